What follows belongs to an exercise in optimizing a design on an open flow for small area; a production flow would make more cautious choices.
At most, simulation tests tie the RTL to the original design; equivalence was not proved.
The runs stand in the order in which they began. Some may have run side by side, so a run need not build on the results above it, and the first need not be the original design.
Not every run is shown, and edits may drop behaviour that the tests do not exercise.
For run 1, only the layout was checked, not whether the RTL still works.

### flow/config.mk
export PLATFORM = sky130hd
export DESIGN_NAME = pdock_core
export DESIGN_NICKNAME = pdock_core
export VERILOG_FILES = /design/flow/design.v
export SDC_FILE = /design/flow/constraint.sdc
export NUM_CORES = 4
export LEC_CHECK = 0
export CAP_MARGIN = 20
export CORE_MARGIN = 2
export CORE_UTILIZATION = 30
export SLEW_MARGIN = 20
### flow/constraint.sdc
create_clock -name core_clock -period 15.0 [get_ports {clk}]
set_input_delay 3.0000 -clock core_clock [delete_from_list [all_inputs] [get_ports {clk}]]
set_output_delay 3.0000 -clock core_clock [all_outputs]
set_load 0.01 [all_outputs]
### flow/design.v
module pdock_cur64 (
    input  wire [31:0] f,
    output reg  [63:0] d
);
  wire        sgn  = f[31];
  wire [7:0]  ex   = f[30:23];
  wire [22:0] frac = f[22:0];
  wire [23:0] sig  = (ex == 8'd0) ? {1'b0, frac} : {1'b1, frac};
  wire [28:0] prod = sig * 5'd25;
  reg  [4:0]  lead;
  integer     i;
  always @(*) begin
    lead = 5'd0;
    for (i = 0; i < 29; i = i + 1)
      if (prod[i]) lead = i[4:0];
  end
  wire [10:0] exp64 = {6'd0, lead} + ((ex == 8'd0) ? 11'd875 : ({3'd0, ex} + 11'd874));
  wire [51:0] shifted = {23'd0, prod} << (6'd52 - {1'b0, lead});
  always @(*) begin
    if (ex == 8'hFF) begin
      if (frac == 23'd0) d = {sgn, 11'h7FF, 52'd0};
      else               d = {sgn, 11'h7FF, 1'b1, frac[21:0], 29'd0};
    end else if (ex == 8'd0 && frac == 23'd0) begin
      d = {sgn, 63'd0};
    end else begin
      d = {sgn, exp64, shifted[51:0]};
    end
  end
endmodule
module pdock_core (
    input  wire        clk,
    input  wire        rst,
    input  wire        cmd_valid,
    output wire        cmd_ready,
    input  wire [7:0]  cmd_op,
    input  wire [15:0] cmd_len,
    input  wire [31:0] cmd_ts,
    input  wire [31:0] cmd_detail,
    input  wire        w_valid,
    output wire        w_ready,
    input  wire [15:0] w_data,
    output wire        ev_valid,
    input  wire        ev_ready,
    output reg  [31:0] ev_data,
    output wire        ev_last,
    output wire        err_valid,
    input  wire        err_ready,
    output reg  [31:0] err_data,
    output wire        err_last,
    input  wire [5:0]  rd_addr,
    output reg  [31:0] rd_data
);
  localparam integer L = 29;
  localparam [2:0] OP_REGISTER   = 3'd1;
  localparam [2:0] OP_CYCLE      = 3'd2;
  localparam [2:0] OP_CYCLE_FAIL = 3'd3;
  localparam [2:0] OP_DECODE     = 3'd4;
  localparam [2:0] S_IDLE  = 3'd0;
  localparam [2:0] S_WORDS = 3'd1;
  localparam [2:0] S_EXEC  = 3'd2;
  localparam [2:0] S_EVENT = 3'd3;
  localparam [2:0] S_ERROR = 3'd4;
  localparam [2:0] EK_NONE      = 3'd0;
  localparam [2:0] EK_TRANSPORT = 3'd1;
  localparam [2:0] EK_DECODE    = 3'd2;
  localparam [2:0] EK_ILLEGAL   = 3'd3;
  localparam [1:0] ER_NONE  = 2'd0;
  localparam [1:0] ER_SHORT = 2'd1;
  localparam [1:0] ER_LONG  = 2'd2;
  reg [2:0]  state;
  reg [7:0]  cmd_q;
  reg [15:0] len_q;
  reg [31:0] ts_q;
  reg [31:0] detail_q;
  reg [15:0] wcnt;
  reg [15:0] blk [0:L-1];
  reg [31:0] tel_f [0:11];
  reg [7:0]  tel_d [0:7];
  reg [15:0] tel_addr;
  reg        tel_valid;
  reg [2:0]  prev_status;
  reg        prev_weld;
  reg [15:0] last_addr;
  reg [2:0]  err_kind;
  reg [1:0]  err_reason;
  reg [1:0]  ev_count;
  reg        sc_pend;       
  reg        wc_pend;       
  reg [1:0]  rec;           
  reg [3:0]  widx;          
  integer k;    
  integer kd;   
  integer kw;   
  wire       cmd_fire   = cmd_valid && cmd_ready;
  wire       cmd_rsv_ok = (cmd_op[7:3] == 5'd0);
  wire [2:0] cmd_code   = cmd_op[2:0];
  wire       cmd_is_reg = cmd_rsv_ok && (cmd_code == OP_REGISTER);
  reg [31:0] dec_f [0:11];
  reg [7:0]  dec_d [0:7];
  wire [15:0] dec_addr = blk[28];
  always @(*) begin
    for (kd = 0; kd < 12; kd = kd + 1)
      dec_f[kd] = {blk[2*kd+1][7:0], blk[2*kd+1][15:8], blk[2*kd][7:0], blk[2*kd][15:8]};
    for (kd = 0; kd < 4; kd = kd + 1) begin
      dec_d[2*kd]   = blk[24+kd][7:0];
      dec_d[2*kd+1] = blk[24+kd][15:8];
    end
  end
  wire len_short = (len_q < 16'd29);
  wire len_long  = (len_q > 16'd29);
  reg       new_weld;
  reg [2:0] new_status;
  always @(*) begin
    new_weld = 1'b0;
    for (kw = 0; kw < 4; kw = kw + 1)
      if (dec_f[kw] >= 32'h3F19999A && dec_f[kw] <= 32'h7F800000)
        new_weld = 1'b1;
  end
  always @(*) begin
    new_status = prev_status;
    if (dec_d[7] != 8'd0) new_status = 3'd5;
    if (dec_d[5] == 8'd1) new_status = 3'd2;
    if (dec_d[5] == 8'd2) new_status = 3'd1;
    if (dec_d[6] == 8'd1) new_status = 3'd4;
    if (dec_d[6] == 8'd2) new_status = 3'd3;
    if (dec_d[5] == 8'd0 && dec_d[6] == 8'd0 && dec_d[7] == 8'd0) new_status = 3'd0;
  end
  wire new_sc = (new_status != prev_status);
  wire new_wc = (new_weld != prev_weld);
  assign cmd_ready = (state == S_IDLE);
  assign w_ready   = (state == S_WORDS);
  always @(posedge clk) begin
    if (state == S_WORDS && w_valid && wcnt < 16'd29)
      blk[wcnt[4:0]] <= w_data;
  end
  always @(posedge clk) begin
    if (rst || (cmd_fire && cmd_is_reg)) begin
      state       <= S_IDLE;
      cmd_q       <= 8'd0;
      len_q       <= 16'd0;
      ts_q        <= 32'd0;
      detail_q    <= 32'd0;
      wcnt        <= 16'd0;
      for (k = 0; k < 12; k = k + 1) tel_f[k] <= 32'd0;
      for (k = 0; k < 8; k = k + 1)  tel_d[k] <= 8'd0;
      tel_addr    <= 16'd0;
      tel_valid   <= 1'b0;
      prev_status <= 3'd0;
      prev_weld   <= 1'b0;
      last_addr   <= 16'd0;
      err_kind    <= EK_NONE;
      err_reason  <= ER_NONE;
      ev_count    <= 2'd0;
      sc_pend     <= 1'b0;
      wc_pend     <= 1'b0;
      rec         <= 2'd0;
      widx        <= 4'd0;
    end else begin
      case (state)
        S_IDLE: begin
          if (cmd_fire) begin
            cmd_q    <= cmd_op;
            len_q    <= cmd_len;
            ts_q     <= cmd_ts;
            detail_q <= cmd_detail;
            wcnt     <= 16'd0;
            widx     <= 4'd0;
            if (!cmd_rsv_ok || cmd_code > OP_DECODE) begin
              err_kind   <= EK_ILLEGAL;
              err_reason <= ER_NONE;
              ev_count   <= 2'd0;
              state      <= S_ERROR;
            end else begin
              case (cmd_code)
                OP_CYCLE_FAIL: begin
                  tel_valid  <= 1'b0;
                  err_kind   <= EK_TRANSPORT;
                  err_reason <= ER_NONE;
                  ev_count   <= 2'd0;
                  state      <= S_ERROR;
                end
                OP_CYCLE, OP_DECODE: begin
                  state <= (cmd_len == 16'd0) ? S_EXEC : S_WORDS;
                end
                default: ;  
              endcase
            end
          end
        end
        S_WORDS: begin
          if (w_valid) begin
            wcnt <= wcnt + 16'd1;
            if (wcnt == len_q - 16'd1)
              state <= S_EXEC;
          end
        end
        S_EXEC: begin
          if (len_short || len_long) begin
            tel_valid  <= 1'b0;
            err_kind   <= EK_DECODE;
            err_reason <= len_short ? ER_SHORT : ER_LONG;
            ev_count   <= 2'd0;
            state      <= S_ERROR;
          end else begin
            for (k = 0; k < 12; k = k + 1) tel_f[k] <= dec_f[k];
            for (k = 0; k < 8; k = k + 1)  tel_d[k] <= dec_d[k];
            tel_addr   <= dec_addr;
            tel_valid  <= 1'b1;
            err_kind   <= EK_NONE;
            err_reason <= ER_NONE;
            if (cmd_q[2:0] == OP_CYCLE) begin
              prev_status <= new_status;
              prev_weld   <= new_weld;
              last_addr   <= dec_addr;
              sc_pend     <= new_sc;
              wc_pend     <= new_wc;
              ev_count    <= 2'd1 + {1'b0, new_sc} + {1'b0, new_wc};
              rec         <= 2'd0;
              widx        <= 4'd0;
              state       <= S_EVENT;
            end else begin
              ev_count <= 2'd0;
              state    <= S_IDLE;
            end
          end
        end
        S_EVENT: begin
          if (ev_ready) begin
            if (ev_last) begin
              widx <= 4'd0;
              if (rec == 2'd0 && sc_pend) begin
                rec <= 2'd1;
              end else if (rec != 2'd2 && wc_pend) begin
                rec <= 2'd2;
              end else begin
                state <= S_IDLE;
              end
            end else begin
              widx <= widx + 4'd1;
            end
          end
        end
        S_ERROR: begin
          if (err_ready) begin
            if (err_last) begin
              widx  <= 4'd0;
              state <= S_IDLE;
            end else begin
              widx <= widx + 4'd1;
            end
          end
        end
        default: state <= S_IDLE;
      endcase
    end
  end
  wire [63:0] cur [0:3];
  pdock_cur64 u_cur0 (.f(tel_f[0]), .d(cur[0]));
  pdock_cur64 u_cur1 (.f(tel_f[1]), .d(cur[1]));
  pdock_cur64 u_cur2 (.f(tel_f[2]), .d(cur[2]));
  pdock_cur64 u_cur3 (.f(tel_f[3]), .d(cur[3]));
  assign ev_valid = (state == S_EVENT);
  assign ev_last  = (rec == 2'd0) ? (widx == 4'd13) : (widx == 4'd1);
  always @(*) begin
    ev_data = 32'd0;
    case (rec)
      2'd0: begin
        case (widx)
          4'd0:  ev_data = {last_addr, 10'd0, prev_weld, prev_status, 2'd0};
          4'd1:  ev_data = tel_f[8];
          4'd2:  ev_data = tel_f[9];
          4'd3:  ev_data = tel_f[10];
          4'd4:  ev_data = tel_f[11];
          4'd5:  ev_data = cur[0][63:32];
          4'd6:  ev_data = cur[0][31:0];
          4'd7:  ev_data = cur[1][63:32];
          4'd8:  ev_data = cur[1][31:0];
          4'd9:  ev_data = cur[2][63:32];
          4'd10: ev_data = cur[2][31:0];
          4'd11: ev_data = cur[3][63:32];
          4'd12: ev_data = cur[3][31:0];
          default: ev_data = ts_q;
        endcase
      end
      2'd1: ev_data = (widx == 4'd0) ? {last_addr, 10'd0, 1'b0, prev_status, 2'd1} : ts_q;
      default: ev_data = (widx == 4'd0) ? {last_addr, 10'd0, prev_weld, 3'd0, 2'd2} : ts_q;
    endcase
  end
  wire err_has_ts  = (err_kind == EK_TRANSPORT) ||
                     (err_kind == EK_DECODE && cmd_q[2:0] == OP_CYCLE);
  wire err_has_det = (err_kind == EK_TRANSPORT);
  wire [3:0] err_end = err_has_det ? 4'd2 : (err_has_ts ? 4'd1 : 4'd0);
  assign err_valid = (state == S_ERROR);
  assign err_last  = (widx == err_end);
  always @(*) begin
    case (widx)
      4'd0:    err_data = {14'd0, err_has_det, err_has_ts, cmd_q, 3'd0, err_reason, err_kind};
      4'd1:    err_data = ts_q;
      default: err_data = detail_q;
    endcase
  end
  always @(*) begin
    rd_data = 32'd0;
    case (rd_addr)
      6'h00: rd_data = 32'h1D01080C;
      6'h01: rd_data = {last_addr, 12'd0, prev_weld, prev_status};
      6'h02: rd_data = {24'd0, ev_count, tel_valid, err_reason, err_kind};
      6'h10, 6'h11, 6'h12, 6'h13, 6'h14, 6'h15,
      6'h16, 6'h17, 6'h18, 6'h19, 6'h1A, 6'h1B:
             rd_data = tel_f[rd_addr[3:0]];
      6'h20, 6'h21, 6'h22, 6'h23, 6'h24, 6'h25, 6'h26, 6'h27:
             rd_data = {24'd0, tel_d[rd_addr[2:0]]};
      6'h28: rd_data = {16'd0, tel_addr};
      default: rd_data = 32'd0;
    endcase
  end
endmodule
### flow/run.sh
#!/bin/bash
# synth_recipe.tcl (not shown) runs the flow's synth.tcl, then flattens the netlist and writes it again
# the make line also repeats each setting of config.mk as NAME=value (left out here)
make -C /OpenROAD-flow-scripts/flow DESIGN_CONFIG=/design/flow/config.mk WORK_HOME=/design/flow/orfs CLKGATE_MAP_FILE= SYNTH_SCRIPT=/design/flow/synth_recipe.tcl finish
==> results of run 1 <==
[tightest hold or removal path, stage by stage, from the launching register on]
cell and delay (ns):
dfxtp_1 0.30, nand2_1 0.05, a21oi_1 0.05
[flip-flops by register name (all words and copies together) (netlist names), 2 cells and up]
| signal | cells |
|---|---|
| last_addr | 16 |
| rec | 2 |
| err_reason | 2 |
| tel_d | 64 |
| wcnt | 16 |
| widx | 4 |
| cmd_q | 8 |
| tel_addr | 16 |
| tel_f | 380 |
| ts_q | 32 |
| ev_count | 2 |
| blk | 464 |
| len_q | 16 |
| detail_q | 32 |
| state | 3 |
| err_kind | 2 |
| prev_status | 3 |
[synthesized netlist by cell type, types with 44 or more instances]
cell type     n  area [sq um]
fa_1         80          1600
mux2i_1     125          1250
a21oi_1     931          4660
and2_1       47           294
nor2_1      397          1490
o21ai_0     283          1420
ha_1        399          4990
nor3_1      132           661
a21o_1       69           518
clkbuf_1    450          1690
o22ai_1      54           338
mux2_2       51           574
xor2_1       74           648
nand4_1     111           694
o221ai_1     67           587
a31oi_1      59           369
or3_1        58           363
edfxtp_1    464         13900
inv_1       376          1410
xnor2_1      87           762
a22oi_1     231          1730
nand3_1     175           876
mux4_2       44           991
dfxtp_1     606         12100
nand2b_1     46           288
a211oi_1     70           526
nor4_1       74           463
o211ai_1     87           653
nand2_1    1593          5980
[through the flow]
step	instance area (sq um)	worst slack, ns	std cells	utilization [%]
finish	77500	0.934	11117	34.1
global route	77500	0.462	11106	34.1
CTS	77400	1.13	11104	34.1
detailed placement	73700	1.94	10903	32.4
global placement	73700	1.39	10902	32.4
floorplan	68500	4.46	8025	-
[area by class of cell]
class	count	area (sq um)	area share, %
Antenna cell	11	27.5	0.0355
Clock buffer	147	2970	3.83
Clock inverter	54	736	0.949
Inverter	383	1440	1.85
Multi-Input combinational cell	6065	39100	50.5
Sequential cell	1070	26100	33.6
Tap cell	3009	3760	4.86
Timing Repair Buffer	378	3400	4.38
[worst min path at each step]
stage | to | slack (ns) | depth (start not counted)
after floorplan | tel_d[4][7] | 0.43 | 2
after global placement | tel_d[0][6] | 0.44 | 2
after detailed placement | tel_d[7][5] | 0.44 | 2
after CTS | tel_d[7][5] | 0.45 | 2
after global routing | detail_q[25] | 0.47 | 2
final | tel_d[7][3] | 0.45 | 2
[routing by layer]
metal,GRT usage (%),part of all wire (%),up-vias
met4,14.2,6.4,30
met2,39.4,43,3868
li1,-,-,29247
met5,0,0.068,-
met1,34.8,40,32770
met3,6.14,11,758
[logic make-up after synthesis]
group | share of synthesized area, %
flip-flops | 38.1
buffers and inverters | 5.00
XOR/XNOR | 2.12
adder cells (fa/ha/maj) | 9.69
AO/OA/AOI/OAI | 22.9
multiplexers | 4.11
AND/OR/NAND/NOR | 18.2
==> impl_metrics.json, run 1 <==
{
  "first_iter_violations": 9407,
  "cp_data_arrival_time_ns": 11.07,
  "max_freq_mhz": 71.1,
  "worstMarginPinSlew_ns": 1.42,
  "hp-class": "reg -> reg",
  "rr_worst_depth": 9,
  "cp.depth": 27,
  "yosysSeqAreaShare_pct": 38.1,
  "numCtsBuffers": 106,
  "cp-endpoint": "ev_data[4]",
  "via_per_inst": 6.00,
  "final_cell_mix": "1592 x nand2_1, 930 x a21oi_1, 606 x dfxtp_1",
  "io_buffers": 217,
  "detail-route-antenna-nets": 0,
  "grt_max_degree": 231,
  "synth_area_sq_mm": 0.0685,
  "firstDrtPassIters": 10,
  "maxCapViolations": 0,
  "drcViolationCount": 0,
  "area_growth_syn_to_layout_pct": 13.2,
  "setup_violations": 0,
  "path_clk_slew_ns": 0.06,
  "fillers": 23608,
  "die_h_microns": 482,
  "worst_ep_required_time_ns": 12.00,
  "synthCells": 8025,
  "finalSetupTns_ns": 0,
  "hold_buffers": 0,
  "die-area_sq_mm": 0.232,
  "dp_hpwl_microns": 235000,
  "fin_skew_ns": 0.0464,
  "max_stage_delay_ns": 0.84,
  "drive_gt1_share_pct": 6.95,
  "synth_flop_cell": "dfxtp_1",
  "grt_pass1_wl_microns": 451000,
  "synthesis.nets": 8620,
  "wl_microns": 319000,
  "synth_cell_type_count": 117,
  "rsz0062_at_grt": "false",
  "routedWlPerCell_microns": 28.7,
  "start_util_pct": 30.1,
  "core_sq_mm": 0.227,
  "critical_path_peak_fanout": 21,
  "cts_tree": "done",
  "fp.dieW_microns": 482,
  "grt_antenna_before_repair": 28,
  "final_nets": 8599,
  "grtUsageTotal_pct": 26.3,
  "relSlewSlack_pct": 5.50,
  "yosysWarnings": 10,
  "clock_latency_ns": 0.74,
  "cts.repair.resized": 0,
  "reg2reg_slack_ns": 10.66,
  "hp-start": "tel_d[7][3]",
  "cts_htree_levels": 3,
  "period_share_pct": 93.8,
  "synth_edf_count": 464,
  "whs_ns": 0.453,
  "hold_viol_final": 0,
  "cts.path.max_buffers": 3,
  "crit_family": "compound AO/OA/AOI/OAI gates",
  "vias": 66673,
  "crit_start": "tel_f[3][2]",
  "status": "complete, no violations",
  "ys_ff_latch": 1070,
  "slowest_stage": "nor4_2",
  "crit_path_start_kind": "register",
  "critPathBufInv": 6,
  "clock-sinks": 1070,
  "rows": 175,
  "avgSynthCellArea_sq_um": 8.54,
  "grt_pass1_vias": 62250,
  "grt.overflow.total": 0,
  "ios": 218,
  "cts_setup_buffers": 0,
  "r2r-start": "len_q[5]",
  "worst-setup-path-type": "reg -> out",
  "cts_root_buf": "clkbuf_16",
  "fin_crit_ns": 14.07,
  "gp_congestion": 1.06,
  "final_common_cell": "nand2_1",
  "crit_path_end_kind": "output port",
  "maxSlewViolCount": 0,
  "synthArstFlopShare_pct": 0,
  "r2r_end": "tel_f[2][2]"
}
Power of run 1 is not shown: the default activity estimate is doubtful for this run.
==> run 2, diff against run 1 <==
==> flow/design.v (replaced) <==
module pdock_cur64 (
    input  wire [31:0] f,
    output wire [31:0] hi,
    output wire [7:0]  lo
);
  wire        sgn  = f[31];
  wire [7:0]  ex   = f[30:23];
  wire [22:0] frac = f[22:0];
  wire sub  = (ex == 8'd0);
  wire spec = (ex == 8'hFF);
  wire fnz  = (frac != 23'd0);
  wire zero = sub & ~fnz;
  reg [4:0] lz;
  integer i;
  always @(*) begin
    lz = 5'd0;
    for (i = 0; i < 23; i = i + 1)
      if (frac[i]) lz = 5'd22 - i[4:0];
  end
  wire [23:0] x  = sub ? {frac, 1'b0} : {1'b1, frac};
  wire [23:0] q  = sub ? (x << lz) : x;
  wire [28:0] p  = {5'd0, q} + {2'd0, q, 3'd0} + {1'b0, q, 4'd0};
  wire        l28 = p[28];
  wire [27:0] m  = l28 ? p[27:0] : {p[26:0], 1'b0};
  wire [10:0] ee  = sub ? (11'd0 - {6'd0, lz}) : {3'd0, ex};
  wire [10:0] e64 = ee + 11'd901 + {10'd0, l28};
  assign hi = spec ? {sgn, 11'h7FF, fnz, frac[21:3]} :
              zero ? {sgn, 31'd0} : {sgn, e64, m[27:8]};
  assign lo = spec ? {frac[2:0], 5'd0} : m[7:0];
endmodule
module pdock_core (
    input  wire        clk,
    input  wire        rst,
    input  wire        cmd_valid,
    output wire        cmd_ready,
    input  wire [7:0]  cmd_op,
    input  wire [15:0] cmd_len,
    input  wire [31:0] cmd_ts,
    input  wire [31:0] cmd_detail,
    input  wire        w_valid,
    output wire        w_ready,
    input  wire [15:0] w_data,
    output wire        ev_valid,
    input  wire        ev_ready,
    output wire [31:0] ev_data,
    output wire        ev_last,
    output wire        err_valid,
    input  wire        err_ready,
    output wire [31:0] err_data,
    output wire        err_last,
    input  wire [5:0]  rd_addr,
    output wire [31:0] rd_data
);
  localparam [2:0] S_CLR   = 3'd0;
  localparam [2:0] S_IDLE  = 3'd1;
  localparam [2:0] S_WORDS = 3'd2;
  localparam [2:0] S_EVENT = 3'd3;
  localparam [2:0] S_ERROR = 3'd4;
  reg [2:0]  state;
  reg [15:0] tel [0:28];
  reg [15:0] cnt;         
  reg [15:0] dhi;         
  reg [31:0] ts_q;        
  reg        l29;         
  reg        is_cyc;      
  reg        wacc;        
  reg [2:0]  prev_status;
  reg        prev_weld;
  reg [15:0] last_addr;
  reg        tel_valid;
  reg [1:0]  err_kind;
  reg [1:0]  err_reason;
  reg [1:0]  ev_count;
  reg        sc_pend;
  reg        wc_pend;
  reg [4:0]  widx;        
  integer k;
  wire clr     = (state == S_CLR);
  wire idle    = (state == S_IDLE);
  wire words   = (state == S_WORDS);
  wire emit_ev = (state == S_EVENT);
  wire emit_er = (state == S_ERROR);
  wire cnt_zero = (cnt == 16'd0);
  assign cmd_ready = idle;
  assign w_ready   = words & ~cnt_zero;
  wire cmd_fire = cmd_valid & idle;
  wire w_fire   = w_valid & w_ready;
  wire       op_legal = (cmd_op[7:3] == 5'd0) && (cmd_op[2:0] <= 3'd4);
  wire [2:0] op       = cmd_op[2:0];
  wire shift = clr | (w_fire & l29);
  wire [15:0] d0 = clr ? 16'd0 : w_data;
  always @(posedge clk) begin
    if (shift) begin
      tel[0] <= d0;
      for (k = 1; k < 29; k = k + 1) tel[k] <= tel[k-1];
    end
  end
  wire [31:0] wf = {w_data[7:0], w_data[15:8], tel[0][7:0], tel[0][15:8]};
  wire wf_in = ~wf[31] && (wf[30:0] >= 31'h3F19999A) && (wf[30:0] <= 31'h7F800000);
  wire wf_at = (cnt[4:0] == 5'd28) | (cnt[4:0] == 5'd26) |
               (cnt[4:0] == 5'd24) | (cnt[4:0] == 5'd22);
  wire [7:0] d5 = tel[2][15:8];
  wire [7:0] d6 = tel[1][7:0];
  wire [7:0] d7 = tel[1][15:8];
  reg  [2:0] new_status;
  always @(*) begin
    if      (d6 == 8'd2) new_status = 3'd3;
    else if (d6 == 8'd1) new_status = 3'd4;
    else if (d5 == 8'd2) new_status = 3'd1;
    else if (d5 == 8'd1) new_status = 3'd2;
    else if (d7 != 8'd0) new_status = 3'd5;
    else if (d5 == 8'd0 && d6 == 8'd0) new_status = 3'd0;
    else new_status = prev_status;
  end
  wire new_sc = (new_status != prev_status);
  wire new_wc = (wacc != prev_weld);
  wire done_words = words & cnt_zero;
  wire commit     = done_words & l29 & is_cyc;
  wire [1:0] er_end = (err_kind == 2'd1) ? 2'd2 : ((err_kind == 2'd2 && is_cyc) ? 2'd1 : 2'd0);
  wire ev_end = (widx == 5'd13) | (widx == 5'd15) | (widx == 5'd17);
  wire er_end_hit = (widx[1:0] == er_end);
  wire last = emit_er ? er_end_hit : ev_end;
  always @(posedge clk) begin
    if (rst || (cmd_fire && op_legal && op == 3'd1)) begin
      state       <= S_CLR;
      cnt         <= 16'd28;
      prev_status <= 3'd0;
      prev_weld   <= 1'b0;
      tel_valid   <= 1'b0;
      err_kind    <= 2'd0;
      err_reason  <= 2'd0;
      ev_count    <= 2'd0;
    end else begin
      case (state)
        S_CLR: begin
          cnt <= cnt - 16'd1;
          if (cnt_zero) state <= S_IDLE;
        end
        S_IDLE: begin
          widx <= 5'd0;
          if (cmd_valid) begin
            ts_q   <= op_legal ? cmd_ts : {cmd_ts[31:8], cmd_op};
            dhi    <= cmd_detail[31:16];
            cnt    <= (op == 3'd3) ? cmd_detail[15:0] : cmd_len;
            is_cyc <= (op == 3'd2);
            l29    <= (cmd_len == 16'd29);
            wacc   <= 1'b0;
            if (!op_legal) begin
              err_kind   <= 2'd3;
              err_reason <= 2'd0;
              ev_count   <= 2'd0;
              state      <= S_ERROR;
            end else if (op == 3'd3) begin
              tel_valid  <= 1'b0;
              err_kind   <= 2'd1;
              err_reason <= 2'd0;
              ev_count   <= 2'd0;
              state      <= S_ERROR;
            end else if (op == 3'd2 || op == 3'd4) begin
              tel_valid  <= (cmd_len == 16'd29);
              err_kind   <= (cmd_len == 16'd29) ? 2'd0 : 2'd2;
              err_reason <= (cmd_len == 16'd29) ? 2'd0 : ((cmd_len < 16'd29) ? 2'd1 : 2'd2);
              ev_count   <= 2'd0;
              state      <= S_WORDS;
            end
          end
        end
        S_WORDS: begin
          if (w_fire) begin
            cnt <= cnt - 16'd1;
            if (l29 && wf_at && wf_in) wacc <= 1'b1;
          end
          if (cnt_zero) begin
            if (!l29) state <= S_ERROR;
            else if (is_cyc) begin
              prev_status <= new_status;
              prev_weld   <= wacc;
              sc_pend     <= new_sc;
              wc_pend     <= new_wc;
              ev_count    <= 2'd1 + {1'b0, new_sc} + {1'b0, new_wc};
              state       <= S_EVENT;
            end else
              state <= S_IDLE;
          end
        end
        S_EVENT: begin
          if (ev_ready) begin
            if (widx == 5'd13) begin
              if (sc_pend)      widx <= 5'd14;
              else if (wc_pend) widx <= 5'd16;
              else              state <= S_IDLE;
            end else if (widx == 5'd15) begin
              if (wc_pend) widx <= 5'd16;
              else         state <= S_IDLE;
            end else if (widx == 5'd17) begin
              state <= S_IDLE;
            end else
              widx <= widx + 5'd1;
          end
        end
        S_ERROR: begin
          if (err_ready) begin
            if (er_end_hit) state <= S_IDLE;
            else            widx <= widx + 5'd1;
          end
        end
        default: state <= S_CLR;
      endcase
    end
  end
  always @(posedge clk) begin
    if (clr || commit) last_addr <= tel[0];
  end
  reg [3:0] fsel;
  always @(*) begin
    if (emit_ev) begin
      if (widx <= 5'd4) fsel = widx[3:0] + 4'd7;
      else              fsel = {2'b00, widx[2:1] - 2'd2 - {1'b0, ~widx[0]}};
    end else
      fsel = rd_addr[3:0];
  end
  reg [31:0] tf;
  always @(*) begin
    case (fsel)
      4'd0:  tf = {tel[27][7:0], tel[27][15:8], tel[28][7:0], tel[28][15:8]};
      4'd1:  tf = {tel[25][7:0], tel[25][15:8], tel[26][7:0], tel[26][15:8]};
      4'd2:  tf = {tel[23][7:0], tel[23][15:8], tel[24][7:0], tel[24][15:8]};
      4'd3:  tf = {tel[21][7:0], tel[21][15:8], tel[22][7:0], tel[22][15:8]};
      4'd4:  tf = {tel[19][7:0], tel[19][15:8], tel[20][7:0], tel[20][15:8]};
      4'd5:  tf = {tel[17][7:0], tel[17][15:8], tel[18][7:0], tel[18][15:8]};
      4'd6:  tf = {tel[15][7:0], tel[15][15:8], tel[16][7:0], tel[16][15:8]};
      4'd7:  tf = {tel[13][7:0], tel[13][15:8], tel[14][7:0], tel[14][15:8]};
      4'd8:  tf = {tel[11][7:0], tel[11][15:8], tel[12][7:0], tel[12][15:8]};
      4'd9:  tf = {tel[9][7:0],  tel[9][15:8],  tel[10][7:0], tel[10][15:8]};
      4'd10: tf = {tel[7][7:0],  tel[7][15:8],  tel[8][7:0],  tel[8][15:8]};
      4'd11: tf = {tel[5][7:0],  tel[5][15:8],  tel[6][7:0],  tel[6][15:8]};
      default: tf = 32'd0;
    endcase
  end
  wire [31:0] cur_hi;
  wire [7:0]  cur_lo;
  pdock_cur64 u_cur (.f(tf), .hi(cur_hi), .lo(cur_lo));
  reg [31:0] ow;
  always @(*) begin
    ow = 32'd0;
    if (emit_ev) begin
      if (widx == 5'd0)       ow = {last_addr, 10'd0, prev_weld, prev_status, 2'd0};
      else if (widx <= 5'd4)  ow = tf;
      else if (widx <= 5'd12) ow = widx[0] ? cur_hi : {cur_lo, 24'd0};
      else if (widx == 5'd14) ow = {last_addr, 10'd0, 1'b0, prev_status, 2'd1};
      else if (widx == 5'd16) ow = {last_addr, 10'd0, prev_weld, 3'd0, 2'd2};
      else                    ow = ts_q;
    end else if (emit_er) begin
      case (widx[1:0])
        2'd0: ow = {14'd0, err_kind == 2'd1, err_kind == 2'd1 || (err_kind == 2'd2 && is_cyc),
                    (err_kind == 2'd3) ? ts_q[7:0] :
                    (err_kind == 2'd1) ? 8'd3 : (is_cyc ? 8'd2 : 8'd4),
                    3'd0, err_reason, 1'b0, err_kind};
        2'd1: ow = ts_q;
        default: ow = {dhi, cnt};
      endcase
    end else begin
      case (rd_addr)
        6'h00: ow = 32'h1D01080C;
        6'h01: ow = {last_addr, 12'd0, prev_weld, prev_status};
        6'h02: ow = {24'd0, ev_count, tel_valid, err_reason, 1'b0, err_kind};
        6'h10, 6'h11, 6'h12, 6'h13, 6'h14, 6'h15,
        6'h16, 6'h17, 6'h18, 6'h19, 6'h1A, 6'h1B: ow = tf;
        6'h20: ow = {24'd0, tel[4][7:0]};
        6'h21: ow = {24'd0, tel[4][15:8]};
        6'h22: ow = {24'd0, tel[3][7:0]};
        6'h23: ow = {24'd0, tel[3][15:8]};
        6'h24: ow = {24'd0, tel[2][7:0]};
        6'h25: ow = {24'd0, tel[2][15:8]};
        6'h26: ow = {24'd0, tel[1][7:0]};
        6'h27: ow = {24'd0, tel[1][15:8]};
        6'h28: ow = {16'd0, tel[0]};
        default: ow = 32'd0;
      endcase
    end
  end
  assign rd_data   = ow;
  assign ev_data   = ow;
  assign err_data  = ow;
  assign ev_valid  = emit_ev;
  assign err_valid = emit_er;
  assign ev_last   = last;
  assign err_last  = last;
endmodule
==> run 2 against run 1 <==
Effect of this change:
- the layout now fails its checks (setup timing)
- first-iteration DRC count fell by 66%
- sequential share of layout area rose by 7.2 points
- count of clock-buffer cells in the layout fell by 78
- non-clock buffer count rose by 406
- cell count fell by 57%
- area after synthesis fell by 55%
- clock skew fell by 0.0051 ns
==> impl_metrics.json, run 2 <==
{
  "synthesis.nets": 2916,
  "worst_slack_ns": -0.736,
  "crit_path_start_kind": "primary input",
  "wl_microns": 115000,
  "yosysWarnings": 3,
  "rr_worst_depth": 8,
  "drive_gt1_share_pct": 27.3,
  "ios": 218,
  "area_growth_syn_to_layout_pct": 32.8,
  "rsz0062_at_grt": "true",
  "fin_area_sq_mm": 0.0411,
  "hp-class": "reg -> reg",
  "relSlewSlack_pct": 21.4,
  "synth_top_area_share_pct": 52.2,
  "core_sq_mm": 0.102,
  "path_clk_slew_ns": 0.06,
  "final_nets": 3527,
  "firstDrtPassIters": 7,
  "clock_latency_ns": 0.67,
  "synth_area_leader_cell": "edfxtp_1",
  "synth_area_sq_mm": 0.0310,
  "io_buffers": 217,
  "r2r-start": "cnt[2]",
  "so.violations": "setup timing",
  "synthArstFlopShare_pct": 0,
  "numCtsBuffers": 60,
  "r2r_end": "tel[14][4]",
  "fin_skew_ns": 0.0412,
  "top_layer": "met5",
  "crit_start": "rd_addr[2]",
  "wl_met3_microns": 9850,
  "worst-setup-path-type": "in -> out",
  "slowest_stage": "or4_4",
  "cts_htree_levels": 2,
  "grtUsageTotal_pct": 20.9,
  "gp_congestion": 0.967,
  "dp_hpwl_microns": 85300,
  "fin_crit_ns": 15.74,
  "ys_top_cells_by_count": "538 x edfxtp_1, 221 x nand2_1, 199 x a21oi_1, 196 x nor2_1, 148 x mux2i_1",
  "cts.path.max_buffers": 3,
  "critPathMostFrequentCell": "buf_4",
  "grt.overflow.total": 0,
  "worstMarginPinSlew_ns": 1.18,
  "routedWlPerCell_microns": 24.1,
  "cp-endpoint": "err_data[4]",
  "max_stage_delay_ns": 0.43,
  "setup_violations": 91,
  "rows": 117,
  "worst_ep_required_time_ns": 12.00,
  "detail-route-antenna-nets": 0,
  "max_freq_mhz": 63.5,
  "first_iter_violations": 3172,
  "avgSynthCellArea_sq_um": 11.3,
  "fp.dieW_microns": 325,
  "die_h_microns": 325,
  "final_common_cell": "edfxtp_1",
  "grt_antenna_before_repair": 3,
  "yosysSeqAreaShare_pct": 54.1,
  "clock-sinks": 568,
  "hold_viol_final": 0,
  "synth_area_leaders": "edfxtp_1 52%, mux2i_1 4.8%, a21oi_1 3.2%, nand2_1 2.7%, nor2_1 2.4%",
  "synth_cell_type_count": 105,
  "cts_root_buf": "clkbuf_16",
  "yosysMostFrequentCell": "edfxtp_1",
  "vias": 26724,
  "final_cell_mix": "538 x edfxtp_1, 522 x buf_4, 215 x nand2_1",
  "routed-wl-met2_microns": 52200,
  "largest_reg_flops": 464,
  "cts_tree": "done",
  "grt_pass1_vias": 26201,
  "synth_edf_count": 538,
  "ys_ff_latch": 568,
  "maxSlewViolCount": 0,
  "synthCells": 2740,
  "reg2reg_slack_ns": 10.42,
  "status": "finished with violations",
  "cp_data_arrival_time_ns": 12.74,
  "met1_length_microns": 46100,
  "die-area_sq_mm": 0.106,
  "period_share_pct": 105,
  "maxCapViolations": 0,
  "crit_path_end_kind": "output port",
  "via_per_inst": 5.60,
  "synth_flop_cell": "edfxtp_1",
  "place_area_sq_mm": 0.0377,
  "hold_buffers": 0,
  "drcViolationCount": 0,
  "start_util_pct": 30.3,
  "whs_ns": 0.434,
  "critical_path_peak_fanout": 19,
  "grt_max_degree": 177,
  "grt_pass1_wl_microns": 169000
}
-- run 2: repair_timing --
action | CTS | global route
setup buffers | 63 | 10
pin swaps | 94 | 50
endpoints found under the setup margin | 96 | 96
cloned | 4 | 0
gates resized for setup | 355 | 44
-- run 2: critical path: cells and delay by family --
family	cells	cell delay [ns]
mux	4	0.83
buf+inv	13	2.04
simple gates	10	1.56
xor+xnor	1	0.18
fa+ha+maj	3	0.90
compound gates	23	4.20
-- run 2: how the worst min path moves through the flow --
stage                     start          end  slack, ns  cells after the start
floorplan           tel[20][13]  tel[21][13]       0.42                      0
global placement      tel[3][0]    tel[4][0]       0.43                      0
detailed placement   tel[17][3]   tel[18][3]       0.43                      0
CTS                  tel[26][4]   tel[27][4]       0.43                      0
global route          tel[6][1]    tel[7][1]       0.44                      0
finish               tel[26][4]   tel[27][4]       0.43                      0
-- run 2: layer usage --
layer | GRT usage (%) | up-vias
met4 | 10.7 | 4
li1 | - | 11924
met5 | 0 | -
met2 | 33.8 | 1428
met3 | 3.57 | 331
met1 | 27.0 | 13037
-- run 2: layout make-up --
cell class	count	area, sq um
multi-input cells	1884	13700
clock buffers	69	1560
diodes	1	2.50
fillers	9735	60900
flip-flops and latches	568	16800
inverters	53	204
repair buffers	784	6690
clock inverters	44	502
well taps	1368	1710
-- run 2: cells by family after synthesis --
group                    Yosys count  synth area share (%)
adder cells (fa/ha/maj)           60                  2.47
flip-flops                       568                  54.1
XOR/XNOR                          47                  1.35
AND/OR/NAND/NOR                  747                  11.8
multiplexers                     190                  6.60
AO/OA/AOI/OAI                    840                  18.8
buffers and inverters            288                  4.83
-- run 2: per-stage QoR --
step,setup TNS [ns],cells,util (%),setup WS (ns)
finish,-41.16,4771,40.3,-0.736
global route,-80.21,4770,40.3,-1.12
CTS,-28.09,4761,40.0,-0.587
detailed placement,-141.17,4584,37.0,-1.72
global placement,-132.83,4584,37.0,-1.64
floorplan,-5.18,2740,-,-0.395
Power of run 2 is not shown: the default activity estimate is doubtful for this run.
==> run 3, diff against run 2 <==
==> flow/design.v (replaced) <==
module pdock_cur64 (
    input  wire [31:0] f,        
    input  wire [31:0] r,        
    input  wire [3:0]  h,        
    input  wire [1:0]  c,        
    input  wire [4:0]  j,        
    input  wire        l28,      
    output wire [31:0] r_load,   
    output wire        p,        
    output wire [1:0]  c_next,
    output wire        stop,     
    output wire        stop28,   
    output wire [31:0] hi,
    output wire [7:0]  lo
);
  wire        sgn  = f[31];
  wire [7:0]  ex   = f[30:23];
  wire [22:0] frac = f[22:0];
  wire sub  = (ex == 8'd0);
  wire spec = (ex == 8'hFF);
  wire fnz  = (frac != 23'd0);
  wire zero = sub & ~fnz;
  reg [4:0] lead;
  integer i;
  always @(*) begin
    lead = 5'd0;
    for (i = 0; i < 23; i = i + 1)
      if (frac[i]) lead = i[4:0];
    if (!sub) lead = 5'd23;
  end
  assign r_load = {8'd0, ~sub, frac};
  wire [2:0] s = {2'b00, r[0]} + {2'b00, h[2]} + {2'b00, h[3]} + {1'b0, c};
  assign p      = s[0];
  assign c_next = s[2:1];
  assign stop28 = (j == lead + 5'd5);
  assign stop   = stop28 | ((j == lead + 5'd4) & (s[2:1] == 2'd0));
  wire [10:0] e64 = {6'd0, lead} + 11'd878 + {10'd0, l28} + (sub ? 11'd1 : {3'd0, ex});
  assign hi = spec ? {sgn, 11'h7FF, fnz, frac[21:3]} :
              zero ? {sgn, 31'd0} : {sgn, e64, r[30:11]};
  assign lo = spec ? {frac[2:0], 5'd0} : zero ? 8'd0 : r[10:3];
endmodule
module pdock_core (
    input  wire        clk,
    input  wire        rst,
    input  wire        cmd_valid,
    output wire        cmd_ready,
    input  wire [7:0]  cmd_op,
    input  wire [15:0] cmd_len,
    input  wire [31:0] cmd_ts,
    input  wire [31:0] cmd_detail,
    input  wire        w_valid,
    output wire        w_ready,
    input  wire [15:0] w_data,
    output wire        ev_valid,
    input  wire        ev_ready,
    output wire [31:0] ev_data,
    output wire        ev_last,
    output wire        err_valid,
    input  wire        err_ready,
    output wire [31:0] err_data,
    output wire        err_last,
    input  wire [5:0]  rd_addr,
    output wire [31:0] rd_data
);
  localparam [2:0] S_CLR   = 3'd0;
  localparam [2:0] S_IDLE  = 3'd1;
  localparam [2:0] S_WORDS = 3'd2;
  localparam [2:0] S_EVENT = 3'd3;
  localparam [2:0] S_ERROR = 3'd4;
  reg [2:0]  state;
  reg [15:0] lo [0:14];
  reg [15:0] hi [0:14];
  reg [3:0]  c;
  reg [31:0] r;
  wire [15:0] cnt = r[15:0];
  reg [31:0] ts_q;        
  reg        l29;         
  reg        is_cyc;      
  reg        wacc;        
  reg [2:0]  prev_status;
  reg        prev_weld;
  reg        tel_valid;
  reg [1:0]  err_kind;
  reg [1:0]  err_reason;
  reg [1:0]  ev_count;
  reg        sc_pend;
  reg        wc_pend;
  reg [4:0]  widx;        
  localparam [1:0] CV_DONE = 2'd0;
  localparam [1:0] CV_LOAD = 2'd1;
  localparam [1:0] CV_STEP = 2'd2;
  reg [1:0]  cvs;
  reg [4:0]  cj;
  reg [3:0]  ch;
  reg [1:0]  cc;
  reg        cl28;
  integer k;
  wire clr     = (state == S_CLR);
  wire idle    = (state == S_IDLE);
  wire words   = (state == S_WORDS);
  wire emit_ev = (state == S_EVENT);
  wire emit_er = (state == S_ERROR);
  wire cnt_zero = (cnt == 16'd0);
  wire [3:0] wslot   = (cnt[4:0] >= 5'd15) ? (5'd29 - cnt[4:0]) : (5'd14 - cnt[4:0]);
  wire       aligned = (wslot == c);
  assign cmd_ready = idle;
  assign w_ready   = words & ~cnt_zero & (~l29 | aligned);
  wire cmd_fire = cmd_valid & idle;
  wire w_fire   = w_valid & w_ready;
  wire       op_legal = (cmd_op[7:3] == 5'd0) && (cmd_op[2:0] <= 3'd4);
  wire [2:0] op       = cmd_op[2:0];
  wire done_words = words & cnt_zero;
  wire commit     = done_words & l29 & is_cyc;      
  wire wr_lo = w_fire & l29 & cnt[0];                
  wire wr_hi = w_fire & l29 & ~cnt[0];               
  wire [15:0] lo_in = wr_lo ? w_data : (clr ? 16'd0 : lo[14]);
  wire [15:0] hi_in = wr_hi  ? w_data :
                      commit ? {lo[0][7:0], lo[0][15:8]} :
                      clr    ? 16'd0 : hi[14];
  always @(posedge clk) begin
    lo[0] <= lo_in;
    hi[0] <= hi_in;
    for (k = 1; k < 15; k = k + 1) begin
      lo[k] <= lo[k-1];
      hi[k] <= hi[k-1];
    end
  end
  always @(posedge clk) begin
    if (rst || c == 4'd14) c <= 4'd0;
    else                   c <= c + 4'd1;
  end
  wire [31:0] wf = {w_data[7:0], w_data[15:8], lo[0][7:0], lo[0][15:8]};
  wire wf_in = ~wf[31] && (wf[30:0] >= 31'h3F19999A) && (wf[30:0] <= 31'h7F800000);
  wire wf_at = (cnt[4:0] == 5'd28) | (cnt[4:0] == 5'd26) |
               (cnt[4:0] == 5'd24) | (cnt[4:0] == 5'd22);
  wire [7:0] d5 = lo[2][15:8];
  wire [7:0] d6 = hi[1][7:0];
  wire [7:0] d7 = hi[1][15:8];
  reg  [2:0] new_status;
  always @(*) begin
    if      (d6 == 8'd2) new_status = 3'd3;
    else if (d6 == 8'd1) new_status = 3'd4;
    else if (d5 == 8'd2) new_status = 3'd1;
    else if (d5 == 8'd1) new_status = 3'd2;
    else if (d7 != 8'd0) new_status = 3'd5;
    else if (d5 == 8'd0 && d6 == 8'd0) new_status = 3'd0;
    else new_status = prev_status;
  end
  wire new_sc = (new_status != prev_status);
  wire new_wc = (wacc != prev_weld);
  wire [1:0] er_end = (err_kind == 2'd1) ? 2'd2 : ((err_kind == 2'd2 && is_cyc) ? 2'd1 : 2'd0);
  wire ev_end = (widx == 5'd13) | (widx == 5'd15) | (widx == 5'd17);
  wire er_end_hit = (widx[1:0] == er_end);
  wire last = emit_er ? er_end_hit : ev_end;
  always @(posedge clk) begin
    if (rst || (cmd_fire && op_legal && op == 3'd1)) begin
      state       <= S_CLR;
      r[15:0]     <= 16'd14;
      prev_status <= 3'd0;
      prev_weld   <= 1'b0;
      tel_valid   <= 1'b0;
      err_kind    <= 2'd0;
      err_reason  <= 2'd0;
      ev_count    <= 2'd0;
    end else begin
      case (state)
        S_CLR: begin
          r[15:0] <= cnt - 16'd1;
          if (cnt_zero) state <= S_IDLE;
        end
        S_IDLE: begin
          widx <= 5'd0;
          cvs  <= CV_DONE;
          if (cmd_valid) begin
            ts_q   <= op_legal ? cmd_ts : {cmd_ts[31:8], cmd_op};
            r      <= {cmd_detail[31:16], (op == 3'd3) ? cmd_detail[15:0] : cmd_len};
            is_cyc <= (op == 3'd2);
            l29    <= (cmd_len == 16'd29);
            wacc   <= 1'b0;
            if (!op_legal) begin
              err_kind   <= 2'd3;
              err_reason <= 2'd0;
              ev_count   <= 2'd0;
              state      <= S_ERROR;
            end else if (op == 3'd3) begin
              tel_valid  <= 1'b0;
              err_kind   <= 2'd1;
              err_reason <= 2'd0;
              ev_count   <= 2'd0;
              state      <= S_ERROR;
            end else if (op == 3'd2 || op == 3'd4) begin
              tel_valid  <= (cmd_len == 16'd29);
              err_kind   <= (cmd_len == 16'd29) ? 2'd0 : 2'd2;
              err_reason <= (cmd_len == 16'd29) ? 2'd0 : ((cmd_len < 16'd29) ? 2'd1 : 2'd2);
              ev_count   <= 2'd0;
              state      <= S_WORDS;
            end
          end
        end
        S_WORDS: begin
          if (w_fire) begin
            r[15:0] <= cnt - 16'd1;
            if (l29 && wf_at && wf_in) wacc <= 1'b1;
          end
          if (cnt_zero) begin
            if (!l29) state <= S_ERROR;
            else if (is_cyc) begin
              prev_status <= new_status;
              prev_weld   <= wacc;
              sc_pend     <= new_sc;
              wc_pend     <= new_wc;
              ev_count    <= 2'd1 + {1'b0, new_sc} + {1'b0, new_wc};
              state       <= S_EVENT;
            end else
              state <= S_IDLE;
          end
        end
        S_EVENT: begin
          if (cvs == CV_LOAD) begin
            r   <= cv_r_load;
            cj  <= 5'd0;
            ch  <= 4'd0;
            cc  <= 2'd0;
            cvs <= CV_STEP;
          end else if (cvs == CV_STEP) begin
            r   <= {cv_p, r[31:1]};
            ch  <= {ch[2:0], r[0]};
            cc  <= cv_c_next;
            cj  <= cj + 5'd1;
            cl28 <= cv_stop28;
            if (cv_stop) cvs <= CV_DONE;
          end else if (ev_ready) begin
            if (widx == 5'd4 || widx == 5'd6 || widx == 5'd8 || widx == 5'd10) begin
              widx <= widx + 5'd1;
              cvs  <= CV_LOAD;
            end else if (widx == 5'd13) begin
              if (sc_pend)      widx <= 5'd14;
              else if (wc_pend) widx <= 5'd16;
              else              state <= S_IDLE;
            end else if (widx == 5'd15) begin
              if (wc_pend) widx <= 5'd16;
              else         state <= S_IDLE;
            end else if (widx == 5'd17) begin
              state <= S_IDLE;
            end else
              widx <= widx + 5'd1;
          end
        end
        S_ERROR: begin
          if (err_ready) begin
            if (er_end_hit) state <= S_IDLE;
            else            widx <= widx + 5'd1;
          end
        end
        default: state <= S_CLR;
      endcase
    end
  end
  reg [3:0] fsel;
  always @(*) begin
    if (emit_ev) begin
      if (widx == 5'd0 || widx >= 5'd13) fsel = 4'd14;
      else if (widx <= 5'd4)             fsel = widx[3:0] + 4'd7;
      else                               fsel = {2'b00, widx[2:1] - 2'd2 - {1'b0, ~widx[0]}};
    end else if (rd_addr[5])
      fsel = rd_addr[3] ? 4'd14 : {3'b110, rd_addr[2]};
    else
      fsel = rd_addr[4] ? rd_addr[3:0] : 4'd14;
  end
  wire [5:0] pd = {2'd0, c} + 6'd29 - {1'b0, fsel, 1'b0};       
  wire [5:0] pm = (pd >= 6'd30) ? (pd - 6'd30) : (pd >= 6'd15) ? (pd - 6'd15) : pd;
  wire [3:0] b  = pm[3:0];
  reg [15:0] lw, hw;
  always @(*) begin
    lw = 16'd0;
    hw = 16'd0;
    for (k = 0; k < 15; k = k + 1)
      if (b == k[3:0]) begin
        lw = lo[k];
        hw = hi[(k + 14) % 15];
      end
  end
  wire [31:0] tf = {hw[7:0], hw[15:8], lw[7:0], lw[15:8]};
  wire [31:0] cur_hi;
  wire [7:0]  cur_lo;
  wire [31:0] cv_r_load;
  wire        cv_p, cv_stop, cv_stop28;
  wire [1:0]  cv_c_next;
  pdock_cur64 u_cur (.f(tf), .r(r), .h(ch), .c(cc), .j(cj), .l28(cl28),
                     .r_load(cv_r_load), .p(cv_p), .c_next(cv_c_next),
                     .stop(cv_stop), .stop28(cv_stop28), .hi(cur_hi), .lo(cur_lo));
  wire [15:0] last_addr = tf[31:16];    
  reg [31:0] ow;
  always @(*) begin
    ow = 32'd0;
    if (emit_ev) begin
      if (widx == 5'd0)       ow = {last_addr, 10'd0, prev_weld, prev_status, 2'd0};
      else if (widx <= 5'd4)  ow = tf;
      else if (widx <= 5'd12) ow = widx[0] ? cur_hi : {cur_lo, 24'd0};
      else if (widx == 5'd14) ow = {last_addr, 10'd0, 1'b0, prev_status, 2'd1};
      else if (widx == 5'd16) ow = {last_addr, 10'd0, prev_weld, 3'd0, 2'd2};
      else                    ow = ts_q;
    end else if (emit_er) begin
      case (widx[1:0])
        2'd0: ow = {14'd0, err_kind == 2'd1, err_kind == 2'd1 || (err_kind == 2'd2 && is_cyc),
                    (err_kind == 2'd3) ? ts_q[7:0] :
                    (err_kind == 2'd1) ? 8'd3 : (is_cyc ? 8'd2 : 8'd4),
                    3'd0, err_reason, 1'b0, err_kind};
        2'd1: ow = ts_q;
        default: ow = r;
      endcase
    end else begin
      case (rd_addr)
        6'h00: ow = 32'h1D01080C;
        6'h01: ow = {last_addr, 12'd0, prev_weld, prev_status};
        6'h02: ow = {24'd0, ev_count, tel_valid, err_reason, 1'b0, err_kind};
        6'h10, 6'h11, 6'h12, 6'h13, 6'h14, 6'h15,
        6'h16, 6'h17, 6'h18, 6'h19, 6'h1A, 6'h1B: ow = tf;
        6'h20, 6'h24: ow = {24'd0, tf[15:8]};
        6'h21, 6'h25: ow = {24'd0, tf[7:0]};
        6'h22, 6'h26: ow = {24'd0, tf[31:24]};
        6'h23, 6'h27: ow = {24'd0, tf[23:16]};
        6'h28: ow = {16'd0, tf[7:0], tf[15:8]};
        default: ow = 32'd0;
      endcase
    end
  end
  assign rd_data   = ow;
  assign ev_data   = ow;
  assign err_data  = ow;
  assign ev_valid  = emit_ev & (cvs == CV_DONE);
  assign err_valid = emit_er;
  assign ev_last   = last;
  assign err_last  = last;
endmodule
==> run 3 against run 2 <==
Effect of this change:
- area after synthesis down 12%
- register-to-register slack worse by 4.5 ns
- critical path type unchanged
- utilization fell by 0.58 points
- critical path depth decreased by 13
- sequential share of layout area shrank 5.9 points
- count of clock-buffer cells in the layout rose by 11
- die area fell by 12%
- routed wire length is 13% higher
- flip-flop and latch count rose by 18
- cell count fell by 3.5%
- via count up 2.2%
- worst hold slack got worse by 0.13 ns
- now clean on timing, DRC and antenna
==> impl_metrics.json, run 3 <==
{
  "grt.overflow.total": 0,
  "use_met3_pct": 5.33,
  "busiest_layer": "met2",
  "grt_pass1_vias": 26063,
  "core_sq_mm": 0.0899,
  "clock_latency_ns": 0.68,
  "grt_max_degree": 65,
  "synthArstFlopShare_pct": 0,
  "slowest_stage": "or4_4",
  "r2r_end": "cvs[0]",
  "ys_top_cells_by_count": "514 x dfxtp_1, 211 x a21oi_1, 206 x o21ai_0, 200 x nor2_1, 195 x nand2_1",
  "routedWlPerCell_microns": 28.3,
  "maxSlewViolCount": 0,
  "synth_top_area_share_pct": 37.9,
  "crit_start": "rd_addr[4]",
  "synthCells": 2918,
  "hold_buffers": 0,
  "period_share_pct": 97.8,
  "firstDrtPassIters": 6,
  "critPathMostFrequentCell": "buf_4",
  "final_nets": 3538,
  "synthesis.nets": 3085,
  "critical_path_peak_fanout": 17,
  "synth_flop_cell": "dfxtp_1",
  "fin_util_pct": 39.7,
  "numCtsBuffers": 61,
  "hold_viol_final": 0,
  "worst_ep_required_time_ns": 12.00,
  "hp-class": "reg -> reg",
  "synth_area_leader_cell": "dfxtp_1",
  "max_freq_mhz": 68.2,
  "rsz0062_at_grt": "false",
  "ys_ff_latch": 586,
  "met2_usage_pct": 41.1,
  "rr_worst_depth": 35,
  "die-area_sq_mm": 0.0930,
  "detail-route-antenna-nets": 0,
  "relSlewSlack_pct": 15.6,
  "first_iter_violations": 3706,
  "start_util_pct": 30.2,
  "yosysWarnings": 4,
  "r2r-start": "widx[0]",
  "grt_pass1_wl_microns": 185000,
  "worstMarginPinSlew_ns": 1.26,
  "yosysSeqAreaShare_pct": 45.8,
  "fin_skew_ns": 0.0480,
  "cp_data_arrival_time_ns": 11.66,
  "grtUsageTotal_pct": 26.9,
  "cts_htree_levels": 2,
  "drive_gt1_share_pct": 20.8,
  "gp_congestion": 1.07,
  "worst-setup-path-type": "in -> out",
  "holdPathEnd": "lo[7][1]",
  "vias": 27322,
  "fp.dieW_microns": 305,
  "crit_path_end_kind": "output port",
  "max_stage_delay_ns": 0.54,
  "finalSetupTns_ns": 0,
  "crit_path_start_kind": "primary input",
  "setup_violations": 0,
  "yosysMostFrequentCell": "dfxtp_1",
  "fin_crit_ns": 14.66,
  "hold_depth": 0,
  "clock-sinks": 586,
  "maxCapViolations": 0,
  "dp_hpwl_microns": 99500,
  "io_buffers": 217,
  "via_per_inst": 5.94,
  "path_clk_slew_ns": 0.07,
  "grt_antenna_before_repair": 3,
  "synth_edf_count": 72,
  "area_growth_syn_to_layout_pct": 31.3,
  "synth_cell_type_count": 117,
  "synth_area_sq_mm": 0.0272,
  "avgSynthCellArea_sq_um": 9.31,
  "final_cell_mix": "514 x dfxtp_1, 412 x buf_4, 204 x clkdlybuf4s50_1",
  "wl_microns": 130000,
  "cts_root_buf": "clkbuf_16",
  "ios": 218,
  "synth_area_leaders": "dfxtp_1 38%, edfxtp_1 8.0%, a21oi_1 3.9%, o21ai_0 3.8%, nor2_1 2.8%",
  "cts_tree": "done",
  "hp-start": "lo[6][1]",
  "reg2reg_slack_ns": 5.88,
  "rows": 110,
  "use_met1_pct": 35.9,
  "final_common_cell": "dfxtp_1",
  "drcViolationCount": 0,
  "die_h_microns": 305,
  "status": "complete, no violations",
  "cts.path.max_buffers": 3
}
==> run 3: changes by cell type after synthesis, moves of 15 or more <==
cell	delta
edfxtp_1	-466
and3_1	+16
o22ai_1	+20
a211oi_1	+24
a22oi_1	-15
mux2i_1	-84
inv_1	+37
o21ai_0	+83
dfxtp_1	+484
clkbuf_1	+19
mux2_2	-17
nand2_1	-26
==> run 3: area by class of cell <==
type,count,area (sq um)
diodes,4,10.0
flip-flops and latches,586,12500
clock buffers,80,1800
fillers,8919,54200
clock inverters,35,469
inverters,89,334
repair buffers,648,5660
multi-input cells,1985,13500
well taps,1176,1470
==> run 3: how the worst max path moves through the flow <==
stage	cells after the start	slack, ns	end
final	41	0.34	ev_data[27]
after global routing	41	0.02	ev_data[28]
after CTS	42	0.02	ev_data[29]
after detailed placement	42	-0.22	ev_data[29]
after global placement	43	-0.20	ev_data[29]
after floorplan	41	0.89	ev_data[29]
==> run 3: logic make-up (layout without fill, tap and decap cells) <==
kind of cell    Yosys count  count (layout)  share of synthesized area [%]
compound gates         1056            1056                           27.1
simple gates            761             761                           13.9
flops                   586             586                           45.8
buf+inv                 347             852                           6.32
mux                      80              80                           3.06
fa+ha+maj                51              51                           2.49
xor+xnor                 37              37                           1.30
other cells               0               4                              0
==> run 3: routing by layer <==
layer  part of all wire, %  vias up
met5                 0.048        -
met4                   6.0        4
met3                    10      405
met2                    43     1850
met1                    40    13191
li1                      -    11872
==> run 3: timing repair <==
item | CTS | global route
pin swaps | 0 | 23
endpoints found under the hold margin | 0 | 0
endpoints found under the setup margin | 15 | 21
setup buffers | 0 | 6
resized for setup | 14 | 83
==> run 3: worst max-delay path: cells and delay by family <==
| family | cells | cell delay (ns) |
|---|---|---|
| xor gates and xnor gates | 2 | 0.13 |
| AOI/OAI and AO/OA | 14 | 2.72 |
| and+or+nand+nor | 6 | 1.68 |
| adders and majority gates | 5 | 1.48 |
| buffers and inverters | 14 | 2.66 |
==> run 3: stage by stage <==
step | cell area, sq um | worst slack (ns) | hold WS (ns) | cells
after floorplan | 27200 | 0.890 | 0.323 | 2918
after global placement | 32900 | -0.196 | 0.328 | 4478
after detailed placement | 32900 | -0.223 | 0.328 | 4478
after CTS | 35200 | 0.0159 | 0.312 | 4593
after global routing | 35700 | 0.0152 | 0.320 | 4599
final | 35700 | 0.337 | 0.304 | 4603
Power of run 3 is not shown: the default activity estimate is doubtful for this run.
==> run 4, diff against run 3 <==
--- a/flow/config.mk
+++ b/flow/config.mk
@@ -7,5 +7,7 @@
 export LEC_CHECK = 0
 export CAP_MARGIN = 20
 export CORE_MARGIN = 2
-export CORE_UTILIZATION = 30
+export CORE_UTILIZATION = 40
+export CTS_BUF_LIST = sky130_fd_sc_hd__clkbuf_8
+export GPL_TIMING_DRIVEN = 0
 export SLEW_MARGIN = 20
==> run 4 against run 3 <==
Effect of this change:
- flip-flop and latch count unchanged
- worst hold slack gained 0.012 ns
- die area decreased by 25%
- utilization rose by 13 points
- critical endpoint is now ev_data[28]
==> impl_metrics.json, run 4 <==
{
  "worstMarginPinSlew_ns": 1.20,
  "final_cell_mix": "514 x dfxtp_1, 212 x buf_4, 208 x clkdlybuf4s50_1",
  "critPathMostFrequentCell": "a21o_1",
  "hold_viol_final": 0,
  "fp.dieW_microns": 265,
  "slowest_stage": "a222oi_1",
  "max_stage_delay_ns": 0.57,
  "core_sq_mm": 0.0673,
  "die_h_microns": 265,
  "ys_top_cells_by_count": "514 x dfxtp_1, 211 x a21oi_1, 206 x o21ai_0, 200 x nor2_1, 195 x nand2_1",
  "synth_area_leader_cell": "dfxtp_1",
  "ys_ff_latch": 586,
  "yosysSeqAreaShare_pct": 45.8,
  "numCtsBuffers": 98,
  "cts_htree_levels": 3,
  "cp_data_arrival_time_ns": 11.78,
  "start_util_pct": 40.4,
  "area_growth_syn_to_layout_pct": 30.7,
  "r2r-start": "widx[0]",
  "max_freq_mhz": 67.7,
  "hp-class": "reg -> reg",
  "wl_microns": 149000,
  "critical_path_peak_fanout": 10,
  "grtUsageTotal_pct": 41.2,
  "grt.overflow.total": 0,
  "synthSimpleGateAreaFrac_pct": 13.9,
  "hp-start": "lo[13][9]",
  "synth_xor_xnor_area_share_pct": 1.30,
  "fin_crit_ns": 14.78,
  "period_share_pct": 98.5,
  "crit_start": "rd_addr[4]",
  "firstDrtPassIters": 10,
  "dp_hpwl_microns": 109000,
  "fin_skew_ns": 0.0618,
  "worst-setup-path-type": "in -> out",
  "setup_violations": 0,
  "maxCapViolations": 0,
  "synth_adder_area_share_pct": 2.49,
  "status": "complete, no violations",
  "vias": 28229,
  "avgSynthCellArea_sq_um": 9.31,
  "drcViolationCount": 0,
  "relSlewSlack_pct": 18.7,
  "crit_path_end_kind": "output port",
  "clock-sinks": 586,
  "yosysMostFrequentCell": "dfxtp_1",
  "io_buffers": 214,
  "synth_area_leaders": "dfxtp_1 38%, edfxtp_1 8.0%, a21oi_1 3.9%, o21ai_0 3.8%, nor2_1 2.8%",
  "fin_util_pct": 52.8,
  "maxSlewViolCount": 0,
  "first_iter_violations": 3300,
  "clock_latency_ns": 0.77,
  "worst_ep_required_time_ns": 12.00,
  "synth_mux_area_share_pct": 3.06,
  "grt_max_degree": 30,
  "yosysWarnings": 4,
  "grt_pass1_wl_microns": 206000,
  "synth_top_area_share_pct": 37.9,
  "final_common_cell": "dfxtp_1",
  "via_per_inst": 6.53,
  "crit_family": "compound AO/OA/AOI/OAI gates",
  "gp_congestion": 1.03,
  "grt_pass1_vias": 27773,
  "final_nets": 3536,
  "synth-compound-area-share_pct": 27.1,
  "cts.path.max_buffers": 3,
  "cts_tree": "done",
  "cts_root_buf": "clkbuf_8",
  "drive_gt1_share_pct": 20.7,
  "synthCells": 2918,
  "synth_comb_area_leader": "compound AO/OA/AOI/OAI gates",
  "die-area_sq_mm": 0.0700,
  "synth_cell_type_count": 117,
  "synthArstFlopShare_pct": 0,
  "ios": 218,
  "critPathBufInv": 8,
  "hold_buffers": 0,
  "path_clk_slew_ns": 0.07,
  "synth_flop_cell": "dfxtp_1",
  "crit_path_start_kind": "primary input",
  "synthesis.nets": 3085,
  "rows": 95,
  "synth_area_sq_mm": 0.0272,
  "grt_antenna_before_repair": 5,
  "synth_edf_count": 72,
  "routedWlPerCell_microns": 34.4,
  "detail-route-antenna-nets": 0
}
==> run 4: cell counts after synthesis <==
No cell type changed its count.
==> run 4: final timing paths <==
| kind | to | cells past startpoint | slack (ns) |
|---|---|---|---|
| setup / recovery | ev_data[28] | 38 | 0.22 |
| hold / removal | lo[14][9] | 0 | 0.32 |
| hold reg to reg | lo[14][9] | 0 | 0.32 |
| setup reg to reg | cvs[1] | 35 | 4.99 |
==> run 4: cell type report <==
class | instances | area, sq um
well taps | 873 | 1090
clock inverters | 50 | 498
multi-input cells | 1985 | 14300
clock buffers | 130 | 1790
diodes | 3 | 7.51
plain buffers | 250 | 1680
inverters | 89 | 342
repair buffers | 359 | 3340
flip-flops and latches | 586 | 12500
fillers | 6052 | 31700
==> run 4: routing by layer <==
layer | wire length (microns) | share of wire (%) | GRT usage (%)
met5 | 43 | 0.029 | 0
met4 | 13700 | 9.2 | 31.5
met3 | 14300 | 9.6 | 8.49
met2 | 65600 | 44 | 65.4
met1 | 55100 | 37 | 49.1
==> run 4: repair_timing <==
action,4_1_cts,5_1_grt
setup buffers,95,35
resized for setup,306,77
pin swaps,64,40
hold endpoints to repair,0,0
gates cloned,0,1
endpoints found under the setup margin,96,20
==> run 4: cell families after synthesis <==
group,after synthesis
xor gates and xnor gates,37
DFF,586
AOI/OAI and AO/OA,1056
muxes,80
and+or+nand+nor,761
adders and majority gates,51
buffers and inverters,347
==> run 4: metrics by stage <==
step / TNS [ns] / setup slack (ns) / std cells / cell area, sq um / hold slack (ns)
2_1_floorplan: 0 / 0.890 / 2918 / 27200 / 0.323
3_3_place_gp: -245.63 / -3.86 / 4005 / 30400 / 0.329
3_5_place_dp: -180.53 / -3.57 / 4020 / 30700 / 0.330
4_1_cts: 0 / 0.0365 / 4288 / 35000 / 0.325
5_1_grt: -0.129 / -0.0570 / 4323 / 35500 / 0.339
6_report: 0 / 0.224 / 4325 / 35500 / 0.316
Power of run 4 is not shown: the default activity estimate is doubtful for this run.
==> run 5, diff against run 4 <==
==> flow/config.mk (replaced) <==
export PLATFORM = sky130hd
export DESIGN_NAME = pdock_core
export DESIGN_NICKNAME = pdock_core
export VERILOG_FILES = /design/flow/design.v
export SDC_FILE = /design/flow/constraint.sdc
export NUM_CORES = 4
export LEC_CHECK = 0
export ABC_AREA = 1
export CAP_MARGIN = 20
export CORE_MARGIN = 2
export CORE_UTILIZATION = 50
export CTS_BUF_LIST = sky130_fd_sc_hd__clkbuf_4
export CTS_CLUSTER_SIZE = 20
export GPL_TIMING_DRIVEN = 0
export SLEW_MARGIN = 20
==> run 5 against run 4 <==
Effect of this change:
- count of clock-buffer cells in the layout rose by 79
- largest cell class is now sequential cells
- flip-flop and latch count unchanged
- first-iteration DRC count decreased by 12%
- critical endpoint is now ev_data[30]
==> impl_metrics.json, run 5 <==
{
  "cts_root_buf": "clkbuf_4",
  "period_share_pct": 98.1,
  "area_growth_syn_to_layout_pct": 23.6,
  "slowest_stage": "clkdlybuf4s50_1",
  "yosysWarnings": 4,
  "grt_pass1_vias": 23731,
  "fin_util_pct": 62.9,
  "crit_path_start_kind": "primary input",
  "ys_ff_latch": 586,
  "fillers": 4259,
  "regArea_sq_mm": 0.0125,
  "maxCapViolations": 0,
  "multi_input_area_sq_mm": 0.0108,
  "relSlewSlack_pct": 24.7,
  "synth_area_sq_mm": 0.0250,
  "synthesis.nets": 3204,
  "hold_buffers": 0,
  "fin_skew_ns": 0.0541,
  "worstMarginPinSlew_ns": 1.12,
  "synth_area_leader_cell": "dfxtp_1",
  "grt_max_degree": 25,
  "yosysSeqAreaShare_pct": 49.7,
  "setup_violations": 0,
  "dp_hpwl_microns": 76800,
  "worst-setup-path-type": "in -> out",
  "ys_top_cells_by_count": "635 x nand2_1, 514 x dfxtp_1, 294 x inv_1, 251 x o21ai_0, 222 x nor2_1",
  "crit_family": "simple AND/OR/NAND/NOR gates",
  "die-area_sq_mm": 0.0519,
  "cp_data_arrival_time_ns": 11.72,
  "synth_cell_type_count": 81,
  "core_sq_mm": 0.0492,
  "status": "complete, no violations",
  "hold_viol_final": 0,
  "ios": 218,
  "synthArstFlopShare_pct": 0,
  "crit_path_end_kind": "output port",
  "critPathBufInv": 18,
  "clock_latency_ns": 0.98,
  "drive_gt1_share_pct": 16.7,
  "firstDrtPassIters": 10,
  "start_util_pct": 50.9,
  "critical_path_peak_fanout": 10,
  "max_freq_mhz": 67.9,
  "hp-class": "reg -> reg",
  "drcViolationCount": 0,
  "cts_htree_levels": 4,
  "whs_ns": 0.309,
  "numCtsBuffers": 148,
  "rows": 81,
  "yosysMostFrequentCell": "nand2_1",
  "final_cell_mix": "624 x nand2_1, 514 x dfxtp_1, 288 x inv_1",
  "max_stage_delay_ns": 0.52,
  "grt_pass1_wl_microns": 147000,
  "routedWlPerCell_microns": 23.9,
  "synth_area_leaders": "dfxtp_1 41%, nand2_1 9.5%, edfxtp_1 8.6%, o21ai_0 5.0%, inv_1 4.4%",
  "cts.path.max_buffers": 3,
  "gp_congestion": 1.02,
  "grtUsageTotal_pct": 37.7,
  "synth_edf_count": 72,
  "final_common_cell": "nand2_1",
  "maxSlewViolCount": 0,
  "grt.overflow.total": 0,
  "first_iter_violations": 2891,
  "die_h_microns": 228,
  "via_per_inst": 5.82,
  "cts_tree": "done",
  "worst_ep_required_time_ns": 12.00,
  "synth_top_area_share_pct": 41.1,
  "io_buffers": 217,
  "fin_crit_ns": 14.72,
  "synth_flop_cell": "dfxtp_1",
  "synthCells": 3037,
  "clock-sinks": 586,
  "critPathMostFrequentCell": "inv_2",
  "vias": 24611,
  "grt_antenna_before_repair": 4,
  "wl_microns": 101000,
  "final_nets": 3633,
  "detail-route-antenna-nets": 0,
  "path_clk_slew_ns": 0.07,
  "avgSynthCellArea_sq_um": 8.24,
  "fp.dieW_microns": 228,
  "rsz0062_at_grt": "true"
}
## run 5: cell types whose count changed after synthesis, moves of 51 or more
cell     change
mux2i_1     -58
nand4_1     +63
inv_1      +207
nand2_1    +440
a21oi_1     -57
a22oi_1     -51
## run 5: per-layer routing
layer | part of all wire (%) | vias up | GRT usage [%]
met4 | 3.5 | 6 | 15.2
met3 | 11 | 242 | 11.2
met1 | 42 | 11800 | 50.9
li1 | - | 11149 | -
met5 | 0.042 | - | 0
met2 | 43 | 1414 | 56.4
## run 5: through the flow
step	setup slack (ns)	instances	TNS, ns	instance area [sq um]
2_1_floorplan	2.27	3037	0	25000
5_1_grt	-0.100	4230	-0.467	30900
6_report	0.281	4231	0	30900
3_5_place_dp	-1.24	3923	-20.27	28100
4_1_cts	0.00904	4191	0	30300
3_3_place_gp	-1.42	3918	-25.41	28000
## run 5: logic make-up after synthesis
group	share of synthesized area (%)
and+or+nand+nor	20.9
AOI/OAI and AO/OA	16.2
DFF	49.7
buffers and inverters	9.24
adders and majority gates	2.70
xor gates and xnor gates	0.975
muxes	0.240
## run 5: layout make-up
| cell class | count | area share, % |
|---|---|---|
| repair buffers | 280 | 8.64 |
| well taps | 664 | 2.69 |
| plain buffers | 189 | 3.62 |
| clock inverters | 39 | 0.797 |
| flip-flops and latches | 586 | 40.3 |
| multi-input cells | 1934 | 34.9 |
| diodes | 3 | 0.0243 |
| inverters | 327 | 4.01 |
| clock buffers | 209 | 5.07 |
## run 5: repair_timing
| item | 4_1_cts | 5_1_grt |
|---|---|---|
| setup endpoints to repair | 30 | 26 |
| setup buffers | 20 | 38 |
| gates resized for setup | 60 | 92 |
| pin swaps | 16 | 41 |
## run 5: worst paths after layout
path | from | end | slack [ns] | depth (start not counted)
hold reg to reg | hi[2][9] | hi[3][9] | 0.31 | 0
setup reg to reg | widx[0] | cvs[0] | 5.43 | 62
setup / recovery | rd_addr[5] | ev_data[30] | 0.28 | 59
hold / removal | hi[2][9] | hi[3][9] | 0.31 | 0
## run 5: worst register-to-register path, delay by kind of cell, from the launching register on
kind                       cells  cell delay, ns
DFF                            1            0.63
buffers and inverters         12            2.04
adders and majority gates      5            1.35
and+or+nand+nor               33            3.06
xor gates and xnor gates       2            0.37
AOI/OAI and AO/OA             10            1.86
Power of run 5 is not shown: the default activity estimate is doubtful for this run.
==> run 6, diff against run 5 <==
--- a/flow/design.v
+++ b/flow/design.v
@@ -6,12 +6,12 @@
     input  wire [4:0]  j,        
     input  wire        l28,      
     output wire [31:0] r_load,   
+    output wire        skip,     
     output wire        p,        
     output wire [1:0]  c_next,
-    output wire        stop,     
-    output wire        stop28,   
-    output wire [31:0] hi,
-    output wire [7:0]  lo
+    output wire        lead_at,  
+    output wire        lead28,   
+    output wire        e_bit     
 );
   wire        sgn  = f[31];
   wire [7:0]  ex   = f[30:23];
@@ -28,16 +28,16 @@
       if (frac[i]) lead = i[4:0];
     if (!sub) lead = 5'd23;
   end
-  assign r_load = {8'd0, ~sub, frac};
+  assign skip   = spec | zero;
+  assign r_load = skip ? {fnz, frac[21:0], 9'd0} : {8'd0, ~sub, frac};
   wire [2:0] s = {2'b00, r[0]} + {2'b00, h[2]} + {2'b00, h[3]} + {1'b0, c};
   assign p      = s[0];
   assign c_next = s[2:1];
-  assign stop28 = (j == lead + 5'd5);
-  assign stop   = stop28 | ((j == lead + 5'd4) & (s[2:1] == 2'd0));
-  wire [10:0] e64 = {6'd0, lead} + 11'd878 + {10'd0, l28} + (sub ? 11'd1 : {3'd0, ex});
-  assign hi = spec ? {sgn, 11'h7FF, fnz, frac[21:3]} :
-              zero ? {sgn, 31'd0} : {sgn, e64, r[30:11]};
-  assign lo = spec ? {frac[2:0], 5'd0} : zero ? 8'd0 : r[10:3];
+  assign lead28  = (j == lead + 5'd5);
+  assign lead_at = lead28 | ((j == lead + 5'd4) & (s[2:1] == 2'd0));
+  wire [10:0] e64 = spec ? 11'h7FF : zero ? 11'd0 :
+                    {6'd0, lead} + 11'd878 + {10'd0, l28} + (sub ? 11'd1 : {3'd0, ex});
+  assign e_bit = (j == 5'd11) ? sgn : e64[j[3:0]];
 endmodule
 module pdock_core (
     input  wire        clk,
@@ -88,7 +88,8 @@
   reg [4:0]  widx;        
   localparam [1:0] CV_DONE = 2'd0;
   localparam [1:0] CV_LOAD = 2'd1;
-  localparam [1:0] CV_STEP = 2'd2;
+  localparam [1:0] CV_MUL  = 2'd2;
+  localparam [1:0] CV_EXP  = 2'd3;
   reg [1:0]  cvs;
   reg [4:0]  cj;
   reg [3:0]  ch;
@@ -216,35 +217,49 @@
           end
         end
         S_EVENT: begin
-          if (cvs == CV_LOAD) begin
-            r   <= cv_r_load;
-            cj  <= 5'd0;
-            ch  <= 4'd0;
-            cc  <= 2'd0;
-            cvs <= CV_STEP;
-          end else if (cvs == CV_STEP) begin
-            r   <= {cv_p, r[31:1]};
-            ch  <= {ch[2:0], r[0]};
-            cc  <= cv_c_next;
-            cj  <= cj + 5'd1;
-            cl28 <= cv_stop28;
-            if (cv_stop) cvs <= CV_DONE;
-          end else if (ev_ready) begin
-            if (widx == 5'd4 || widx == 5'd6 || widx == 5'd8 || widx == 5'd10) begin
-              widx <= widx + 5'd1;
-              cvs  <= CV_LOAD;
-            end else if (widx == 5'd13) begin
-              if (sc_pend)      widx <= 5'd14;
-              else if (wc_pend) widx <= 5'd16;
-              else              state <= S_IDLE;
-            end else if (widx == 5'd15) begin
-              if (wc_pend) widx <= 5'd16;
-              else         state <= S_IDLE;
-            end else if (widx == 5'd17) begin
-              state <= S_IDLE;
-            end else
-              widx <= widx + 5'd1;
-          end
+          case (cvs)
+            CV_LOAD: begin
+              r   <= cv_r_load;
+              cj  <= 5'd0;
+              ch  <= 4'd0;
+              cc  <= 2'd0;
+              cvs <= cv_skip ? CV_EXP : CV_MUL;
+            end
+            CV_MUL: begin
+              ch <= {ch[2:0], r[0]};
+              cc <= cv_c_next;
+              cj <= cj + 5'd1;
+              if (cv_lead_at) begin
+                cl28 <= cv_lead28;
+                cj   <= 5'd0;
+                cvs  <= CV_EXP;
+              end else
+                r <= {cv_p, r[31:1]};
+            end
+            CV_EXP: begin
+              r  <= {widx[0] ? cv_e_bit : r[0], r[31:1]};
+              cj <= cj + 5'd1;
+              if (cj == 5'd11) cvs <= CV_DONE;
+            end
+            default: begin
+              if (ev_ready) begin
+                if (widx >= 5'd4 && widx <= 5'd11) begin
+                  widx <= widx + 5'd1;
+                  cvs  <= CV_LOAD;
+                end else if (widx == 5'd13) begin
+                  if (sc_pend)      widx <= 5'd14;
+                  else if (wc_pend) widx <= 5'd16;
+                  else              state <= S_IDLE;
+                end else if (widx == 5'd15) begin
+                  if (wc_pend) widx <= 5'd16;
+                  else         state <= S_IDLE;
+                end else if (widx == 5'd17) begin
+                  state <= S_IDLE;
+                end else
+                  widx <= widx + 5'd1;
+              end
+            end
+          endcase
         end
         S_ERROR: begin
           if (err_ready) begin
@@ -281,14 +296,12 @@
       end
   end
   wire [31:0] tf = {hw[7:0], hw[15:8], lw[7:0], lw[15:8]};
-  wire [31:0] cur_hi;
-  wire [7:0]  cur_lo;
   wire [31:0] cv_r_load;
-  wire        cv_p, cv_stop, cv_stop28;
+  wire        cv_skip, cv_p, cv_lead_at, cv_lead28, cv_e_bit;
   wire [1:0]  cv_c_next;
   pdock_cur64 u_cur (.f(tf), .r(r), .h(ch), .c(cc), .j(cj), .l28(cl28),
-                     .r_load(cv_r_load), .p(cv_p), .c_next(cv_c_next),
-                     .stop(cv_stop), .stop28(cv_stop28), .hi(cur_hi), .lo(cur_lo));
+                     .r_load(cv_r_load), .skip(cv_skip), .p(cv_p), .c_next(cv_c_next),
+                     .lead_at(cv_lead_at), .lead28(cv_lead28), .e_bit(cv_e_bit));
   wire [15:0] last_addr = tf[31:16];    
   reg [31:0] ow;
   always @(*) begin
@@ -296,7 +309,7 @@
     if (emit_ev) begin
       if (widx == 5'd0)       ow = {last_addr, 10'd0, prev_weld, prev_status, 2'd0};
       else if (widx <= 5'd4)  ow = tf;
-      else if (widx <= 5'd12) ow = widx[0] ? cur_hi : {cur_lo, 24'd0};
+      else if (widx <= 5'd12) ow = widx[0] ? r : {r[31:24], 24'd0};
       else if (widx == 5'd14) ow = {last_addr, 10'd0, 1'b0, prev_status, 2'd1};
       else if (widx == 5'd16) ow = {last_addr, 10'd0, prev_weld, 3'd0, 2'd2};
       else                    ow = ts_q;
==> run 6 against run 5 <==
Effect of this change:
- global-route usage decreased by 0.78 points
- via count increased by 0.40%
- final area decreased by 2.6%
- sequential share of layout area is 1.1 points higher
- highest routed layer unchanged
- clock skew rose by 0.0091 ns
- critical path depth is 22 lower
- synthesized cell count rose by 2.5%
- area after synthesis rose by 1.2%
- utilization fell by 2.8 points
- cell count grew 0.21%
- worst setup slack improved by 0.81 ns
- first-iteration DRC count is 0.42% lower
- largest cell class unchanged
==> impl_metrics.json, run 6 <==
{
  "setup_violations": 0,
  "ys_top_cells_by_count": "616 x nand2_1, 514 x dfxtp_1, 318 x inv_1, 275 x o21ai_0, 253 x nor2_1",
  "cp_data_arrival_time_ns": 10.90,
  "grt_max_degree": 17,
  "synth-compound-area-share_pct": 16.4,
  "worstMarginPinSlew_ns": 1.04,
  "rows": 82,
  "synth_comb_area_leader": "simple AND/OR/NAND/NOR gates",
  "multi_input_area_sq_mm": 0.0106,
  "io_buffers": 217,
  "routedWlPerCell_microns": 23.2,
  "cts_htree_levels": 4,
  "synth_area_sq_mm": 0.0253,
  "maxCapViolations": 0,
  "period_share_pct": 92.7,
  "fin_skew_ns": 0.0632,
  "crit_path_start_kind": "primary input",
  "worst-setup-path-type": "in -> out",
  "cts.repair.resized": 0,
  "synth_edf_count": 72,
  "clock_latency_ns": 0.99,
  "synthesis.nets": 3284,
  "regArea_sq_mm": 0.0125,
  "hold_buffers": 0,
  "yosysSeqAreaShare_pct": 49.2,
  "fp.dieW_microns": 229,
  "critPathBufInv": 9,
  "final_common_cell": "nand2_1",
  "ys_ff_latch": 586,
  "yosysWarnings": 4,
  "cp-endpoint": "ev_data[5]",
  "firstDrtPassIters": 8,
  "synth_cell_type_count": 68,
  "area_growth_syn_to_layout_pct": 18.9,
  "r2r-start": "widx[0]",
  "via_per_inst": 5.83,
  "finalSetupTns_ns": 0,
  "synthSimpleGateAreaFrac_pct": 21.2,
  "max_stage_delay_ns": 0.52,
  "synth_mux_area_share_pct": 0.0791,
  "final_nets": 3654,
  "synth_area_leaders": "dfxtp_1 41%, nand2_1 9.1%, edfxtp_1 8.5%, o21ai_0 5.4%, inv_1 4.7%",
  "die_h_microns": 229,
  "cts_setup_buffers": 0,
  "wl_microns": 98400,
  "relSlewSlack_pct": 30.0,
  "status": "complete, no violations",
  "grt_pass1_vias": 23670,
  "dp_hpwl_microns": 77200,
  "cp.depth": 37,
  "worst_ep_required_time_ns": 12.00,
  "max_freq_mhz": 71.9,
  "crit_start": "rd_addr[5]",
  "gp_congestion": 1.05,
  "crit_family": "compound AO/OA/AOI/OAI gates",
  "fillers": 4593,
  "synth_xor_xnor_area_share_pct": 0.934,
  "avgSynthCellArea_sq_um": 8.14,
  "crit_path_end_kind": "output port",
  "critical_path_peak_fanout": 10,
  "grtUsageTotal_pct": 36.9,
  "die-area_sq_mm": 0.0525,
  "rsz0062_at_grt": "false",
  "fin_crit_ns": 13.90,
  "hp-class": "reg -> reg",
  "grt.overflow.total": 0,
  "reg2reg_slack_ns": 2.77,
  "maxSlewViolCount": 0,
  "synthArstFlopShare_pct": 0,
  "cts.path.max_buffers": 3,
  "rr_worst_depth": 60,
  "core_sq_mm": 0.0501,
  "hold_viol_final": 0,
  "synth_flop_cell": "dfxtp_1",
  "clock-sinks": 586,
  "synth_top_area_share_pct": 40.6,
  "slowest_stage": "clkdlybuf4s50_1",
  "cts_root_buf": "clkbuf_4",
  "detail-route-antenna-nets": 0,
  "numCtsBuffers": 147,
  "r2r_end": "r[31]",
  "vias": 24709,
  "critPathMostFrequentCell": "nand2_1",
  "final_cell_mix": "616 x nand2_1, 514 x dfxtp_1, 318 x inv_1",
  "drive_gt1_share_pct": 12.8,
  "grt_antenna_before_repair": 2,
  "path_clk_slew_ns": 0.06,
  "synth_adder_area_share_pct": 2.92,
  "synth_area_leader_cell": "dfxtp_1",
  "yosysMostFrequentCell": "nand2_1",
  "first_iter_violations": 2879,
  "cts_tree": "done",
  "ios": 218,
  "synthCells": 3112,
  "grt_pass1_wl_microns": 145000,
  "drcViolationCount": 0,
  "start_util_pct": 50.6
}
==> run 6: worst reg2reg max path, delay by kind of cell, from the launching register on <==
family                     cells  cell delay (ns)
AOI/OAI and AO/OA             12             1.95
adders and majority gates      6             1.96
buffers and inverters         16             3.96
DFF                            1             0.75
and+or+nand+nor               26             3.40
==> run 6: worst min path at each step <==
stage | from | endpoint | slack, ns | cells after the start
floorplan | hi[12][11] | hi[13][11] | 0.32 | 0
finish | lo[5][8] | lo[6][8] | 0.32 | 0
global placement | hi[12][2] | hi[13][2] | 0.33 | 0
global route | hi[3][7] | hi[4][7] | 0.31 | 0
CTS | lo[5][8] | lo[6][8] | 0.31 | 0
detailed placement | lo[10][1] | lo[11][1] | 0.33 | 0
==> run 6: through the flow <==
| step | instance area [sq um] | utilization [%] | cells | hold slack (ns) | setup slack, ns |
|---|---|---|---|---|---|
| 3_3_place_gp | 28300 | 56.6 | 4001 | 0.327 | 1.33 |
| 3_5_place_dp | 28400 | 56.7 | 4005 | 0.332 | 1.21 |
| 6_report | 30100 | 60.1 | 4240 | 0.316 | 1.10 |
| 5_1_grt | 30100 | 60.1 | 4240 | 0.311 | 0.552 |
| 4_1_cts | 30100 | 60.1 | 4239 | 0.310 | 1.21 |
| 2_1_floorplan | 25300 | - | 3112 | 0.324 | 4.07 |
==> run 6: cells by family (layout without fill, tap and decap cells) <==
group                      Yosys count  in the layout
muxes                                2              2
and+or+nand+nor                   1220           1220
DFF                                586            586
other                                0              1
buffers and inverters              534            989
AOI/OAI and AO/OA                  687            687
xor gates and xnor gates            27             27
adders and majority gates           56             56
==> run 6: per-layer routing <==
| layer | routed length [microns] | track usage (%) | vias to the layer above |
|---|---|---|---|
| met5 | 13 | 0 | - |
| met4 | 4250 | 17.2 | 2 |
| met1 | 41900 | 50.8 | 11839 |
| met2 | 41600 | 54.0 | 1429 |
| met3 | 10600 | 9.74 | 230 |
| li1 | - | - | 11209 |
==> run 6: final cells by class <==
class | count | share of cell area [%]
diodes | 1 | 0.00831
plain buffers | 181 | 3.38
clock buffers | 196 | 4.89
clock inverters | 38 | 0.781
inverters | 353 | 4.42
multi-input cells | 1992 | 35.1
flip-flops and latches | 586 | 41.4
well taps | 672 | 2.79
repair buffers | 221 | 7.33
Power of run 6 is not shown: the default activity estimate is doubtful for this run.

## static timing again, ports no longer ideal
Ports are ideal in the flow. The routed layouts listed here were re-timed in OpenROAD. Step 1 sets driving cells, clkbuf_16 on the clock port and buf_2 on the other inputs (assumed; they add their load-dependent delay and slew). Step 2 moves the port delays by t, midway between the first and last clock arrival at a register: inputs arrive t later, outputs are due t later. That takes back most of the time a late clock gives input paths. Slacks: ideal / step 1 / step 2; pairs: ideal / step 1.
run | t, ns | setup WS [ns] | clock arrival spread, ns | worst slew at a driven data input, ns | pins driven straight from the clock port
run 1 | 0.792 | 0.934 / 0.863 / 1.655 | 0.051 / 0.050 | 0.07 | 1
run 2 | 0.718 | -0.736 / -0.825 / -0.825 | 0.041 / 0.041 | 0.09 | 1
run 3 | 0.723 | 0.337 / 0.312 / 0.312 | 0.052 / 0.052 | 0.06 | 1
run 4 | 0.801 | 0.224 / 0.173 / 0.173 | 0.066 / 0.066 | 0.10 | 1
run 5 | 1.017 | 0.281 / 0.248 / 0.248 | 0.055 / 0.054 | 0.06 | 1
run 6 | 1.016 | 1.095 / 1.067 / 1.074 | 0.063 / 0.063 | 0.06 | 1
For run 2, which loses most, drivers alone change the setup slack by -0.089 ns; drivers and shift together by -0.089 ns.
